Context: an optimization exercise on an open-source flow, tuned for small area, a short achievable clock period and few clock cycles per item. The choices shown serve that exercise and are no tape-out recipe. RTL that was checked went through simulation tests only; none was proved equivalent to the original. The runs stand in the order in which they began. Some may have run side by side, so a run need not build on the results above it, and the first need not be the original design. Some runs may be left out. An edit can pass the tests and still lose a function that they never use. Only the layout flow was run in runs 2 to 4; the RTL was not checked for function there. No activity file was given, so power comes from the tool's default toggle rates.

## design/flow/config.mk

```make
export PLATFORM = sky130hd
export DESIGN_NAME = rfidmeter_core
export DESIGN_NICKNAME = rfidmeter_core
export VERILOG_FILES = /design/flow/design.v
export SDC_FILE = /design/flow/constraint.sdc
export NUM_CORES = 4
export LEC_CHECK = 0
export CAP_MARGIN = 20
export CORE_MARGIN = 2
export CORE_UTILIZATION = 40
export SLEW_MARGIN = 20
```

## design/flow/constraint.sdc

```tcl
create_clock -name core_clock -period 30.0 [get_ports {clk}]
set_input_delay 6.0000 -clock core_clock [delete_from_list [all_inputs] [get_ports {clk}]]
set_output_delay 6.0000 -clock core_clock [all_outputs]
set_load 0.01 [all_outputs]
```

## design/flow/design.v

```verilog
module rfid_tag_decoder (
    input  wire        clk,
    input  wire        rst_n,
    input  wire        rx_valid,
    input  wire [7:0]  rx_data,
    output reg         dec_valid,
    output reg  [1:0]  dec_status,
    output reg  [39:0] dec_id
);
    localparam [1:0] ST_OK       = 2'd0;
    localparam [1:0] ST_FRAMING  = 2'd1;
    localparam [1:0] ST_ENCODING = 2'd2;
    localparam [1:0] ST_CHECKSUM = 2'd3;
    localparam [7:0] STX = 8'h02;
    localparam [7:0] CR  = 8'h0D;
    localparam [7:0] LF  = 8'h0A;
    localparam [7:0] ETX = 8'h03;
    reg [3:0] pos;
    reg [7:0] buf0, buf1, buf2, buf3, buf4, buf5;
    wire       is_dec = (rx_data >= 8'h30) && (rx_data <= 8'h39);
    wire       is_af  = (rx_data >= 8'h41) && (rx_data <= 8'h46);
    wire       is_hex = is_dec || is_af;
    wire [3:0] nib    = is_dec ? rx_data[3:0] : (rx_data[3:0] + 4'd9);
    wire [7:0] xsum   = buf0 ^ buf1 ^ buf2 ^ buf3 ^ buf4;
    always @(posedge clk) begin
        if (!rst_n) begin
            pos       <= 4'd0;
            dec_valid <= 1'b0;
        end else begin
            dec_valid <= 1'b0;
            if (rx_valid) begin
                if (pos == 4'd0) begin
                    if (rx_data == STX) begin
                        pos <= 4'd1;
                    end else begin
                        dec_valid  <= 1'b1;
                        dec_status <= ST_FRAMING;
                    end
                end else if (pos <= 4'd12) begin
                    if (!is_hex) begin
                        dec_valid  <= 1'b1;
                        dec_status <= ST_ENCODING;
                        pos        <= 4'd0;
                    end else begin
                        case (pos)
                            4'd1:  buf0[7:4] <= nib;
                            4'd2:  buf0[3:0] <= nib;
                            4'd3:  buf1[7:4] <= nib;
                            4'd4:  buf1[3:0] <= nib;
                            4'd5:  buf2[7:4] <= nib;
                            4'd6:  buf2[3:0] <= nib;
                            4'd7:  buf3[7:4] <= nib;
                            4'd8:  buf3[3:0] <= nib;
                            4'd9:  buf4[7:4] <= nib;
                            4'd10: buf4[3:0] <= nib;
                            4'd11: buf5[7:4] <= nib;
                            default: buf5[3:0] <= nib;
                        endcase
                        pos <= pos + 4'd1;
                    end
                end else if (pos == 4'd13) begin
                    if (rx_data == CR) begin
                        pos <= 4'd14;
                    end else begin
                        dec_valid  <= 1'b1;
                        dec_status <= ST_FRAMING;
                        pos        <= 4'd0;
                    end
                end else if (pos == 4'd14) begin
                    if (rx_data == LF) begin
                        pos <= 4'd15;
                    end else begin
                        dec_valid  <= 1'b1;
                        dec_status <= ST_FRAMING;
                        pos        <= 4'd0;
                    end
                end else begin
                    dec_valid <= 1'b1;
                    pos       <= 4'd0;
                    if (rx_data != ETX)
                        dec_status <= ST_FRAMING;
                    else if (xsum != buf5)
                        dec_status <= ST_CHECKSUM;
                    else begin
                        dec_status <= ST_OK;
                        dec_id     <= {buf0, buf1, buf2, buf3, buf4};
                    end
                end
            end
        end
    end
endmodule
module rfid_store #(
    parameter CAPACITY    = 16,
    parameter TIME_UNIT_S = 3600,
    parameter NV_ADDR_W   = 16
) (
    input  wire                 clk,
    input  wire                 rst_n,
    input  wire                 cmd_valid,
    input  wire [63:0]          cmd_data,
    output wire                 cmd_ready,
    output reg                  rsp_valid,
    output reg  [3:0]           rsp_code,
    output reg  [7:0]           rsp_info,
    output reg                  rsp_flag,
    output wire                 st_init,
    output wire [3:0]           st_fault,
    output wire [7:0]           st_count,
    output reg                  nv_req,
    output reg                  nv_we,
    output reg  [NV_ADDR_W-1:0] nv_addr,
    output reg  [7:0]           nv_wdata,
    input  wire                 nv_ack,
    input  wire                 nv_err,
    input  wire [7:0]           nv_rdata
);
    localparam IW = $clog2(CAPACITY);
    localparam [3:0] OP_INIT    = 4'h1;
    localparam [3:0] OP_ADVANCE = 4'h2;
    localparam [3:0] OP_CHECK   = 4'h3;
    localparam [3:0] OP_ADD     = 4'h4;
    localparam [3:0] OP_CLEAR   = 4'h5;
    localparam [3:0] RC_OK       = 4'h0;
    localparam [3:0] RC_ALLOWED  = 4'h1;
    localparam [3:0] RC_DENIED   = 4'h2;
    localparam [3:0] RC_UNKNOWN  = 4'h3;
    localparam [3:0] RC_ILLEGAL  = 4'h8;
    localparam [3:0] RC_NOT_INIT = 4'h9;
    localparam [3:0] RC_NV_FAULT = 4'hA;
    localparam [3:0] RC_LOAD     = 4'hB;
    localparam [3:0] RC_FAULTED  = 4'hC;
    localparam [3:0] S_IDLE      = 4'd0;
    localparam [3:0] S_LOOKUP    = 4'd1;
    localparam [3:0] S_CHECK     = 4'd2;
    localparam [3:0] S_VICTIM    = 4'd3;
    localparam [3:0] S_ADDWR     = 4'd4;
    localparam [3:0] S_ADDNV     = 4'd5;
    localparam [3:0] S_FOLD      = 4'd6;
    localparam [3:0] S_INIT_R1   = 4'd7;
    localparam [3:0] S_INIT_CNT  = 4'd8;
    localparam [3:0] S_INIT_LOAD = 4'd9;
    localparam [3:0] S_CLEAR     = 4'd10;
    reg [39:0] t_id    [0:CAPACITY-1];
    reg [7:0]  t_int   [0:CAPACITY-1];
    reg [31:0] t_carry [0:CAPACITY-1];
    reg [31:0] t_last  [0:CAPACITY-1];
    reg        initialized;
    reg [3:0]  fault;
    reg [7:0]  num;
    reg [31:0] now_reg;
    reg        busy;
    reg [3:0]  state;
    reg [3:0]  c_op;
    reg [31:0] c_now;
    reg [39:0] c_id;
    reg [7:0]  c_int;
    reg [7:0]  idx;        
    reg [2:0]  bi;         
    reg [7:0]  ln;         
    reg        evicted;
    reg [IW-1:0] best;
    reg [31:0] best_e;
    assign cmd_ready = !busy;
    assign st_init   = initialized;
    assign st_fault  = fault;
    assign st_count  = num;
    wire [3:0] w_op  = cmd_data[3:0];
    reg        w_legal;
    always @(*) begin
        case (w_op)
            OP_INIT:    w_legal = (cmd_data & 64'hFFFF00000000FFEF) == 64'h0000000000000001;
            OP_ADVANCE: w_legal = (cmd_data & 64'hFFFF00000000FFFF) == 64'h0000000000000002;
            OP_CHECK:   w_legal = (cmd_data & 64'hFF0000000000FFFF) == 64'h0000000000000003;
            OP_ADD:     w_legal = (cmd_data & 64'h000000000000FFFF) == 64'h0000000000000004;
            OP_CLEAR:   w_legal = cmd_data == 64'h0000000000000005;
            default:    w_legal = 1'b0;
        endcase
    end
    wire [31:0] w_now = cmd_data[47:16];
    wire [IW-1:0] slot     = idx[IW-1:0];
    wire [31:0]   since    = now_reg - t_last[slot];
    wire [31:0]   elapsed  = (since / 32'd1000) + (t_carry[slot] / 32'd1000);
    wire [31:0]   required = t_int[slot] * TIME_UNIT_S;
    wire [32:0]   fold_sum = {1'b0, t_carry[slot]} + {1'b0, since};
    wire [31:0]   fold_sat = fold_sum[32] ? 32'hFFFFFFFF : fold_sum[31:0];
    wire [NV_ADDR_W-1:0] rec_base = 1 + 6 * idx;
    always @(posedge clk) begin
        if (!rst_n) begin
            state       <= S_IDLE;
            busy        <= 1'b0;
            initialized <= 1'b0;
            fault       <= 4'd0;
            num         <= 8'd0;
            rsp_valid   <= 1'b0;
            nv_req      <= 1'b0;
        end else begin
            rsp_valid <= 1'b0;
            case (state)
            S_IDLE: begin
                if (cmd_valid) begin
                    busy  <= 1'b1;
                    c_op  <= w_op;
                    c_now <= w_now;
                    c_id  <= cmd_data[55:16];
                    c_int <= cmd_data[63:56];
                    if (fault != 4'd0) begin
                        respond(RC_FAULTED, 8'd0, 1'b0);
                    end else if (!w_legal) begin
                        raise_fault(RC_ILLEGAL);
                    end else if (w_op != OP_INIT && !initialized) begin
                        raise_fault(RC_NOT_INIT);
                    end else begin
                        case (w_op)
                        OP_INIT: begin
                            nv_req   <= 1'b1;
                            nv_addr  <= 0;
                            if (cmd_data[4]) begin
                                nv_we    <= 1'b1;
                                nv_wdata <= 8'h00;
                                state    <= S_INIT_R1;
                            end else begin
                                nv_we    <= 1'b0;
                                state    <= S_INIT_CNT;
                            end
                        end
                        OP_ADVANCE: begin
                            if (w_now < now_reg && num != 8'd0) begin
                                idx   <= 8'd0;
                                state <= S_FOLD;
                            end else begin
                                now_reg <= w_now;
                                respond(RC_OK, num, w_now < now_reg);
                            end
                        end
                        OP_CLEAR: begin
                            num      <= 8'd0;
                            nv_req   <= 1'b1;
                            nv_we    <= 1'b1;
                            nv_addr  <= 0;
                            nv_wdata <= 8'h00;
                            state    <= S_CLEAR;
                        end
                        default: begin  
                            idx   <= 8'd0;
                            state <= S_LOOKUP;
                        end
                        endcase
                    end
                end
            end
            S_LOOKUP: begin
                if (idx == num) begin
                    if (c_op == OP_CHECK) begin
                        respond(RC_UNKNOWN, 8'd0, 1'b0);
                    end else if (num < CAPACITY) begin
                        num     <= num + 8'd1;
                        evicted <= 1'b0;
                        state   <= S_ADDWR;
                    end else begin
                        idx   <= 8'd0;
                        state <= S_VICTIM;
                    end
                end else if (t_id[slot] == c_id) begin
                    evicted <= 1'b0;
                    state   <= (c_op == OP_CHECK) ? S_CHECK : S_ADDWR;
                end else begin
                    idx <= idx + 8'd1;
                end
            end
            S_CHECK: begin
                if (elapsed >= required) begin
                    t_carry[slot] <= 32'd0;
                    t_last[slot]  <= now_reg;
                    respond(RC_ALLOWED, idx, 1'b0);
                end else begin
                    respond(RC_DENIED, idx, 1'b0);
                end
            end
            S_VICTIM: begin
                if (idx == 8'd0 || elapsed > best_e) begin
                    best   <= slot;
                    best_e <= elapsed;
                end
                if (idx == CAPACITY - 1) begin
                    if (idx == 8'd0 || elapsed > best_e)
                        idx <= idx;
                    else
                        idx <= {{(8-IW){1'b0}}, best};
                    evicted <= 1'b1;
                    state   <= S_ADDWR;
                end else begin
                    idx <= idx + 8'd1;
                end
            end
            S_ADDWR: begin
                t_id[slot]    <= c_id;
                t_int[slot]   <= c_int;
                t_carry[slot] <= 32'hFFFFFFFF;
                t_last[slot]  <= now_reg;
                bi       <= 3'd0;
                nv_req   <= 1'b1;
                nv_we    <= 1'b1;
                nv_addr  <= rec_base;
                nv_wdata <= c_id[39:32];
                state    <= S_ADDNV;
            end
            S_ADDNV: begin
                if (nv_err) begin
                    nv_req <= 1'b0;
                    raise_fault(RC_NV_FAULT);
                end else if (nv_ack) begin
                    bi <= bi + 3'd1;
                    case (bi)
                    3'd0: begin nv_addr <= nv_addr + 1; nv_wdata <= c_id[31:24]; end
                    3'd1: begin nv_addr <= nv_addr + 1; nv_wdata <= c_id[23:16]; end
                    3'd2: begin nv_addr <= nv_addr + 1; nv_wdata <= c_id[15:8];  end
                    3'd3: begin nv_addr <= nv_addr + 1; nv_wdata <= c_id[7:0];   end
                    3'd4: begin nv_addr <= nv_addr + 1; nv_wdata <= c_int;       end
                    3'd5: begin nv_addr <= 0;           nv_wdata <= num;         end
                    default: begin
                        nv_req <= 1'b0;
                        respond(RC_OK, idx, evicted);
                    end
                    endcase
                end
            end
            S_FOLD: begin
                t_carry[slot] <= fold_sat;
                t_last[slot]  <= c_now;
                if (idx == num - 8'd1) begin
                    now_reg <= c_now;
                    respond(RC_OK, num, 1'b1);
                end else begin
                    idx <= idx + 8'd1;
                end
            end
            S_INIT_R1: begin
                if (nv_err) begin
                    nv_req <= 1'b0;
                    raise_fault(RC_NV_FAULT);
                end else if (nv_ack) begin
                    nv_req      <= 1'b0;
                    num         <= 8'd0;
                    now_reg     <= c_now;
                    initialized <= 1'b1;
                    respond(RC_OK, 8'd0, 1'b1);
                end
            end
            S_INIT_CNT: begin
                if (nv_err) begin
                    nv_req <= 1'b0;
                    raise_fault(RC_NV_FAULT);
                end else if (nv_ack) begin
                    if (nv_rdata > CAPACITY) begin
                        nv_req <= 1'b0;
                        raise_fault(RC_LOAD);
                    end else if (nv_rdata == 8'd0) begin
                        nv_req      <= 1'b0;
                        num         <= 8'd0;
                        now_reg     <= c_now;
                        initialized <= 1'b1;
                        respond(RC_OK, 8'd0, 1'b0);
                    end else begin
                        ln      <= nv_rdata;
                        idx     <= 8'd0;
                        bi      <= 3'd0;
                        nv_addr <= 1;
                        state   <= S_INIT_LOAD;
                    end
                end
            end
            S_INIT_LOAD: begin
                if (nv_err) begin
                    nv_req <= 1'b0;
                    raise_fault(RC_NV_FAULT);
                end else if (nv_ack) begin
                    nv_addr <= nv_addr + 1;
                    case (bi)
                    3'd0: t_id[slot][39:32] <= nv_rdata;
                    3'd1: t_id[slot][31:24] <= nv_rdata;
                    3'd2: t_id[slot][23:16] <= nv_rdata;
                    3'd3: t_id[slot][15:8]  <= nv_rdata;
                    3'd4: t_id[slot][7:0]   <= nv_rdata;
                    default: begin
                        t_int[slot]   <= nv_rdata;
                        t_carry[slot] <= 32'hFFFFFFFF;
                        t_last[slot]  <= 32'd0;
                    end
                    endcase
                    if (bi == 3'd5) begin
                        bi <= 3'd0;
                        if (idx == ln - 8'd1) begin
                            nv_req      <= 1'b0;
                            num         <= ln;
                            now_reg     <= c_now;
                            initialized <= 1'b1;
                            respond(RC_OK, ln, 1'b0);
                        end else begin
                            idx <= idx + 8'd1;
                        end
                    end else begin
                        bi <= bi + 3'd1;
                    end
                end
            end
            S_CLEAR: begin
                if (nv_err) begin
                    nv_req <= 1'b0;
                    raise_fault(RC_NV_FAULT);
                end else if (nv_ack) begin
                    nv_req <= 1'b0;
                    respond(RC_OK, 8'd0, 1'b0);
                end
            end
            default: state <= S_IDLE;
            endcase
        end
    end
    task respond(input [3:0] code, input [7:0] info, input flag);
        begin
            rsp_valid <= 1'b1;
            rsp_code  <= code;
            rsp_info  <= info;
            rsp_flag  <= flag;
            busy      <= 1'b0;
            state     <= S_IDLE;
        end
    endtask
    task raise_fault(input [3:0] code);
        begin
            fault <= code;
            respond(code, 8'd0, 1'b0);
        end
    endtask
endmodule
module rfidmeter_core (
    input  wire        clk,
    input  wire        rst_n,
    input  wire        rx_valid,
    input  wire [7:0]  rx_data,
    output wire        rx_ready,
    output wire        dec_valid,
    output wire [1:0]  dec_status,
    output wire [39:0] dec_id,
    input  wire        cmd_valid,
    input  wire [63:0] cmd_data,
    output wire        cmd_ready,
    output wire        rsp_valid,
    output wire [3:0]  rsp_code,
    output wire [7:0]  rsp_info,
    output wire        rsp_flag,
    output wire        st_init,
    output wire [3:0]  st_fault,
    output wire [7:0]  st_count,
    output wire        nv_req,
    output wire        nv_we,
    output wire [15:0] nv_addr,
    output wire [7:0]  nv_wdata,
    input  wire        nv_ack,
    input  wire        nv_err,
    input  wire [7:0]  nv_rdata
);
    assign rx_ready = 1'b1;
    rfid_tag_decoder u_dec (
        .clk        (clk),
        .rst_n      (rst_n),
        .rx_valid   (rx_valid),
        .rx_data    (rx_data),
        .dec_valid  (dec_valid),
        .dec_status (dec_status),
        .dec_id     (dec_id)
    );
    rfid_store #(
        .CAPACITY    (16),
        .TIME_UNIT_S (3600),
        .NV_ADDR_W   (16)
    ) u_store (
        .clk       (clk),
        .rst_n     (rst_n),
        .cmd_valid (cmd_valid),
        .cmd_data  (cmd_data),
        .cmd_ready (cmd_ready),
        .rsp_valid (rsp_valid),
        .rsp_code  (rsp_code),
        .rsp_info  (rsp_info),
        .rsp_flag  (rsp_flag),
        .st_init   (st_init),
        .st_fault  (st_fault),
        .st_count  (st_count),
        .nv_req    (nv_req),
        .nv_we     (nv_we),
        .nv_addr   (nv_addr),
        .nv_wdata  (nv_wdata),
        .nv_ack    (nv_ack),
        .nv_err    (nv_err),
        .nv_rdata  (nv_rdata)
    );
endmodule
```

## design/flow/run.sh

```bash
#!/bin/bash
# synth_recipe.tcl (not shown) runs the flow's synth.tcl, then flattens the netlist and writes it again
# the make line also repeats each setting of config.mk as NAME=value (left out here)
make -C /OpenROAD-flow-scripts/flow DESIGN_CONFIG=/design/flow/config.mk WORK_HOME=/design/flow/orfs CLKGATE_MAP_FILE= SYNTH_SCRIPT=/design/flow/synth_recipe.tcl finish
```

==> results.ini, run 1 <==
[routing]
wire_per_inst_um=27.7
ant_nets=0
routed_wl_mm=296
via_per_inst=6.02
drtIter0Drc=7031
drtPass1Iterations=8
drc=0
dr_total_vias=64500

[worst_setup_path]
end_kind=register
critPathKind=register to register
cp.required_ns=30.47
critPathTopFamily=compound AO/OA/AOI/OAI gates
start_kind=register
cp.depth=95
critical_path.most_common_cell=a21oi_1
worst-path-max-fanout=48
slowest_stage=buf_6
r2r_setup_slack_ns=2.15
reg2reg_depth=95
cp_num_buf_inv=9
crit_arrival_ns=28.32
max_stage_delay_ns=0.64
critPathCapture=u_store.t_last[9][31]
worstReg2RegEnd=u_store.t_last[9][31]

[logic_synthesis]
yosysTopAreaCell=edfxtp_1
ys_top_cells_by_area=edfxtp_1 (60%), mux4_2 (12%), ha_1 (2.8%)
synth_edf_count=2052
synth_cells=6887
ys_ff_latch=2080
synthFlopType=edfxtp_1
synth_top_cell_area_share_pct=60.1
ys_async_sr_fraction_pct=0
synth-seq-area-share_pct=60.7
syn_area_per_cell_um2=14.9
synth_cell_types=158
yosysWarnings=2
syn_area_mm2=0.103

[finish]
stdcell_count=10700
nFillCells=22000
top_regs=u_store.t_id (640), u_store.t_carry (512), u_store.t_last (512)
area_delta_synth_final_pct=13.1
final_cell_mix=edfxtp_1 (2,052), mux4_2 (552), nor2_1 (421)
final_common_cell=edfxtp_1
top_register=u_store.t_id
drive_above_1_share_pct=19.5
post-route-util_pct=45.6
largest_reg_flops=640
nNetsFinal=7470

[floorplanning]
core_area_mm2=0.254
start_util_pct=40.3
num_rows=185
fp.dieH_um=510
fp.dieW_um=510
io_pins=184
dieArea_mm2=0.260

[global_routing]
met1_usage_pct=31.0
grt_pass1_wl_mm=429
grt_overflow=0
met3_usage_pct=3.12
grt_max_degree=94
grt_antenna_before_repair=11
grt_pass1_vias=62400
grt_use_total_pct=22.3
use_met2_pct=35.5
busiest_layer=met2

[sta]
setup-tns-final_ns=0
fin_crit_ns=27.85
timing.fmax_mhz=35.9
max_slew.worst_pin.slew_ns=1.35
hold_viol=0
relSlewSlack_pct=9.60
skew_ns=0.0888
drv_slew=0
fin_crit_sh_pct=92.8
setup_viol=0

[clock_network]
clockBufferDepth=3
cts_tree=done
cts_max_level=4
path_clk_slew_ns=0.07
cts_sinks=2080
clockRootBuffer=clkbuf_16
cts_buffers=213
clock_latency_ns=0.91

[status]
status=finished clean

[worst_hold_path]
worstHoldPathType=register to register

[place]
port_buffers=181
dpl.hpwl_mm=205
place_congestion=0.920
placed_cells=10300

[job]
cap_viol_max_count=0

==> worst reg2reg max path: cells and delay by family, from the launching register on <==
kind | cells | cell delay (ns)
compound gates | 57 | 14.54
xor+xnor | 2 | 0.63
fa+ha+maj | 3 | 0.99
buf+inv | 9 | 2.20
flops | 1 | 0.61
mux | 7 | 3.03
simple gates | 17 | 5.44
==> repair_timing <==
item	CTS	global route
setup endpoints to repair	0	1064
hold endpoints to repair	0	0
gates resized for setup	0	28
setup buffers	0	7
hold buffers	0	0
==> synthesized netlist by cell type, types with 69 or more instances <==
library cell	instances
a21oi_1	318
clkbuf_1	195
edfxtp_1	2052
ha_1	229
inv_1	277
mux2_2	99
mux4_2	552
nand2_1	407
nand3_1	141
nand4_1	70
nor2_1	438
nor3_1	101
o211ai_1	69
o21ai_0	193
xnor2_1	231
==> routing by layer <==
| layer | share of wire (%) | vias up | wire length (um) |
|---|---|---|---|
| met5 | 0.0078 | - | 23 |
| met4 | 4.0 | 4 | 11900 |
| met3 | 6.7 | 496 | 19800 |
| met2 | 47 | 2568 | 140000 |
| met1 | 42 | 33300 | 125000 |
| li1 | - | 28100 | - |
==> kinds of logic (layout without fill, tap and decap cells) <==
logic type	after synthesis	in the layout	synth area share [%]
XOR/XNOR	294	294	2.61
AND/OR/NAND/NOR	1581	1582	7.58
other	2	12	0.00733
AO/OA/AOI/OAI	1338	1338	9.61
adder cells (fa/ha/maj)	252	252	3.14
buffers and inverters	623	1058	2.48
multiplexers	717	717	13.9
flip-flops	2080	2080	60.7
==> worst min path at each step <==
stage	start	end	slack, ns	depth (start not counted)
CTS	u_store.busy	u_store.busy	0.46	2
detailed placement	u_store.busy	u_store.busy	0.45	2
global placement	u_store.busy	u_store.busy	0.44	2
finish	u_store.busy	u_store.busy	0.45	2
floorplan	u_store.busy	u_store.busy	0.43	2
global route	u_dec.buf3[0]	u_dec.dec_id[8]	0.48	0
==> stage by stage <==
step | hold WS, ns | worst slack (ns) | instance area (um2)
final | 0.454 | 2.15 | 116000
after global routing | 0.476 | -0.0226 | 116000
after CTS | 0.456 | 1.03 | 116000
after detailed placement | 0.448 | 1.15 | 109000
after global placement | 0.445 | 1.52 | 109000
after floorplan | 0.432 | -0.941 | 103000
==> layout make-up <==
class	instances	area (um2)	share of cell area [%]
Antenna cell	10	25.0	0.0216
Inverter	311	1180	1.02
Clock buffer	265	5580	4.81
Clock inverter	130	1240	1.07
Tap cell	3366	4210	3.63
Sequential cell	2080	62200	53.6
Timing Repair Buffer	352	3210	2.77
Multi-Input combinational cell	4185	38300	33.0
Testbench counts, summed over its fixed seeds: cycles 41,038, commands 4,800.
Power of run 1 is left out: the tool's default activity adds up to more than one toggle a clock period on the data nets, which glitch-free logic cannot reach.
==> inputs of run 2 (changes only) <==
==> design/flow/design.v (replaced) <==
module rfid_tag_decoder (
    input  wire        clk,
    input  wire        rst_n,
    input  wire        rx_valid,
    input  wire [7:0]  rx_data,
    output reg         dec_valid,
    output reg  [1:0]  dec_status,
    output wire [39:0] dec_id
);
    localparam [1:0] ST_OK       = 2'd0;
    localparam [1:0] ST_FRAMING  = 2'd1;
    localparam [1:0] ST_ENCODING = 2'd2;
    localparam [1:0] ST_CHECKSUM = 2'd3;
    reg [3:0]  pos;
    reg [39:0] idb;      
    reg [7:0]  acc;      
    wire       is_dec = (rx_data[7:4] == 4'h3) && (rx_data[3:0] <= 4'h9);
    wire       is_af  = (rx_data[7:4] == 4'h4) && (rx_data[3:0] != 4'h0) && (rx_data[3:0] <= 4'h6);
    wire       is_hex = is_dec || is_af;
    wire [3:0] nib    = is_dec ? rx_data[3:0] : (rx_data[3:0] + 4'd9);
    assign dec_id = idb;
    wire digit_pos = (pos != 4'd0) && (pos <= 4'd12);
    wire take      = rx_valid && digit_pos && is_hex;
    integer i;
    always @(posedge clk) begin
        if (take) begin
            for (i = 1; i <= 10; i = i + 1)
                if (pos == i) idb[43-4*i -: 4] <= nib;
            if (pos[0]) acc[7:4] <= acc[7:4] ^ nib;
            else        acc[3:0] <= acc[3:0] ^ nib;
        end
        if (rx_valid && pos == 4'd0)
            acc <= 8'h00;
    end
    always @(posedge clk) begin
        if (!rst_n) begin
            pos       <= 4'd0;
            dec_valid <= 1'b0;
        end else begin
            dec_valid <= 1'b0;
            if (rx_valid) begin
                if (pos == 4'd0) begin
                    if (rx_data == 8'h02) begin
                        pos <= 4'd1;
                    end else begin
                        dec_valid  <= 1'b1;
                        dec_status <= ST_FRAMING;
                    end
                end else if (pos <= 4'd12) begin
                    if (!is_hex) begin
                        dec_valid  <= 1'b1;
                        dec_status <= ST_ENCODING;
                        pos        <= 4'd0;
                    end else begin
                        pos <= pos + 4'd1;
                    end
                end else if (pos == 4'd13) begin
                    if (rx_data == 8'h0D) begin
                        pos <= 4'd14;
                    end else begin
                        dec_valid  <= 1'b1;
                        dec_status <= ST_FRAMING;
                        pos        <= 4'd0;
                    end
                end else if (pos == 4'd14) begin
                    if (rx_data == 8'h0A) begin
                        pos <= 4'd15;
                    end else begin
                        dec_valid  <= 1'b1;
                        dec_status <= ST_FRAMING;
                        pos        <= 4'd0;
                    end
                end else begin
                    dec_valid <= 1'b1;
                    pos       <= 4'd0;
                    if (rx_data != 8'h03)
                        dec_status <= ST_FRAMING;
                    else if (acc != 8'h00)
                        dec_status <= ST_CHECKSUM;
                    else
                        dec_status <= ST_OK;
                end
            end
        end
    end
endmodule
module rfid_store #(
    parameter CAPACITY    = 16,
    parameter TIME_UNIT_S = 3600,
    parameter NV_ADDR_W   = 16
) (
    input  wire                 clk,
    input  wire                 rst_n,
    input  wire                 cmd_valid,
    input  wire [63:0]          cmd_data,
    output wire                 cmd_ready,
    output reg                  rsp_valid,
    output reg  [3:0]           rsp_code,
    output wire [7:0]           rsp_info,
    output reg                  rsp_flag,
    output wire                 st_init,
    output wire [3:0]           st_fault,
    output wire [7:0]           st_count,
    output reg                  nv_req,
    output reg                  nv_we,
    output wire [NV_ADDR_W-1:0] nv_addr,
    output reg  [7:0]           nv_wdata,
    input  wire                 nv_ack,
    input  wire                 nv_err,
    input  wire [7:0]           nv_rdata
);
    localparam [22:0] QMAX = 23'd4294967;    
    localparam [9:0]  RMAX = 10'd295;        
    localparam [3:0] OP_INIT    = 4'h1;
    localparam [3:0] OP_ADVANCE = 4'h2;
    localparam [3:0] OP_CHECK   = 4'h3;
    localparam [3:0] OP_ADD     = 4'h4;
    localparam [3:0] OP_CLEAR   = 4'h5;
    localparam [3:0] RC_OK       = 4'h0;
    localparam [3:0] RC_ALLOWED  = 4'h1;
    localparam [3:0] RC_DENIED   = 4'h2;
    localparam [3:0] RC_UNKNOWN  = 4'h3;
    localparam [3:0] RC_ILLEGAL  = 4'h8;
    localparam [3:0] RC_NOT_INIT = 4'h9;
    localparam [3:0] RC_NV_FAULT = 4'hA;
    localparam [3:0] RC_LOAD     = 4'hB;
    localparam [3:0] RC_FAULTED  = 4'hC;
    localparam [3:0] S_IDLE  = 4'd0;
    localparam [3:0] S_CHK   = 4'd1;
    localparam [3:0] S_ADD1  = 4'd2;
    localparam [3:0] S_VICT  = 4'd3;
    localparam [3:0] S_VEND  = 4'd4;
    localparam [3:0] S_ANV   = 4'd5;
    localparam [3:0] S_FW0   = 4'd6;
    localparam [3:0] S_FW1   = 4'd7;
    localparam [3:0] S_FOLD  = 4'd8;
    localparam [3:0] S_IR1   = 4'd9;
    localparam [3:0] S_ICNT  = 4'd10;
    localparam [3:0] S_ILOAD = 4'd11;
    localparam [3:0] S_CLR   = 4'd12;
    reg [39:0]        t_id [0:15];
    reg [7:0]         t_h  [0:15];
    reg signed [23:0] t_k  [0:15];
    reg [9:0]         t_rl [0:15];
    reg [9:0]         t_cr [0:15];
    reg        initialized;
    reg [3:0]  fault;
    reg [4:0]  num;
    reg [31:0] nowr;           
    reg [22:0] qn;             
    reg [9:0]  rn;             
    reg [3:0]  state;
    reg        rdy;
    reg [39:0] c_id;           
    reg [7:0]  c_h;
    reg [15:0] m;              
    reg [4:0]  sc;             
    reg [3:0]  s;              
    reg        evicted;
    reg [4:0]  info;
    reg [6:0]  addr;
    reg [2:0]  bi;
    reg [4:0]  ln;
    reg [3:0]  lk;
    assign cmd_ready = rdy;
    assign st_init   = initialized;
    assign st_fault  = fault;
    assign st_count  = {3'b000, num};
    assign rsp_info  = {3'b000, info};
    assign nv_addr   = {{(NV_ADDR_W-7){1'b0}}, addr};
    wire [3:0]  w_op  = cmd_data[3:0];
    wire [31:0] w_now = cmd_data[47:16];
    wire [39:0] w_id  = cmd_data[55:16];
    wire        z_lo  = cmd_data[15:5] == 11'd0;
    wire        z_b4  = !cmd_data[4];
    wire        z_h8  = cmd_data[63:56] == 8'd0;
    wire        z_h16 = z_h8 && (cmd_data[55:48] == 8'd0);
    wire        z_now = cmd_data[47:16] == 32'd0;
    reg         w_legal;
    always @(*) begin
        case (w_op)
            OP_INIT:    w_legal = z_lo && z_h16;
            OP_ADVANCE: w_legal = z_lo && z_b4 && z_h16;
            OP_CHECK:   w_legal = z_lo && z_b4 && z_h8;
            OP_ADD:     w_legal = z_lo && z_b4;
            OP_CLEAR:   w_legal = z_lo && z_b4 && z_h16 && z_now;
            default:    w_legal = 1'b0;
        endcase
    end
    reg         upd;
    wire [31:0] now_eff = upd ? c_id[31:0] : nowr;
    wire        w_wrap  = w_now < now_eff;
    wire [15:0] live;
    wire [15:0] w_match;
    genvar g;
    generate
        for (g = 0; g < 16; g = g + 1) begin : g_live
            assign live[g]    = num > g;
            assign w_match[g] = live[g] && (t_id[g] == w_id);
        end
    endgenerate
    wire [15:0] sel = m & ~(m - 16'd1);
    wire        found = |m;
    reg [3:0]   sel_i;
    reg signed [23:0] r_k;
    reg [9:0]   r_rl, r_cr;
    reg [7:0]   r_h;
    integer j;
    always @(*) begin
        sel_i = 4'd0;
        r_k   = 24'sd0;
        r_rl  = 10'd0;
        r_cr  = 10'd0;
        r_h   = 8'd0;
        for (j = 0; j < 16; j = j + 1) begin
            sel_i = sel_i | ({4{sel[j]}} & j[3:0]);
            r_k   = r_k   | ({24{sel[j]}} & t_k[j]);
            r_rl  = r_rl  | ({10{sel[j]}} & t_rl[j]);
            r_cr  = r_cr  | ({10{sel[j]}} & t_cr[j]);
            r_h   = r_h   | ({8{sel[j]}} & t_h[j]);
        end
    end
    wire signed [36:0] chk_d = $signed({5'b0, nowr})
                             - ($signed(r_k) <<< 10)
                             + ($signed(r_k) <<< 4)
                             + ($signed(r_k) <<< 3)
                             - $signed({27'b0, r_rl});
    wire chk_ok = !chk_d[36];
    wire [28:0] np = c_id[31:3];
    wire [27:0] qsum = {2'b0, np[28:3]} + {8'b0, np[28:9]} + {9'b0, np[28:10]}
                     + {13'b0, np[28:14]} + {16'b0, np[28:17]} + {19'b0, np[28:20]}
                     + {20'b0, np[28:21]} + {22'b0, np[28:23]} + {23'b0, np[28:24]}
                     + {24'b0, np[28:25]} + {26'b0, np[28:27]};
    reg  [22:0] qe;
    reg         dv2;               
    reg         cm;                
    reg  [22:0] qw;
    reg  [9:0]  rw;
    wire [10:0] r_est = nowr[10:0] + {qe[0], 10'b0} + {qe[6:0], 4'b0} + {qe[7:0], 3'b0};
    wire        r_ge  = r_est >= 11'd1000;
    wire        q_ok  = !(upd || dv2 || cm);
    wire        commit = cm && state != S_FW1 && state != S_FOLD;
    function signed [25:0] x3600(input [7:0] h);
        x3600 = $signed({18'b0, h} << 12) - $signed({18'b0, h} << 9) + $signed({18'b0, h} << 4);
    endfunction
    reg               f_v;
    reg [3:0]         f_i;
    reg signed [23:0] f_k;
    reg [9:0]         f_rl, f_cr;
    reg [7:0]         f_h;
    wire               victim = (state == S_VICT);
    wire signed [25:0] f_r    = x3600(f_h);
    wire               f_b    = rn < f_rl;
    reg                g_v;
    reg [3:0]          g_i;
    reg signed [25:0]  g_base;      
    reg signed [11:0]  g_t;         
    reg signed [25:0]  g_ku;        
    reg signed [25:0]  g_ks;        
    wire               h_neg  = g_t[11];
    wire               h_big  = !g_t[11] && (g_t >= 12'sd1000);
    wire signed [11:0] h_sr   = h_neg ? g_t + 12'sd1000 : (h_big ? g_t - 12'sd1000 : g_t);
    wire signed [25:0] h_sq   = g_base + (h_neg ? -26'sd1 : (h_big ? 26'sd1 : 26'sd0));
    wire               h_sat  = (h_sq > $signed({3'b0, QMAX})) ||
                                ((h_sq == $signed({3'b0, QMAX})) && (h_sr[9:0] > RMAX));
    wire signed [25:0] h_knew = h_sat ? g_ks : g_ku - (h_neg ? -26'sd1 : (h_big ? 26'sd1 : 26'sd0));
    wire [9:0]         h_cr   = h_sat ? RMAX : h_sr[9:0];
    reg signed [25:0]  v_best;
    reg [3:0]          v_bi;
    wire               v_take = (g_i == 4'd0) || (g_base > v_best);
    reg        pw_v, pw_wait;      
    reg [3:0]  pw_i;
    reg [7:0]  pw_h;
    reg        aw_v;               
    reg        ld_v;               
    reg [2:0]  ld_lane;
    reg [3:0]  ld_i;
    reg [7:0]  ld_d;
    reg        idw;                
    reg        we_t, we_h;
    reg [4:0]  we_id;
    reg [3:0]  w_i;
    reg [39:0] wd_id;
    reg [7:0]  wd_h;
    reg signed [23:0] wd_k;
    reg [9:0]  wd_rl, wd_cr;
    reg [7:0]  w_hs;
    reg signed [25:0] w_ys;
    wire fold_w = (state == S_FOLD) && g_v;
    wire pw_go  = pw_v && !pw_wait;
    always @(*) begin
        we_t  = 1'b0;
        we_h  = 1'b0;
        we_id = 5'd0;
        w_i   = s;
        wd_id = c_id;
        wd_h  = c_h;
        wd_rl = rn;
        wd_cr = RMAX;
        w_hs  = c_h;
        w_ys  = $signed({3'b0, qn}) - $signed({3'b0, QMAX});
        if (fold_w) begin
            we_t  = 1'b1;
            w_i   = g_i;
            wd_rl = rw;
            wd_cr = h_cr;
        end else if (ld_v) begin
            w_i   = ld_i;
            wd_id = {5{ld_d}};
            wd_h  = ld_d;
            wd_rl = 10'd0;
            w_hs  = ld_d;
            w_ys  = -$signed({3'b0, QMAX});
            if (ld_lane == 3'd5) begin
                we_h = 1'b1;
                we_t = 1'b1;
            end else begin
                we_id = 5'b10000 >> ld_lane;
            end
        end else if (idw) begin
            we_id = 5'b11111;
        end else if (aw_v) begin
            we_h  = 1'b1;
            we_t  = 1'b1;
        end else if (pw_go) begin
            we_t  = 1'b1;
            w_i   = pw_i;
            wd_cr = 10'd0;
            w_hs  = pw_h;
            w_ys  = $signed({3'b0, qn});
        end
        wd_k = fold_w ? h_knew[23:0] : (x3600(w_hs) + w_ys);
    end
    generate
        for (g = 0; g < 16; g = g + 1) begin : g_tab
            wire hit = (w_i == g);
            always @(posedge clk) begin
                if (hit && we_id[4]) t_id[g][39:32] <= wd_id[39:32];
                if (hit && we_id[3]) t_id[g][31:24] <= wd_id[31:24];
                if (hit && we_id[2]) t_id[g][23:16] <= wd_id[23:16];
                if (hit && we_id[1]) t_id[g][15:8]  <= wd_id[15:8];
                if (hit && we_id[0]) t_id[g][7:0]   <= wd_id[7:0];
                if (hit && we_h)     t_h[g]  <= wd_h;
                if (hit && we_t) begin
                    t_k[g]  <= wd_k;
                    t_rl[g] <= wd_rl;
                    t_cr[g] <= wd_cr;
                end
            end
        end
    endgenerate
    function [6:0] rec_base(input [3:0] k);
        rec_base = {1'b0, k, 2'b00} + {2'b0, k, 1'b0} + 7'd1;
    endfunction
    always @(posedge clk) begin
        f_i    <= sel_i;
        f_k    <= r_k;
        f_rl   <= r_rl;
        f_cr   <= r_cr;
        f_h    <= r_h;
        g_i    <= f_i;
        g_base <= (victim ? 26'sd0 : $signed({3'b0, qn})) + f_r - f_k
                  - (victim ? $signed({25'b0, f_b}) : 26'sd0);
        g_t    <= $signed({2'b0, f_cr}) + $signed({2'b0, rn}) - $signed({2'b0, f_rl});
        g_ku   <= f_k - $signed({3'b0, qn}) + $signed({3'b0, qw});
        g_ks   <= f_r - $signed({3'b0, QMAX}) + $signed({3'b0, qw});
        if (upd) begin
            nowr <= c_id[31:0];
            qe   <= qsum[26:4];
        end
        if (dv2) begin
            qw <= qe + {22'b0, r_ge};
            rw <= r_ge ? r_est[9:0] - 10'd1000 : r_est[9:0];
        end
        if (commit) begin
            qn <= qw;
            rn <= rw;
        end
        if (rdy) begin
            c_id <= w_id;
            c_h  <= cmd_data[63:56];
            m    <= w_match;
        end
        ld_v <= 1'b0;
        aw_v <= 1'b0;
        idw  <= 1'b0;
        if (!rst_n) begin
            state       <= S_IDLE;
            rdy         <= 1'b1;
            initialized <= 1'b0;
            fault       <= 4'd0;
            num         <= 5'd0;
            rsp_valid   <= 1'b0;
            nv_req      <= 1'b0;
            upd         <= 1'b0;
            dv2         <= 1'b0;
            cm          <= 1'b0;
            pw_v        <= 1'b0;
            pw_wait     <= 1'b0;
            f_v         <= 1'b0;
            g_v         <= 1'b0;
        end else begin
            rsp_valid <= 1'b0;
            upd       <= 1'b0;
            dv2       <= upd;
            if (dv2)
                cm <= 1'b1;
            else if (commit)
                cm <= 1'b0;
            f_v <= 1'b0;
            g_v <= f_v;
            if (pw_go)
                pw_v <= 1'b0;
            else if (pw_wait && commit)
                pw_wait <= 1'b0;
            case (state)
            S_IDLE: begin
                if (cmd_valid) begin
                    if (fault != 4'd0) begin
                        respond(RC_FAULTED, 5'd0, 1'b0);
                    end else if (!w_legal) begin
                        raise_fault(RC_ILLEGAL);
                    end else if (w_op != OP_INIT && !initialized) begin
                        raise_fault(RC_NOT_INIT);
                    end else begin
                        rdy <= 1'b0;
                        case (w_op)
                        OP_INIT: begin
                            upd      <= 1'b1;
                            nv_req   <= 1'b1;
                            nv_we    <= cmd_data[4];
                            addr     <= 7'd0;
                            nv_wdata <= 8'h00;
                            state    <= cmd_data[4] ? S_IR1 : S_ICNT;
                        end
                        OP_ADVANCE: begin
                            if (w_wrap && num != 5'd0) begin
                                state <= S_FW0;
                            end else begin
                                upd <= 1'b1;
                                respond(RC_OK, num, w_wrap);
                            end
                        end
                        OP_CLEAR: begin
                            num      <= 5'd0;
                            nv_req   <= 1'b1;
                            nv_we    <= 1'b1;
                            addr     <= 7'd0;
                            nv_wdata <= 8'h00;
                            state    <= S_CLR;
                        end
                        OP_CHECK: state <= S_CHK;
                        default:  state <= S_ADD1;
                        endcase
                    end
                end
            end
            S_CHK: begin
                if (!pw_v) begin
                    if (!found) begin
                        respond(RC_UNKNOWN, 5'd0, 1'b0);
                    end else if (chk_ok) begin
                        respond(RC_ALLOWED, {1'b0, sel_i}, 1'b0);
                        pw_v    <= 1'b1;
                        pw_wait <= dv2 || (cm && !commit);
                        pw_i    <= sel_i;
                        pw_h    <= r_h;
                    end else begin
                        respond(RC_DENIED, {1'b0, sel_i}, 1'b0);
                    end
                end
            end
            S_ADD1: begin
                if (!pw_v) begin
                    if (found) begin
                        s       <= sel_i;
                        evicted <= 1'b0;
                        idw     <= 1'b1;
                        nv_start(rec_base(sel_i));
                    end else if (num != 5'd16) begin
                        s       <= num[3:0];
                        evicted <= 1'b0;
                        num     <= num + 5'd1;
                        idw     <= 1'b1;
                        nv_start(rec_base(num[3:0]));
                    end else if (q_ok) begin
                        m     <= 16'd1;
                        sc    <= 5'd0;
                        state <= S_VICT;
                    end
                end
            end
            S_VICT: begin
                if (sc != 5'd16) begin
                    m   <= {m[14:0], 1'b0};
                    sc  <= sc + 5'd1;
                    f_v <= 1'b1;
                end
                if (g_v) begin
                    if (v_take) begin
                        v_best <= g_base;
                        v_bi   <= g_i;
                    end
                    if (g_i == 4'd15) begin
                        s       <= v_take ? g_i : v_bi;
                        evicted <= 1'b1;
                        state   <= S_VEND;
                    end
                end
            end
            S_VEND: begin
                idw <= 1'b1;
                nv_start(rec_base(s));
            end
            S_ANV: begin
                if (nv_err) begin
                    nv_req <= 1'b0;
                    raise_fault(RC_NV_FAULT);
                end else if (nv_ack) begin
                    bi   <= bi + 3'd1;
                    addr <= addr + 7'd1;
                    case (bi)
                    3'd0: nv_wdata <= c_id[31:24];
                    3'd1: nv_wdata <= c_id[23:16];
                    3'd2: nv_wdata <= c_id[15:8];
                    3'd3: nv_wdata <= c_id[7:0];
                    3'd4: nv_wdata <= c_h;
                    3'd5: begin addr <= 7'd0; nv_wdata <= {3'b000, num}; end
                    default: begin
                        nv_req <= 1'b0;
                        aw_v   <= 1'b1;
                        respond(RC_OK, {1'b0, s}, evicted);
                    end
                    endcase
                end
            end
            S_FW0: begin
                if (q_ok && !pw_v) begin
                    upd   <= 1'b1;
                    state <= S_FW1;
                end
            end
            S_FW1: begin
                if (cm) begin
                    m     <= 16'd1;
                    sc    <= 5'd0;
                    state <= S_FOLD;
                end
            end
            S_FOLD: begin
                if (sc != num) begin
                    m   <= {m[14:0], 1'b0};
                    sc  <= sc + 5'd1;
                    f_v <= 1'b1;
                end
                if (g_v && ({1'b0, g_i} == num - 5'd1)) begin
                    qn <= qw;
                    rn <= rw;
                    cm <= 1'b0;
                    respond(RC_OK, num, 1'b1);
                end
            end
            S_IR1: begin
                if (nv_err) begin
                    nv_req <= 1'b0;
                    raise_fault(RC_NV_FAULT);
                end else if (nv_ack) begin
                    nv_req      <= 1'b0;
                    num         <= 5'd0;
                    initialized <= 1'b1;
                    respond(RC_OK, 5'd0, 1'b1);
                end
            end
            S_ICNT: begin
                if (nv_err) begin
                    nv_req <= 1'b0;
                    raise_fault(RC_NV_FAULT);
                end else if (nv_ack) begin
                    if (nv_rdata > 8'd16) begin
                        nv_req <= 1'b0;
                        raise_fault(RC_LOAD);
                    end else if (nv_rdata == 8'd0) begin
                        nv_req      <= 1'b0;
                        num         <= 5'd0;
                        initialized <= 1'b1;
                        respond(RC_OK, 5'd0, 1'b0);
                    end else begin
                        ln    <= nv_rdata[4:0];
                        lk    <= 4'd0;
                        bi    <= 3'd0;
                        addr  <= 7'd1;
                        state <= S_ILOAD;
                    end
                end
            end
            S_ILOAD: begin
                if (nv_err) begin
                    nv_req <= 1'b0;
                    raise_fault(RC_NV_FAULT);
                end else if (nv_ack) begin
                    addr    <= addr + 7'd1;
                    ld_v    <= 1'b1;
                    ld_d    <= nv_rdata;
                    ld_lane <= bi;
                    ld_i    <= lk;
                    if (bi == 3'd5) begin
                        bi <= 3'd0;
                        lk <= lk + 4'd1;
                        if ({1'b0, lk} == ln - 5'd1) begin
                            nv_req      <= 1'b0;
                            num         <= ln;
                            initialized <= 1'b1;
                            respond(RC_OK, ln, 1'b0);
                        end
                    end else begin
                        bi <= bi + 3'd1;
                    end
                end
            end
            S_CLR: begin
                if (nv_err) begin
                    nv_req <= 1'b0;
                    raise_fault(RC_NV_FAULT);
                end else if (nv_ack) begin
                    nv_req <= 1'b0;
                    respond(RC_OK, 5'd0, 1'b0);
                end
            end
            default: begin
                state <= S_IDLE;
                rdy   <= 1'b1;
            end
            endcase
        end
    end
    task nv_start(input [6:0] a);
        begin
            nv_req   <= 1'b1;
            nv_we    <= 1'b1;
            addr     <= a;
            nv_wdata <= c_id[39:32];
            bi       <= 3'd0;
            state    <= S_ANV;
        end
    endtask
    task respond(input [3:0] code, input [4:0] inf, input flag);
        begin
            rsp_valid <= 1'b1;
            rsp_code  <= code;
            info      <= inf;
            rsp_flag  <= flag;
            rdy       <= 1'b1;
            state     <= S_IDLE;
        end
    endtask
    task raise_fault(input [3:0] code);
        begin
            fault <= code;
            respond(code, 5'd0, 1'b0);
        end
    endtask
endmodule
module rfidmeter_core (
    input  wire        clk,
    input  wire        rst_n,
    input  wire        rx_valid,
    input  wire [7:0]  rx_data,
    output wire        rx_ready,
    output wire        dec_valid,
    output wire [1:0]  dec_status,
    output wire [39:0] dec_id,
    input  wire        cmd_valid,
    input  wire [63:0] cmd_data,
    output wire        cmd_ready,
    output wire        rsp_valid,
    output wire [3:0]  rsp_code,
    output wire [7:0]  rsp_info,
    output wire        rsp_flag,
    output wire        st_init,
    output wire [3:0]  st_fault,
    output wire [7:0]  st_count,
    output wire        nv_req,
    output wire        nv_we,
    output wire [15:0] nv_addr,
    output wire [7:0]  nv_wdata,
    input  wire        nv_ack,
    input  wire        nv_err,
    input  wire [7:0]  nv_rdata
);
    assign rx_ready = 1'b1;
    rfid_tag_decoder u_dec (
        .clk        (clk),
        .rst_n      (rst_n),
        .rx_valid   (rx_valid),
        .rx_data    (rx_data),
        .dec_valid  (dec_valid),
        .dec_status (dec_status),
        .dec_id     (dec_id)
    );
    rfid_store #(
        .CAPACITY    (16),
        .TIME_UNIT_S (3600),
        .NV_ADDR_W   (16)
    ) u_store (
        .clk       (clk),
        .rst_n     (rst_n),
        .cmd_valid (cmd_valid),
        .cmd_data  (cmd_data),
        .cmd_ready (cmd_ready),
        .rsp_valid (rsp_valid),
        .rsp_code  (rsp_code),
        .rsp_info  (rsp_info),
        .rsp_flag  (rsp_flag),
        .st_init   (st_init),
        .st_fault  (st_fault),
        .st_count  (st_count),
        .nv_req    (nv_req),
        .nv_we     (nv_we),
        .nv_addr   (nv_addr),
        .nv_wdata  (nv_wdata),
        .nv_ack    (nv_ack),
        .nv_err    (nv_err),
        .nv_rdata  (nv_rdata)
    );
endmodule
==> run 2 against run 1 <==
Net effect: core utilization about the same; flip-flop and latch count down 91; via count up 2.3%; count of clock-buffer cells in the layout up 2; die area down 4.5%; wire length up 13%; worst hold slack worse by 0.13 ns; worst setup slack better by 17 ns; critical path depth down 81; synthesized cell count up 14%; first-iteration DRC count up 12%; largest cell class unchanged.
==> results.ini, run 2 <==
[power]
p_per_area_mw_per_mm2=65.6
ir_drop_mv=0.0594
power_frac_comb_pct=19.4
p_sw_mw=2.07
p_seq_share_pct=44.5
power.total_mw=7.27
power_frac_clock_pct=36.1
swShare_pct=28.5
intPower_mw=5.20
power.leakage_nw=41.0

[sta]
setup_viol=0
hold_viol=0
fin_crit_ns=10.75
setup-tns-final_ns=0
relSlewSlack_pct=9.84
rsz0062_at_grt=false
max_slew.worst_pin.slew_ns=1.35
skew_ns=0.0892
setup_ws_ns=19.25
whs_ns=0.326
timing.fmax_mhz=93.0
drv_slew=0
fin_crit_sh_pct=35.8

[clock_network]
post-cts-setup-buffers=0
clockRootBuffer=clkbuf_16
clockBufferDepth=3
cts_tree=done
post_cts_resized=0
clock_latency_ns=0.90
cts_max_level=4
cts_sinks=1989
cts.hold.buffers_added=0
cts_buffers=208
path_clk_slew_ns=0.06

[worst_setup_path]
worst-path-max-fanout=19
crit_arrival_ns=11.20
r2r_setup_slack_ns=19.57
reg2reg_depth=38
cp.required_ns=30.45
end_kind=register
critPathKind=primary input to register
rr_startpoint=u_store.m[1]
critical_path.most_common_cell=nand2_1
cp_num_buf_inv=2
start_kind=primary input
critPathTopFamily=simple AND/OR/NAND/NOR gates
max_stage_delay_ns=0.93
worstReg2RegEnd=u_store.pw_h[0]
cp_cell_sequence=clkdlybuf4s50_1 -> buf_4 -> nor4_1 -> nand4_1 -> nor3_1 -> o21bai_1 -> a21oi_1 -> o211ai_1 -> a211oi_1 -> nand2_1 -> o21ai_0 -> nand2_1 -> or3_1 -> a2111oi_2
slowest_stage=a2111oi_2

[place]
place_congestion=0.980
dp_slack_ns=18.48
placed_area_mm2=0.104
placed_cells=11000
dpl.hpwl_mm=239
port_buffers=166

[finish]
final_cell_mix=edfxtp_1 (1,723), nand2_1 (579), inv_1 (569)
final_common_cell=edfxtp_1
design_area_mm2=0.111
post-route-util_pct=45.6
largest_reg_flops=640
drive_above_1_share_pct=7.38
area_delta_synth_final_pct=13.3
stdcell_count=11500
top_register=u_store.t_id
top_regs=u_store.t_id (640), u_store.t_k (384)
nNetsFinal=8850
nFillCells=21900
multi_input_area_mm2=0.0378
ff_latch_area_mm2=0.0571

[logic_synthesis]
synth_commonest_cells=edfxtp_1 (1,723), nand2_1 (582), inv_1 (569), ha_1 (560), xor2_1 (506)
synth-seq-area-share_pct=58.3
synth_cell_types=91
synth_cells=7817
yosysWarnings=7
ys_top_cells_by_area=edfxtp_1 (53%), ha_1 (7.2%), dfxtp_1 (5.4%)
synth_most_common_cell=edfxtp_1
yosysTopAreaCell=edfxtp_1
synth_edf_count=1723
syn_area_mm2=0.0978
synthFlopType=edfxtp_1
ys_async_sr_fraction_pct=0
synth_top_cell_area_share_pct=52.9
syn_area_per_cell_um2=12.5
ys_ff_latch=1989

[global_routing]
grt_max_degree=69
grt_pass1_wl_mm=472
grt_antenna_before_repair=30
grt_overflow=0
grt_use_total_pct=26.4
grt_pass1_vias=64500

[worst_hold_path]
worstHoldPathType=register to register
holdPathStages=0
whs_endpoint=u_store.g_i[0]
holdCritStartpoint=u_store.f_i[0]

[floorplanning]
fp.dieW_um=499
fp.dieH_um=499
num_rows=181
dieArea_mm2=0.249
start_util_pct=40.2
core_area_mm2=0.243
io_pins=184

[routing]
ant_nets=0
drtIter0Drc=7850
dr_total_vias=66000
wire_per_inst_um=29.3
via_per_inst=5.76
routed_wl_mm=336
drc=0
drtPass1Iterations=10

[status]
status=finished clean

[job]
cap_viol_max_count=0

[run 2: cell count changes after synthesis, sizes merged, moves of 89 or more]
cell,before,now
edfxtp,2052,1723
dfxtp,28,266
xnor2,239,425
xor2,55,506
inv,299,569
fa,12,146
ha,229,560
a222oi,17,106
mux4,552,0
nand2,407,582
[run 2: layer usage]
layer | track usage, % | vias to the layer above | share of wire (%)
li1 | - | 29200 | -
met5 | 0 | - | 0.0077
met2 | 42.8 | 3001 | 47
met4 | 17.2 | 4 | 7.7
met3 | 4.72 | 785 | 7.3
met1 | 32.5 | 32900 | 38
[run 2: how the worst max path moves through the flow]
stage                       from                  end  depth (start not counted)  slack [ns]
global placement    cmd_data[20]  u_store.nv_wdata[1]                         14       18.54
detailed placement  cmd_data[20]  u_store.nv_wdata[5]                         14       18.48
global route        cmd_data[21]      u_store.addr[6]                         14       19.03
finish              cmd_data[21]      u_store.addr[6]                         14       19.25
floorplan            cmd_data[1]      u_store.addr[0]                         13       19.97
CTS                 cmd_data[20]      u_store.addr[6]                         14       19.39
[run 2: worst register-to-register path: cells and delay by family, from the launching register on]
family                     cells  cell delay, ns
DFF                            1            0.31
xor gates and xnor gates       2            0.35
adders and majority gates      4            1.11
AOI/OAI and AO/OA             19            3.60
and+or+nand+nor                8            3.37
muxes                          1            0.19
buffers and inverters          4            1.21
[run 2: area by class of cell]
cell class	instances	area share [%]
repair buffers	331	2.60
well taps	3202	3.61
flip-flops and latches	1989	51.5
clock inverters	121	1.26
clock buffers	267	5.04
inverters	570	1.93
multi-input cells	4958	34.1
diodes	12	0.0271
[run 2: cells by family (layout without fill, tap and decap cells)]
family	after synthesis	after routing	share of synthesized area, %
and+or+nand+nor	1848	1848	9.15
DFF	1989	1989	58.3
buffers and inverters	885	1289	3.49
AOI/OAI and AO/OA	1423	1423	10.2
muxes	33	33	0.366
other	2	29	0.00768
adders and majority gates	706	706	10.1
xor gates and xnor gates	931	931	8.33
[run 2: power by group through the flow]
stage / registers [mW] / clock network [mW] / logic, mW
2_1_floorplan: 3.28 / 0 / 0.923
3_3_place_gp: 3.29 / 0 / 1.36
3_5_place_dp: 3.29 / 0 / 1.38
4_1_cts: 3.23 / 2.65 / 1.40
5_1_grt: 3.23 / 2.76 / 1.55
6_report: 3.23 / 2.63 / 1.41
==> inputs of run 3 (changes only) <==
--- a/design/flow/design.v
+++ b/design/flow/design.v
@@ -128,4 +128,2 @@
     localparam [3:0] S_IDLE  = 4'd0;
-    localparam [3:0] S_CHK   = 4'd1;
-    localparam [3:0] S_ADD1  = 4'd2;
     localparam [3:0] S_VICT  = 4'd3;
@@ -133,3 +131,2 @@
     localparam [3:0] S_ANV   = 4'd5;
-    localparam [3:0] S_FW0   = 4'd6;
     localparam [3:0] S_FW1   = 4'd7;
@@ -140,2 +137,3 @@
     localparam [3:0] S_CLR   = 4'd12;
+    localparam [3:0] S_CMD   = 4'd13;
     reg [39:0]        t_id [0:15];
@@ -155,2 +153,5 @@
     reg [7:0]  c_h;
+    reg        c_r;
+    reg [3:0]  c_op;
+    reg        c_legal;
     reg [15:0] m;              
@@ -192,2 +193,4 @@
     wire        w_wrap  = w_now < now_eff;
+    wire adv_fast = (w_op == OP_ADVANCE) && z_lo && z_b4 && z_h16 &&
+                    (fault == 4'd0) && initialized;
     wire [15:0] live;
@@ -236,2 +239,3 @@
     reg         cm;                
+    reg         upd_h, dv2_h, cm_h;    
     reg  [22:0] qw;
@@ -241,3 +245,3 @@
     wire        q_ok  = !(upd || dv2 || cm);
-    wire        commit = cm && state != S_FW1 && state != S_FOLD;
+    wire        commit = cm && !cm_h;
     function signed [25:0] x3600(input [7:0] h);
@@ -250,22 +254,20 @@
     reg [7:0]         f_h;
-    wire               victim = (state == S_VICT);
     wire signed [25:0] f_r    = x3600(f_h);
     wire               f_b    = rn < f_rl;
-    reg                g_v;
-    reg [3:0]          g_i;
-    reg signed [25:0]  g_base;      
-    reg signed [11:0]  g_t;         
-    reg signed [25:0]  g_ku;        
-    reg signed [25:0]  g_ks;        
-    wire               h_neg  = g_t[11];
-    wire               h_big  = !g_t[11] && (g_t >= 12'sd1000);
-    wire signed [11:0] h_sr   = h_neg ? g_t + 12'sd1000 : (h_big ? g_t - 12'sd1000 : g_t);
-    wire signed [25:0] h_sq   = g_base + (h_neg ? -26'sd1 : (h_big ? 26'sd1 : 26'sd0));
-    wire               h_sat  = (h_sq > $signed({3'b0, QMAX})) ||
-                                ((h_sq == $signed({3'b0, QMAX})) && (h_sr[9:0] > RMAX));
-    wire signed [25:0] h_knew = h_sat ? g_ks : g_ku - (h_neg ? -26'sd1 : (h_big ? 26'sd1 : 26'sd0));
-    wire [9:0]         h_cr   = h_sat ? RMAX : h_sr[9:0];
+    wire signed [11:0] f_t    = $signed({2'b0, f_cr}) + $signed({2'b0, rn}) - $signed({2'b0, f_rl});
+    wire               f_neg  = f_t[11];
+    wire               f_big  = !f_t[11] && (f_t >= 12'sd1000);
+    wire signed [11:0] f_sr   = f_neg ? f_t + 12'sd1000 : (f_big ? f_t - 12'sd1000 : f_t);
+    wire signed [2:0]  f_c    = (f_t <= -12'sd705) ? 3'sd1 :
+                                (f_t <=  12'sd295) ? 3'sd0 :
+                                (f_t <= 12'sd1295) ? -3'sd1 : -3'sd2;
+    wire signed [27:0] f_sx   = $signed({5'b0, qn}) + f_r - f_k - $signed({5'b0, QMAX}) - 28'sd1 - f_c;
+    wire               f_sat  = !f_sx[27];
+    wire signed [25:0] f_kun  = f_k - $signed({3'b0, qn}) + $signed({3'b0, qw})
+                                - (f_neg ? -26'sd1 : (f_big ? 26'sd1 : 26'sd0));
+    wire [9:0]         f_crn  = f_sat ? RMAX : f_sr[9:0];
+    wire signed [25:0] v_val  = f_r - f_k - $signed({25'b0, f_b});
     reg signed [25:0]  v_best;
     reg [3:0]          v_bi;
-    wire               v_take = (g_i == 4'd0) || (g_base > v_best);
+    wire               v_take = (f_i == 4'd0) || (v_val > v_best);
     reg        pw_v, pw_wait;      
@@ -288,3 +290,3 @@
     reg signed [25:0] w_ys;
-    wire fold_w = (state == S_FOLD) && g_v;
+    wire fold_w = (state == S_FOLD) && f_v;
     wire pw_go  = pw_v && !pw_wait;
@@ -303,5 +305,7 @@
             we_t  = 1'b1;
-            w_i   = g_i;
+            w_i   = f_i;
             wd_rl = rw;
-            wd_cr = h_cr;
+            wd_cr = f_crn;
+            w_hs  = f_h;
+            w_ys  = $signed({3'b0, qw}) - $signed({3'b0, QMAX});
         end else if (ld_v) begin
@@ -331,3 +335,3 @@
         end
-        wd_k = fold_w ? h_knew[23:0] : (x3600(w_hs) + w_ys);
+        wd_k = (fold_w && !f_sat) ? f_kun[23:0] : (x3600(w_hs) + w_ys);
     end
@@ -360,8 +364,2 @@
         f_h    <= r_h;
-        g_i    <= f_i;
-        g_base <= (victim ? 26'sd0 : $signed({3'b0, qn})) + f_r - f_k
-                  - (victim ? $signed({25'b0, f_b}) : 26'sd0);
-        g_t    <= $signed({2'b0, f_cr}) + $signed({2'b0, rn}) - $signed({2'b0, f_rl});
-        g_ku   <= f_k - $signed({3'b0, qn}) + $signed({3'b0, qw});
-        g_ks   <= f_r - $signed({3'b0, QMAX}) + $signed({3'b0, qw});
         if (upd) begin
@@ -381,3 +379,9 @@
             c_h  <= cmd_data[63:56];
+            c_r  <= cmd_data[4];
+            c_op <= w_op;
+            c_legal <= w_legal;
             m    <= w_match;
+            rsp_code <= RC_OK;
+            info     <= num;
+            rsp_flag <= w_wrap;
         end
@@ -397,2 +401,5 @@
             cm          <= 1'b0;
+            upd_h       <= 1'b0;
+            dv2_h       <= 1'b0;
+            cm_h        <= 1'b0;
             pw_v        <= 1'b0;
@@ -400,3 +407,2 @@
             f_v         <= 1'b0;
-            g_v         <= 1'b0;
         end else begin
@@ -404,9 +410,12 @@
             upd       <= 1'b0;
+            upd_h     <= 1'b0;
             dv2       <= upd;
-            if (dv2)
-                cm <= 1'b1;
-            else if (commit)
-                cm <= 1'b0;
+            dv2_h     <= upd_h;
+            if (dv2) begin
+                cm   <= 1'b1;
+                cm_h <= dv2_h;
+            end else if (commit) begin
+                cm   <= 1'b0;
+            end
             f_v <= 1'b0;
-            g_v <= f_v;
             if (pw_go)
@@ -418,74 +427,81 @@
                 if (cmd_valid) begin
-                    if (fault != 4'd0) begin
-                        respond(RC_FAULTED, 5'd0, 1'b0);
-                    end else if (!w_legal) begin
-                        raise_fault(RC_ILLEGAL);
-                    end else if (w_op != OP_INIT && !initialized) begin
-                        raise_fault(RC_NOT_INIT);
-                    end else begin
-                        rdy <= 1'b0;
-                        case (w_op)
-                        OP_INIT: begin
-                            upd      <= 1'b1;
-                            nv_req   <= 1'b1;
-                            nv_we    <= cmd_data[4];
-                            addr     <= 7'd0;
-                            nv_wdata <= 8'h00;
-                            state    <= cmd_data[4] ? S_IR1 : S_ICNT;
+                    if (adv_fast) begin
+                        upd       <= 1'b1;
+                        rsp_valid <= 1'b1;
+                        if (w_wrap && num != 5'd0) begin
+                            upd_h <= 1'b1;
+                            rdy   <= 1'b0;
+                            state <= S_FW1;
                         end
-                        OP_ADVANCE: begin
-                            if (w_wrap && num != 5'd0) begin
-                                state <= S_FW0;
+                    end else begin
+                        rdy   <= 1'b0;
+                        state <= S_CMD;
+                    end
+                end
+            end
+            S_CMD: begin
+                if (fault != 4'd0) begin
+                    respond(RC_FAULTED, 5'd0, 1'b0);
+                end else if (!c_legal) begin
+                    raise_fault(RC_ILLEGAL);
+                end else if (c_op != OP_INIT && !initialized) begin
+                    raise_fault(RC_NOT_INIT);
+                end else begin
+                    case (c_op)
+                    OP_INIT: begin
+                        upd      <= 1'b1;
+                        nv_req   <= 1'b1;
+                        nv_we    <= c_r;
+                        addr     <= 7'd0;
+                        nv_wdata <= 8'h00;
+                        state    <= c_r ? S_IR1 : S_ICNT;
+                    end
+                    OP_CLEAR: begin
+                        num      <= 5'd0;
+                        nv_req   <= 1'b1;
+                        nv_we    <= 1'b1;
+                        addr     <= 7'd0;
+                        nv_wdata <= 8'h00;
+                        state    <= S_CLR;
+                    end
+                    OP_CHECK: begin
+                        if (!pw_v) begin
+                            if (!found) begin
+                                respond(RC_UNKNOWN, 5'd0, 1'b0);
+                            end else if (chk_ok) begin
+                                respond(RC_ALLOWED, {1'b0, sel_i}, 1'b0);
+                                pw_v    <= 1'b1;
+                                pw_wait <= dv2 || (cm && !commit);
+                                pw_i    <= sel_i;
+                                pw_h    <= r_h;
                             end else begin
-                                upd <= 1'b1;
-                                respond(RC_OK, num, w_wrap);
+                                respond(RC_DENIED, {1'b0, sel_i}, 1'b0);
                             end
                         end
-                        OP_CLEAR: begin
-                            num      <= 5'd0;
-                            nv_req   <= 1'b1;
-                            nv_we    <= 1'b1;
-                            addr     <= 7'd0;
-                            nv_wdata <= 8'h00;
-                            state    <= S_CLR;
-                        end
-                        OP_CHECK: state <= S_CHK;
-                        default:  state <= S_ADD1;
-                        endcase
                     end
-                end
-            end
-            S_CHK: begin
-                if (!pw_v) begin
-                    if (!found) begin
-                        respond(RC_UNKNOWN, 5'd0, 1'b0);
-                    end else if (chk_ok) begin
-                        respond(RC_ALLOWED, {1'b0, sel_i}, 1'b0);
-                        pw_v    <= 1'b1;
-                        pw_wait <= dv2 || (cm && !commit);
-                        pw_i    <= sel_i;
-                        pw_h    <= r_h;
-                    end else begin
-                        respond(RC_DENIED, {1'b0, sel_i}, 1'b0);
+                    OP_ADD: begin
+                        if (!pw_v) begin
+                            if (found) begin
+                                s       <= sel_i;
+                                evicted <= 1'b0;
+                                idw     <= 1'b1;
+                                nv_start(rec_base(sel_i));
+                            end else if (num != 5'd16) begin
+                                s       <= num[3:0];
+                                evicted <= 1'b0;
+                                num     <= num + 5'd1;
+                                idw     <= 1'b1;
+                                nv_start(rec_base(num[3:0]));
+                            end else if (q_ok) begin
+                                m     <= 16'd1;
+                                sc    <= 5'd0;
+                                state <= S_VICT;
+                            end
+                        end
                     end
-                end
-            end
-            S_ADD1: begin
-                if (!pw_v) begin
-                    if (found) begin
-                        s       <= sel_i;
-                        evicted <= 1'b0;
-                        idw     <= 1'b1;
-                        nv_start(rec_base(sel_i));
-                    end else if (num != 5'd16) begin
-                        s       <= num[3:0];
-                        evicted <= 1'b0;
-                        num     <= num + 5'd1;
-                        idw     <= 1'b1;
-                        nv_start(rec_base(num[3:0]));
-                    end else if (q_ok) begin
-                        m     <= 16'd1;
-                        sc    <= 5'd0;
-                        state <= S_VICT;
+                    default: begin
+                        rdy   <= 1'b1;
+                        state <= S_IDLE;
                     end
+                    endcase
                 end
@@ -498,9 +514,9 @@
                 end
-                if (g_v) begin
+                if (f_v) begin
                     if (v_take) begin
-                        v_best <= g_base;
-                        v_bi   <= g_i;
+                        v_best <= v_val;
+                        v_bi   <= f_i;
                     end
-                    if (g_i == 4'd15) begin
-                        s       <= v_take ? g_i : v_bi;
+                    if (f_i == 4'd15) begin
+                        s       <= v_take ? f_i : v_bi;
                         evicted <= 1'b1;
@@ -536,10 +552,4 @@
             end
-            S_FW0: begin
-                if (q_ok && !pw_v) begin
-                    upd   <= 1'b1;
-                    state <= S_FW1;
-                end
-            end
             S_FW1: begin
-                if (cm) begin
+                if (cm && cm_h && !pw_v) begin
                     m     <= 16'd1;
@@ -555,7 +565,9 @@
                 end
-                if (g_v && ({1'b0, g_i} == num - 5'd1)) begin
-                    qn <= qw;
-                    rn <= rw;
-                    cm <= 1'b0;
-                    respond(RC_OK, num, 1'b1);
+                if (f_v && ({1'b0, f_i} == num - 5'd1)) begin
+                    qn    <= qw;
+                    rn    <= rw;
+                    cm    <= 1'b0;
+                    cm_h  <= 1'b0;
+                    rdy   <= 1'b1;
+                    state <= S_IDLE;
                 end
==> run 3 against run 2 <==
Net effect: count of clock-buffer cells in the layout down 7; die area down 2.4%; design area down 2.2%; fmax up 8.7%; first-iteration DRC count up 14%.
==> results.ini, run 3 <==
[finish]
nFillCells=21200
multi_input_area_mm2=0.0373
drive_above_1_share_pct=8.86
final_cell_mix=edfxtp_1 (1,719), inv_1 (581), ha_1 (517)
top_register=u_store.t_id
nNetsFinal=8561
ff_latch_area_mm2=0.0554
area_delta_synth_final_pct=13.5
post-route-util_pct=45.6
final_common_cell=edfxtp_1
largest_reg_flops=640
top_regs=u_store.t_id (640), u_store.t_k (384)

[logic_synthesis]
syn_area_per_cell_um2=12.7
synth_cells=7501
synth_most_common_cell=edfxtp_1
yosysWarnings=7
ys_ff_latch=1907
synth_edf_count=1719
synth_cell_types=100
synth_commonest_cells=edfxtp_1 (1,719), inv_1 (581), ha_1 (517), xnor2_1 (505), nand2_1 (457)
ys_top_cells_by_area=edfxtp_1 (54%), ha_1 (6.8%), xnor2_1 (4.6%)
synth_top_cell_area_share_pct=54.1
synthFlopType=edfxtp_1
syn_area_mm2=0.0955
ys_async_sr_fraction_pct=0
yosysTopAreaCell=edfxtp_1
synth-seq-area-share_pct=58.0

[place]
place_congestion=0.986
port_buffers=166
dpl.hpwl_mm=231

[worst_setup_path]
cp.depth=32
cp_num_buf_inv=2
max_stage_delay_ns=0.88
slowest_stage=a2111oi_0
crit_arrival_ns=10.63
critical_path.startpoint=u_store.m[4]
rr_startpoint=u_store.m[4]
critPathTopFamily=compound AO/OA/AOI/OAI gates
start_kind=register
reg2reg_depth=32
end_kind=register
critPathKind=register to register
worst-path-max-fanout=28
cp.required_ns=30.74

[floorplanning]
dieArea_mm2=0.243
io_pins=184
core_area_mm2=0.238
start_util_pct=40.2
fp.dieW_um=493
num_rows=179
fp.dieH_um=493

[clock_network]
cts.hold.buffers_added=0
clockBufferDepth=3
cts_max_level=4
clockRootBuffer=clkbuf_16
cts_buffers=197
cts_sinks=1907
cts_tree=done
clock_latency_ns=0.89
path_clk_slew_ns=0.06
post-cts-setup-buffers=0
post_cts_resized=0

[sta]
relSlewSlack_pct=12.1
max_slew.worst_pin.slew_ns=1.31
fin_crit_ns=9.89
fin_crit_sh_pct=33.0
hold_viol=0
setup-tns-final_ns=0
timing.fmax_mhz=101
rsz0062_at_grt=false
drv_slew=0
setup_viol=0
skew_ns=0.0673

[global_routing]
grt_antenna_before_repair=37
grt_max_degree=79
grt_pass1_vias=63600
grt_pass1_wl_mm=482
grt_overflow=0
grt_use_total_pct=28.1

[routing]
drtPass1Iterations=6
via_per_inst=5.93
routed_wl_mm=348
dr_total_vias=66000
ant_nets=0
drc=0
wire_per_inst_um=31.3
drtIter0Drc=8931

[power]
p_per_area_mw_per_mm2=88.0
power.leakage_nw=39.2
ir_drop_mv=0.198

[worst_hold_path]
holdCritStartpoint=u_store.upd_h
worstHoldPathType=register to register
holdPathStages=1

[job]
cap_viol_max_count=0

[status]
status=finished clean

[run 3: cell count changes in the layout (fill, tap and decap cells not counted), moves of 38 or more]
cell,change
ha_1,-43
a22oi_1,+111
a22o_1,+52
fa_1,+49
o21ai_0,-38
dfxtp_1,-78
xor2_1,-120
xnor2_1,+83
a222oi_1,-55
nand2_1,-142
[run 3: where the power goes]
group	switching, mW	internal [mW]	leakage [nW]
clock network	1.10	1.42	3.20
logic	2.22	1.27	18.9
registers	0.0997	3.43	17.1
[run 3: worst paths after layout]
path / to / slack, ns
worst max-delay path: u_store.rsp_code[0] / 20.11
worst min-delay path: u_store.dv2_h / 0.44
worst max register to register: u_store.rsp_code[0] / 20.11
worst min register to register: u_store.dv2_h / 0.44
[run 3: layout make-up]
class | count | share of cell area [%]
antenna | 17 | 0.0393
inverter | 586 | 2.03
tap | 3167 | 3.66
clock buffer | 260 | 4.93
clock inverter | 112 | 1.17
multi-input combinational | 4727 | 34.4
timing repair buffer | 344 | 2.63
sequential | 1907 | 51.1
[run 3: cell families after synthesis]
logic type                 after synthesis  synth area share, %
and+or+nand+nor                       1661                 8.56
xor gates and xnor gates               892                 8.20
other                                    2              0.00787
AOI/OAI and AO/OA                     1377                 10.0
buffers and inverters                  882                 3.57
adders and majority gates              712                 10.9
muxes                                   68                0.765
DFF                                   1907                 58.0
[run 3: routing by layer]
layer	share of wire [%]	up-vias	GRT usage, %
li1	-	28100	-
met2	45	3840	43.4
met1	39	33100	36.9
met4	6.5	22	15.6
met3	10	892	5.72
met5	0.041	-	0
[run 3: through the flow]
stage | hold WS, ns | setup slack, ns | std cells | instance area, um2 | power, mW
after floorplan | 0.412 | 21.68 | 7516 | 95500 | 5.82
after global placement | 0.434 | 20.39 | 10700 | 102000 | 6.93
after detailed placement | 0.440 | 20.33 | 10700 | 102000 | 7.02
after CTS | 0.430 | 20.25 | 11100 | 108000 | 9.53
after global routing | 0.452 | 19.49 | 11100 | 108000 | 10.0
final | 0.440 | 20.11 | 11100 | 108000 | 9.53
==> inputs of run 4 (changes only) <==
==> design/flow/flow/run.sh (new file) <==
#!/bin/bash
set -euo pipefail
bash standard.sh SETUP_SLACK_MARGIN=22 TNS_END_PERCENT=100 finish > standard_make.log 2>&1
==> design/flow/standard.sh (new file) <==
#!/bin/bash
# synth_recipe.tcl (not shown) runs the flow's synth.tcl, then flattens the netlist and writes it again
# the make line also repeats each setting of config.mk as NAME=value (left out here)
make -C /OpenROAD-flow-scripts/flow DESIGN_CONFIG=/design/flow/config.mk WORK_HOME=/design/flow/orfs CLKGATE_MAP_FILE= SYNTH_SCRIPT=/design/flow/synth_recipe.tcl "${@:-finish}"
removed: design/flow/run.sh
==> run 4 against run 3 <==
Net effect: still clean; synthesized cell count stayed put; design area up 2.0%; synthesized area did not move; wire length is 0.67% higher; global-route usage up 0.090 points; sequential share of layout area decreased by 0.94 points; register-to-register slack better by 2.1 ns; non-clock buffer count grew 96; critical path type is now primary input to register; critical endpoint is now u_store.m[8]; largest power group is now combinational logic.
==> results.ini, run 4 <==
[status]
status=finished clean

[power]
ir_drop_mv=0.291
p_per_area_mw_per_mm2=88.1
power.leakage_nw=40.0
power.total_mw=9.73

[logic_synthesis]
synth_top_cell_area_share_pct=54.1
syn_area_per_cell_um2=12.7
synthXorXnorAreaFrac_pct=8.20
yosysWarnings=7
synth_fa_ha_area_share_pct=10.9
synthSimpleGateAreaFrac_pct=8.56
ys_ff_latch=1907
synth_most_common_cell=edfxtp_1
ys_top_cells_by_area=edfxtp_1 (54%), ha_1 (6.8%), xnor2_1 (4.6%)
synth_compound_area_share_pct=10.0
muxShareOfSynthArea_pct=0.765
synth_cells=7501
ys_async_sr_fraction_pct=0
synth_edf_count=1719
synth_cell_types=100
synth-seq-area-share_pct=58.0
yosysTopAreaCell=edfxtp_1
synth_commonest_cells=edfxtp_1 (1,719), inv_1 (581), ha_1 (517), xnor2_1 (505), nand2_1 (457)
synthFlopType=edfxtp_1
syn_area_mm2=0.0955
synth_comb_area_leader=adder cells

[sta]
fin_crit_ns=8.07
timing.fmax_mhz=124
drv_slew=0
setup_viol=0
relSlewSlack_pct=12.8
hold_viol=0
rsz0062_at_grt=true
fin_crit_sh_pct=26.9
skew_ns=0.0708
setup-tns-final_ns=0
max_slew.worst_pin.slew_ns=1.30

[finish]
final_cell_mix=edfxtp_1 (1,719), inv_1 (576), ha_1 (513)
top_register=u_store.t_id
drive_above_1_share_pct=11.2
final_common_cell=edfxtp_1
area_delta_synth_final_pct=15.7
nNetsFinal=8660
nFillCells=21000
top_regs=u_store.t_id (640), u_store.t_k (384)
largest_reg_flops=640

[worst_setup_path]
critPathKind=primary input to register
reg2reg_depth=30
start_kind=primary input
crit_arrival_ns=8.85
rr_startpoint=u_store.rn[1]
end_kind=register
worst-path-max-fanout=12
cp.required_ns=30.78
worstReg2RegEnd=u_store.t_k[15][22]
r2r_setup_slack_ns=22.22

[clock_network]
clock_latency_ns=0.90
clockRootBuffer=clkbuf_16
cts_tree=done
clockBufferDepth=3
path_clk_slew_ns=0.06
cts_buffers=198
cts.hold.buffers_added=0
cts_max_level=4
cts_sinks=1907

[global_routing]
busiest_layer=met2
grt_pass1_wl_mm=486
grt_overflow=0
met1_usage_pct=36.0
met3_usage_pct=5.86
grt_antenna_before_repair=28
grt_use_total_pct=28.1
grt_pass1_vias=64900
grt_max_degree=81
use_met2_pct=43.5

[worst_hold_path]
holdPathStages=1
worstHoldPathType=register to register
holdCritStartpoint=u_store.upd_h
whs_endpoint=u_store.dv2_h

[floorplanning]
fp.dieW_um=493
core_area_mm2=0.238
num_rows=179
fp.dieH_um=493
dieArea_mm2=0.243
io_pins=184
start_util_pct=40.2

[routing]
drtIter0Drc=9026
wire_per_inst_um=31.2
dr_total_vias=66500
drtPass1Iterations=9
routed_wl_mm=350
drc=0
ant_nets=0
via_per_inst=5.93

[place]
port_buffers=166
place_congestion=0.993
dpl.hpwl_mm=231

[job]
cap_viol_max_count=0

-- run 4: timing repair --
action,in CTS,in global routing
gates resized for setup,136,158
endpoints found under the setup margin,640,660
cloned,9,4
setup buffers,44,45
pin swaps,12,44
-- run 4: worst max path at each step --
stage / from / to / slack, ns / depth (start not counted)
2_1_floorplan: nv_rdata[1] / u_store.num[2] / 21.97 / 9
3_3_place_gp: u_store.m[1] / u_store.rsp_code[0] / 20.32 / 33
3_5_place_dp: u_store.m[1] / u_store.rsp_code[0] / 20.43 / 33
4_1_cts: u_store.f_h[3] / u_store.t_k[0][14] / 21.91 / 28
5_1_grt: u_store.f_h[3] / u_store.t_k[12][22] / 21.91 / 30
6_report: cmd_data[35] / u_store.m[8] / 21.94 / 8
-- run 4: area by class of cell --
class                      count  area, um2  area share [%]
sequential                  1907      55400            50.2
inverter                     586       2210            2.00
tap                         3167       3960            3.59
clock buffer                 249       5190            4.70
timing repair buffer         440       4270            3.86
clock inverter               115       1130            1.03
antenna                       24       60.1          0.0544
multi-input combinational   4729      38200            34.6
-- run 4: cells by family after synthesis --
family,count (synthesis)
DFF,1907
and+or+nand+nor,1661
AOI/OAI and AO/OA,1377
other,2
buffers and inverters,882
xor gates and xnor gates,892
adders and majority gates,712
muxes,68
-- run 4: routing by layer --
| metal | wire length (um) | vias to the layer above |
|---|---|---|
| met5 | 77 | - |
| met4 | 25700 | 12 |
| met3 | 34100 | 928 |
| met2 | 156000 | 3730 |
| met1 | 134000 | 33500 |
| li1 | - | 28300 |
-- run 4: per-stage QoR --
| stage | cells | setup WS, ns | cell area, um2 | hold WS [ns] | utilization, % |
|---|---|---|---|---|---|
| 2_1_floorplan | 7516 | 21.97 | 95600 | 0.412 | - |
| 3_3_place_gp | 10700 | 20.32 | 102000 | 0.422 | 42.7 |
| 3_5_place_dp | 10700 | 20.43 | 102000 | 0.420 | 42.7 |
| 4_1_cts | 11100 | 21.91 | 109000 | 0.433 | 46.0 |
| 5_1_grt | 11200 | 21.91 | 110000 | 0.464 | 46.5 |
| 6_report | 11200 | 21.94 | 111000 | 0.440 | 46.5 |
-- run 4: where the power goes --
part	switching (mW)	total (mW)	internal, mW	leakage (nW)
Clock	1.09	2.43	1.35	3.06
Combinational	2.33	3.76	1.43	19.9
Sequential	0.118	3.54	3.42	17.1
Total	3.53	9.73	6.20	40.0
-- run 4: worst max-delay path, stage by stage --
cell and delay [ns]:
buf_2 0.51, buf_4 0.47, xor2_1 0.11, nor4_1 0.61, nand4_1 0.29, nor4_4 0.57, a21oi_1 0.08, o21ai_0 0.18
==> inputs of run 5 (changes only) <==
--- a/design/flow/design.v
+++ b/design/flow/design.v
@@ -140,3 +140,3 @@
     reg [7:0]         t_h  [0:15];
-    reg signed [23:0] t_k  [0:15];
+    reg [23:0]        t_k  [0:15];
     reg [9:0]         t_rl [0:15];
@@ -204,6 +204,22 @@
     endgenerate
-    wire [15:0] sel = m & ~(m - 16'd1);
+    wire [15:0] sel   = m;
     wire        found = |m;
+    wire [15:0] m_low = m & ~(m - 16'd1);
+    wire        multi = two_set(m);
+    function two_set(input [15:0] v);
+        reg [15:0] a, t;
+        integer w, k;
+        begin
+            a = v;
+            t = 16'd0;
+            for (w = 8; w >= 1; w = w / 2)
+                for (k = 0; k < w; k = k + 1) begin
+                    t[k] = t[2*k] | t[2*k+1] | (a[2*k] & a[2*k+1]);
+                    a[k] = a[2*k] | a[2*k+1];
+                end
+            two_set = t[0];
+        end
+    endfunction
     reg [3:0]   sel_i;
-    reg signed [23:0] r_k;
+    reg [23:0]  r_k;
     reg [9:0]   r_rl, r_cr;
@@ -213,3 +229,3 @@
         sel_i = 4'd0;
-        r_k   = 24'sd0;
+        r_k   = 24'd0;
         r_rl  = 10'd0;
@@ -225,7 +241,5 @@
     end
-    wire signed [36:0] chk_d = $signed({5'b0, nowr})
-                             - ($signed(r_k) <<< 10)
-                             + ($signed(r_k) <<< 4)
-                             + ($signed(r_k) <<< 3)
-                             - $signed({27'b0, r_rl});
+    wire [36:0] r_kx  = {{13{r_k[23]}}, r_k};
+    wire [36:0] chk_d = {5'b0, nowr} - (r_kx << 10) + (r_kx << 4) + (r_kx << 3)
+                      - {27'b0, r_rl};
     wire chk_ok = !chk_d[36];
@@ -246,4 +260,4 @@
     wire        commit = cm && !cm_h;
-    function signed [25:0] x3600(input [7:0] h);
-        x3600 = $signed({18'b0, h} << 12) - $signed({18'b0, h} << 9) + $signed({18'b0, h} << 4);
+    function [25:0] x3600(input [7:0] h);
+        x3600 = ({18'b0, h} << 12) - ({18'b0, h} << 9) + ({18'b0, h} << 4);
     endfunction
@@ -251,23 +265,20 @@
     reg [3:0]         f_i;
-    reg signed [23:0] f_k;
-    reg [9:0]         f_rl, f_cr;
-    reg [7:0]         f_h;
-    wire signed [25:0] f_r    = x3600(f_h);
-    wire               f_b    = rn < f_rl;
-    wire signed [11:0] f_t    = $signed({2'b0, f_cr}) + $signed({2'b0, rn}) - $signed({2'b0, f_rl});
-    wire               f_neg  = f_t[11];
-    wire               f_big  = !f_t[11] && (f_t >= 12'sd1000);
-    wire signed [11:0] f_sr   = f_neg ? f_t + 12'sd1000 : (f_big ? f_t - 12'sd1000 : f_t);
-    wire signed [2:0]  f_c    = (f_t <= -12'sd705) ? 3'sd1 :
-                                (f_t <=  12'sd295) ? 3'sd0 :
-                                (f_t <= 12'sd1295) ? -3'sd1 : -3'sd2;
-    wire signed [27:0] f_sx   = $signed({5'b0, qn}) + f_r - f_k - $signed({5'b0, QMAX}) - 28'sd1 - f_c;
+    reg [23:0]        f_k;
+    wire [11:0]        s_t    = {2'b0, r_cr} + {2'b0, rn} - {2'b0, r_rl};    
+    reg                f_b;         
+    reg                f_neg;       
+    reg                f_big;       
+    reg [9:0]          f_sr;        
+    reg [2:0]          f_c;         
+    reg [19:0]        f_r;         
+    wire [27:0]        f_sx   = {5'b0, qn} + {8'b0, f_r} - {{4{f_k[23]}}, f_k} - {5'b0, QMAX} - 28'd1 - {{25{f_c[2]}}, f_c};
     wire               f_sat  = !f_sx[27];
-    wire signed [25:0] f_kun  = f_k - $signed({3'b0, qn}) + $signed({3'b0, qw})
-                                - (f_neg ? -26'sd1 : (f_big ? 26'sd1 : 26'sd0));
-    wire [9:0]         f_crn  = f_sat ? RMAX : f_sr[9:0];
-    wire signed [25:0] v_val  = f_r - f_k - $signed({25'b0, f_b});
-    reg signed [25:0]  v_best;
+    wire [25:0]        f_kun  = {{2{f_k[23]}}, f_k} - {3'b0, qn} + {3'b0, qw}
+                                + {25'b0, f_neg} - {25'b0, f_big};
+    wire [9:0]         f_crn  = f_sat ? RMAX : f_sr;
+    wire [25:0]        k_sat  = {6'b0, f_r} - {3'b0, QMAX} + {3'b0, qw};
+    wire [25:0]        v_val  = {6'b0, f_r} - {{2{f_k[23]}}, f_k} - {25'b0, f_b};
+    reg [25:0]         v_best;
     reg [3:0]          v_bi;
-    wire               v_take = (f_i == 4'd0) || (v_val > v_best);
+    wire               v_take = (f_i == 4'd0) || ({~v_val[25], v_val[24:0]} > {~v_best[25], v_best[24:0]});
     reg        pw_v, pw_wait;      
@@ -286,6 +297,6 @@
     reg [7:0]  wd_h;
-    reg signed [23:0] wd_k;
+    reg [23:0]  wd_k;
     reg [9:0]  wd_rl, wd_cr;
     reg [7:0]  w_hs;
-    reg signed [25:0] w_ys;
+    reg [25:0]  w_ys;
     wire fold_w = (state == S_FOLD) && f_v;
@@ -302,3 +313,3 @@
         w_hs  = c_h;
-        w_ys  = $signed({3'b0, qn}) - $signed({3'b0, QMAX});
+        w_ys  = {3'b0, qn} - {3'b0, QMAX};
         if (fold_w) begin
@@ -308,4 +319,2 @@
             wd_cr = f_crn;
-            w_hs  = f_h;
-            w_ys  = $signed({3'b0, qw}) - $signed({3'b0, QMAX});
         end else if (ld_v) begin
@@ -316,3 +325,3 @@
             w_hs  = ld_d;
-            w_ys  = -$signed({3'b0, QMAX});
+            w_ys  = 26'd0 - {3'b0, QMAX};
             if (ld_lane == 3'd5) begin
@@ -333,5 +342,5 @@
             w_hs  = pw_h;
-            w_ys  = $signed({3'b0, qn});
+            w_ys  = {3'b0, qn};
         end
-        wd_k = (fold_w && !f_sat) ? f_kun[23:0] : (x3600(w_hs) + w_ys);
+        wd_k = fold_w ? (f_sat ? k_sat[23:0] : f_kun[23:0]) : (x3600(w_hs) + w_ys);
     end
@@ -361,5 +370,10 @@
         f_k    <= r_k;
-        f_rl   <= r_rl;
-        f_cr   <= r_cr;
-        f_h    <= r_h;
+        f_b    <= rn < r_rl;
+        f_neg  <= s_t[11];
+        f_big  <= !s_t[11] && (s_t >= 12'd1000);
+        f_sr   <= s_t[11] ? s_t[9:0] + 10'd1000 : ((s_t >= 12'd1000) ? s_t[9:0] - 10'd1000 : s_t[9:0]);
+        f_c    <= s_t[11] ? ((s_t <= 12'd3391) ? 3'b001 : 3'b000) :    
+                  (s_t <= 12'd295)  ? 3'b000 :
+                  (s_t <= 12'd1295) ? 3'b111 : 3'b110;
+        f_r    <= x3600(r_h);
         if (upd) begin
@@ -467,3 +481,5 @@
                     OP_CHECK: begin
-                        if (!pw_v) begin
+                        if (multi) begin
+                            m <= m_low;
+                        end else if (!pw_v) begin
                             if (!found) begin
@@ -482,3 +498,5 @@
                     OP_ADD: begin
-                        if (!pw_v) begin
+                        if (multi) begin
+                            m <= m_low;
+                        end else if (!pw_v) begin
                             if (found) begin
==> design/flow/flow/run.sh (replaced) <==
#!/bin/bash
set -euo pipefail
bash standard.sh SETUP_SLACK_MARGIN=22.5 TNS_END_PERCENT=100 finish > standard_make.log 2>&1
==> run 5 against run 4 <==
Net effect: worst hold slack improved by 0.0030 ns; largest cell class unchanged; design area is 2.2% higher; critical endpoint is now nv_wdata[0]; cell count is 1.7% higher.
==> results.ini, run 5 <==
[place]
place_congestion=0.959
dpl.hpwl_mm=232
placed_area_mm2=0.102
placed_cells=10800
port_buffers=166
dp_slack_ns=20.45

[finish]
stdcell_count=11400
top_regs=u_store.t_id (640), u_store.t_k (384)
largest_reg_flops=640
top_register=u_store.t_id
area_delta_synth_final_pct=18.5
final_common_cell=edfxtp_1
post-route-util_pct=47.6
drive_above_1_share_pct=14.5
final_cell_mix=edfxtp_1 (1,719), ha_1 (531), xnor2_1 (509)
nNetsFinal=8854
design_area_mm2=0.113

[sta]
setup-tns-final_ns=0
setup_ws_ns=22.18
relSlewSlack_pct=9.11
hold_viol=0
setup_viol=0
max_slew.worst_pin.slew_ns=1.36
timing.fmax_mhz=128
rsz0062_at_grt=true
fin_crit_ns=7.82
drv_slew=0
skew_ns=0.0797
whs_ns=0.443
fin_crit_sh_pct=26.1

[power]
power.leakage_nw=41.6
power_frac_clock_pct=27.6
ir_drop_mv=0.210
p_per_area_mw_per_mm2=82.1
power.total_mw=9.28
power_frac_comb_pct=35.4
swShare_pct=35.3
p_seq_share_pct=37.0
intPower_mw=6.00
p_sw_mw=3.27

[worst_hold_path]
worstHoldPathType=register to register

[clock_network]
clockBufferDepth=3
cts_tree=done
clock_latency_ns=0.91
cts.hold.buffers_added=0
cts_sinks=1910
clockRootBuffer=clkbuf_16
cts_buffers=202
path_clk_slew_ns=0.06
cts_max_level=4

[floorplanning]
start_util_pct=40.1
dieArea_mm2=0.242
num_rows=179
core_area_mm2=0.237
io_pins=184
fp.dieW_um=492
fp.dieH_um=492

[routing]
via_per_inst=6.01
drtPass1Iterations=6
ant_nets=0
drc=0
drtIter0Drc=8774
dr_total_vias=68500
routed_wl_mm=366
wire_per_inst_um=32.1

[logic_synthesis]
ys_ff_latch=1910
synth_most_common_cell=edfxtp_1
synth_commonest_cells=edfxtp_1 (1,719), ha_1 (544), xnor2_1 (510), nand2_1 (504), inv_1 (485)
synth_top_cell_area_share_pct=54.2
synth_cell_types=107
syn_area_per_cell_um2=12.7
synth-seq-area-share_pct=58.2
synthFlopType=edfxtp_1
synth_cells=7521
ys_async_sr_fraction_pct=0
yosysWarnings=7
ys_top_cells_by_area=edfxtp_1 (54%), ha_1 (7.1%), xnor2_1 (4.7%)
syn_area_mm2=0.0953
yosysTopAreaCell=edfxtp_1
synth_edf_count=1719

[global_routing]
grt_use_total_pct=29.1
grt_antenna_before_repair=13
grt_pass1_vias=65400
grt_overflow=0
grt_max_degree=69
grt_pass1_wl_mm=500

[status]
status=finished clean

[worst_setup_path]
critPathTopFamily=flip-flops
critPathKind=register to output port
slowest_stage=edfxtp_1
cp.required_ns=24.00
max_stage_delay_ns=0.73
start_kind=register
end_kind=output port
cp_cell_sequence=buf_6
worst-path-max-fanout=1
crit_arrival_ns=1.82
cp_num_buf_inv=1

[job]
cap_viol_max_count=0

run 5: cell count changes after synthesis, sizes merged, moves of 43 or more:
cell	before	now
a222oi	51	2
nand2	457	505
nand4	129	183
o21ai	256	213
a22oi	182	310
inv	581	485
nor2	391	443
nand3	159	104
run 5: per-layer routing:
layer	track usage (%)	wire length, um
met1	37.7	139000
met2	46.1	167000
met3	6.61	39200
met4	14.2	21200
met5	0	13
run 5: kinds of logic (layout without fill, tap and decap cells):
kind of cell | Yosys count | count (layout) | share of synthesized area [%]
AO/OA/AOI/OAI | 1413 | 1414 | 10.3
XOR/XNOR | 869 | 869 | 7.99
adder cells (fa/ha/maj) | 712 | 712 | 10.7
buffers and inverters | 796 | 1482 | 3.21
flip-flops | 1910 | 1910 | 58.2
multiplexers | 61 | 61 | 0.675
other | 2 | 36 | 0.00788
AND/OR/NAND/NOR | 1758 | 1759 | 9.00
run 5: path summary, 6_finish.rpt:
| check | slack [ns] | start | end | cells after the start |
|---|---|---|---|---|
| worst max-delay path | 22.18 | u_store.nv_wdata[0] | nv_wdata[0] | 1 |
| worst min-delay path | 0.44 | u_store.upd_h | u_store.dv2_h | 1 |
| worst max register to register | 22.67 | u_store.state[3] | u_store.t_k[8][22] | 26 |
| worst min register to register | 0.44 | u_store.upd_h | u_store.dv2_h | 1 |
run 5: cell type report:
type	count	area, um2
Antenna cell	19	47.5
Clock buffer	259	5310
Clock inverter	112	1400
Fill cell	20900	124000
Inverter	489	1840
Multi-Input combinational cell	4832	38500
Sequential cell	1910	55600
Tap cell	3167	3960
Timing Repair Buffer	622	6320
run 5: timing repair:
action,CTS,global route
pin swaps,47,76
gates resized for setup,655,130
setup buffers,169,79
gates cloned,8,8
endpoints found under the setup margin,793,673
run 5: power by group through the flow:
stage	combinational (mW)	sequential (mW)	clock, mW
after floorplan	1.89	3.45	0
after global placement	2.94	3.50	0
after detailed placement	3.01	3.50	0
after CTS	3.23	3.43	2.57
after global routing	3.56	3.44	2.66
final	3.28	3.43	2.56
Testbench counts for the RTL of run 5, summed over its fixed seeds: cycles 15,828, commands 4,800.
==> inputs of run 6 (changes only) <==
==> design/flow/flow/run.sh (replaced) <==
#!/bin/bash
set -euo pipefail
bash standard.sh SETUP_SLACK_MARGIN=23 TNS_END_PERCENT=100 finish > standard_make.log 2>&1
--- a/design/flow/config.mk
+++ b/design/flow/config.mk
@@ -9,3 +9,3 @@
 export CORE_MARGIN = 2
-export CORE_UTILIZATION = 40
+export CORE_UTILIZATION = 55
 export SLEW_MARGIN = 20
==> run 6 against run 5 <==
Net effect: still clean; sequential share of layout area is 0.97 points lower; core utilization is 19 points higher; die area is 27% lower; non-clock buffer count is 153 higher; cell count is 6.1% lower; power is 5.4% higher; register-to-register slack better by 0.12 ns; combinational power is 18% higher; design area is 2.0% higher; via count is 3.3% higher; critical path type is now primary input to register.
==> results.ini, run 6 <==
[status]
status=finished clean

[logic_synthesis]
syn_area_per_cell_um2=12.7
synth_edf_count=1719
yosysTopAreaCell=edfxtp_1
synth_cell_types=107
synthFlopType=edfxtp_1
synth-seq-area-share_pct=58.2
synth_cells=7521
ys_ff_latch=1910
synth_commonest_cells=edfxtp_1 (1,719), ha_1 (544), xnor2_1 (510), nand2_1 (504), inv_1 (485)
synth_most_common_cell=edfxtp_1
yosysWarnings=7
ys_async_sr_fraction_pct=0
syn_area_mm2=0.0953
ys_top_cells_by_area=edfxtp_1 (54%), ha_1 (7.1%), xnor2_1 (4.7%)
synth_top_cell_area_share_pct=54.2

[finish]
final_common_cell=edfxtp_1
nFillCells=12700
top_regs=u_store.t_id (640), u_store.t_k (384)
largest_reg_flops=640
nNetsFinal=9012
area_delta_synth_final_pct=20.9
drive_above_1_share_pct=18.4
post-route-util_pct=67.0
top_register=u_store.t_id
final_cell_mix=edfxtp_1 (1,719), ha_1 (534), xnor2_1 (475)

[floorplanning]
io_pins=184
fp.dieW_um=420
dieArea_mm2=0.177
core_area_mm2=0.172
fp.dieH_um=420
start_util_pct=55.4
num_rows=152

[power]
p_per_area_mw_per_mm2=84.9
power_frac_comb_pct=39.7
p_seq_share_pct=35.0
ir_drop_mv=0.182
power.leakage_nw=43.1
p_sw_mw=3.47
power_frac_clock_pct=25.3
intPower_mw=6.30
swShare_pct=35.5
power.total_mw=9.78

[sta]
skew_ns=0.0643
fin_crit_sh_pct=25.3
drv_slew=0
setup-tns-final_ns=0
setup_ws_ns=22.40
hold_viol=0
relSlewSlack_pct=8.53
fin_crit_ns=7.60
rsz0062_at_grt=true
setup_viol=0
max_slew.worst_pin.slew_ns=1.37
timing.fmax_mhz=132
whs_ns=0.437

[worst_setup_path]
cp.required_ns=30.74
critPathTopFamily=compound AO/OA/AOI/OAI gates
critPathKind=primary input to register
worstReg2RegEnd=u_store.t_k[4][3]
reg2reg_depth=38
rr_startpoint=u_store.f_r[4]
worst-path-max-fanout=3
cp.depth=13
end_kind=register
cp_cell_sequence=buf_6 -> buf_12 -> ha_4 -> a21o_1 -> a21o_1 -> a221o_1 -> a31oi_2 -> o211ai_1 -> a31oi_4 -> buf_12 -> a31oi_4 -> o21ai_1 -> o211ai_1
slowest_stage=a221o_1
max_stage_delay_ns=0.33
start_kind=primary input
cp_num_buf_inv=3
r2r_setup_slack_ns=22.79
crit_arrival_ns=8.34

[routing]
wire_per_inst_um=33.8
dr_total_vias=70800
drc=0
ant_nets=0
via_per_inst=6.60
routed_wl_mm=362
drtPass1Iterations=6
drtIter0Drc=11400

[worst_hold_path]
holdCritStartpoint=u_store.upd_h
whs_endpoint=u_store.dv2_h
worstHoldPathType=register to register
holdPathStages=1

[global_routing]
grt_max_degree=60
grt_pass1_vias=65300
met1_usage_pct=56.5
grt_overflow=0
met3_usage_pct=12.9
busiest_layer=met2
use_met2_pct=57.6
grt_pass1_wl_mm=494
grt_use_total_pct=40.2
grt_antenna_before_repair=37

[job]
cap_viol_max_count=0

[clock_network]
cts_max_level=4
clock_latency_ns=0.89
clockBufferDepth=3
cts.hold.buffers_added=0
path_clk_slew_ns=0.06
clockRootBuffer=clkbuf_16
cts_tree=done
cts_sinks=1910
cts_buffers=197

[place]
port_buffers=166
place_congestion=0.960
dp_slack_ns=20.60
dpl.hpwl_mm=213

run 6: changes by cell type in the layout (fill, tap and decap cells not counted), moves of 12 or more:
| cell | before | now |
|---|---|---|
| a21oi_1 | 237 | 218 |
| a21oi_4 | 5 | 18 |
| buf_12 | 90 | 132 |
| buf_16 | 4 | 20 |
| buf_2 | 57 | 84 |
| buf_4 | 343 | 373 |
| buf_6 | 20 | 84 |
| buf_8 | 7 | 23 |
| clkdlybuf4s50_1 | 40 | 14 |
| dfxtp_2 | 7 | 19 |
| xnor2_1 | 509 | 475 |
| xnor2_2 | 1 | 30 |
run 6: cell families after synthesis:
| family | after synthesis | share of synthesized area (%) |
|---|---|---|
| flops | 1910 | 58.2 |
| simple gates | 1758 | 9.00 |
| compound gates | 1413 | 10.3 |
| xor+xnor | 869 | 7.99 |
| buf+inv | 796 | 3.21 |
| fa+ha+maj | 712 | 10.7 |
| mux | 61 | 0.675 |
| other cells | 2 | 0.00788 |
run 6: timing repair:
action | in CTS | in global routing
resized for setup | 1039 | 230
setup endpoints to repair | 870 | 798
gates cloned | 27 | 12
setup buffers | 298 | 107
pin swaps | 185 | 186
run 6: cell type report:
cell class	count	area, um2	share of cell area (%)
antenna	22	55.1	0.0478
clock buffer	254	5210	4.53
clock inverter	116	1230	1.07
inverter	489	1870	1.63
multi-input combinational	4842	39800	34.6
sequential	1910	55600	48.3
tap	2310	2890	2.51
timing repair buffer	775	8500	7.38
run 6: layer usage:
| metal | part of all wire (%) | vias to the layer above |
|---|---|---|
| met3 | 15 | 979 |
| met1 | 38 | 35200 |
| met4 | 5.0 | 14 |
| met5 | 0.025 | - |
| li1 | - | 29300 |
| met2 | 42 | 5265 |
run 6: worst max-delay path by stage:
stage / startpoint / to / slack, ns
2_1_floorplan: rx_data[2] / u_dec.idb[32] / 22.23
3_3_place_gp: cmd_data[23] / u_store.rdy / 20.60
3_5_place_dp: cmd_data[22] / u_store.rdy / 20.60
4_1_cts: u_store.nv_we / nv_we / 22.45
5_1_grt: cmd_data[21] / u_store.rdy / 22.42
6_report: cmd_data[21] / u_store.rdy / 22.40
run 6: power groups by stage:
stage	sequential (mW)	combinational (mW)	clock, mW
floorplan	3.45	1.94	0
detailed placement	3.49	2.92	0
CTS	3.42	3.64	2.48
global route	3.42	4.16	2.57
global placement	3.49	2.88	0
finish	3.43	3.88	2.47
run 6: per-stage QoR:
step / std cells / instance area (um2)
after floorplan: 7536 / 97400
after global placement: 9879 / 101000
after detailed placement: 9881 / 101000
after CTS: 10600 / 113000
after global routing: 10700 / 115000
final: 10700 / 115000
==> inputs of run 7 (changes only) <==
--- a/design/flow/design.v
+++ b/design/flow/design.v
@@ -241,6 +241,6 @@
     end
-    wire [36:0] r_kx  = {{13{r_k[23]}}, r_k};
-    wire [36:0] chk_d = {5'b0, nowr} - (r_kx << 10) + (r_kx << 4) + (r_kx << 3)
-                      - {27'b0, r_rl};
-    wire chk_ok = !chk_d[36];
+    wire [33:0] r_kx  = {11'b0, r_k[22:0]};
+    wire [33:0] chk_d = {2'b0, nowr} - (r_kx << 10) + (r_kx << 4) + (r_kx << 3)
+                      - {24'b0, r_rl};
+    wire chk_ok = r_k[23] || (r_k[22:0] <= QMAX && !chk_d[33]);
     wire [28:0] np = c_id[31:3];
@@ -253,3 +253,3 @@
     reg         cm;                
-    reg         upd_h, dv2_h, cm_h;    
+    reg         upd_h, dv2_h;          
     reg  [22:0] qw;
@@ -259,3 +259,2 @@
     wire        q_ok  = !(upd || dv2 || cm);
-    wire        commit = cm && !cm_h;
     function [25:0] x3600(input [7:0] h);
@@ -271,10 +270,9 @@
     reg [9:0]          f_sr;        
-    reg [2:0]          f_c;         
     reg [19:0]        f_r;         
-    wire [27:0]        f_sx   = {5'b0, qn} + {8'b0, f_r} - {{4{f_k[23]}}, f_k} - {5'b0, QMAX} - 28'd1 - {{25{f_c[2]}}, f_c};
-    wire               f_sat  = !f_sx[27];
     wire [25:0]        f_kun  = {{2{f_k[23]}}, f_k} - {3'b0, qn} + {3'b0, qw}
                                 + {25'b0, f_neg} - {25'b0, f_big};
-    wire [9:0]         f_crn  = f_sat ? RMAX : f_sr;
     wire [25:0]        k_sat  = {6'b0, f_r} - {3'b0, QMAX} + {3'b0, qw};
+    wire               f_sat  = ({~f_kun[25], f_kun[24:0]} < {~k_sat[25], k_sat[24:0]}) ||
+                                ((f_kun == k_sat) && (f_sr > RMAX));
+    wire [9:0]         f_crn  = f_sat ? RMAX : f_sr;
     wire [25:0]        v_val  = {6'b0, f_r} - {{2{f_k[23]}}, f_k} - {25'b0, f_b};
@@ -283,3 +281,3 @@
     wire               v_take = (f_i == 4'd0) || ({~v_val[25], v_val[24:0]} > {~v_best[25], v_best[24:0]});
-    reg        pw_v, pw_wait;      
+    reg        pw_v;               
     reg [3:0]  pw_i;
@@ -302,3 +300,3 @@
     wire fold_w = (state == S_FOLD) && f_v;
-    wire pw_go  = pw_v && !pw_wait;
+    wire pw_go  = pw_v && q_ok;
     always @(*) begin
@@ -374,5 +372,2 @@
         f_sr   <= s_t[11] ? s_t[9:0] + 10'd1000 : ((s_t >= 12'd1000) ? s_t[9:0] - 10'd1000 : s_t[9:0]);
-        f_c    <= s_t[11] ? ((s_t <= 12'd3391) ? 3'b001 : 3'b000) :    
-                  (s_t <= 12'd295)  ? 3'b000 :
-                  (s_t <= 12'd1295) ? 3'b111 : 3'b110;
         f_r    <= x3600(r_h);
@@ -382,3 +377,3 @@
         end
-        if (dv2) begin
+        if (dv2 && dv2_h) begin
             qw <= qe + {22'b0, r_ge};
@@ -386,5 +381,5 @@
         end
-        if (commit) begin
-            qn <= qw;
-            rn <= rw;
+        if (dv2 && !dv2_h) begin
+            qn <= qe + {22'b0, r_ge};
+            rn <= r_ge ? r_est[9:0] - 10'd1000 : r_est[9:0];
         end
@@ -417,5 +412,3 @@
             dv2_h       <= 1'b0;
-            cm_h        <= 1'b0;
             pw_v        <= 1'b0;
-            pw_wait     <= 1'b0;
             f_v         <= 1'b0;
@@ -427,8 +420,4 @@
             dv2_h     <= upd_h;
-            if (dv2) begin
-                cm   <= 1'b1;
-                cm_h <= dv2_h;
-            end else if (commit) begin
-                cm   <= 1'b0;
-            end
+            if (dv2 && dv2_h)
+                cm <= 1'b1;
             f_v <= 1'b0;
@@ -436,4 +425,2 @@
                 pw_v <= 1'b0;
-            else if (pw_wait && commit)
-                pw_wait <= 1'b0;
             case (state)
@@ -489,3 +476,2 @@
                                 pw_v    <= 1'b1;
-                                pw_wait <= dv2 || (cm && !commit);
                                 pw_i    <= sel_i;
@@ -512,3 +498,3 @@
                                 nv_start(rec_base(num[3:0]));
-                            end else if (q_ok) begin
+                            end else if (!upd && !cm) begin    
                                 m     <= 16'd1;
@@ -571,3 +557,3 @@
             S_FW1: begin
-                if (cm && cm_h && !pw_v) begin
+                if (!pw_v) begin    
                     m     <= 16'd1;
@@ -587,3 +573,2 @@
                     cm    <= 1'b0;
-                    cm_h  <= 1'b0;
                     rdy   <= 1'b1;
==> design/flow/flow/run.sh (replaced) <==
#!/bin/bash
set -euo pipefail
bash standard.sh SETUP_SLACK_MARGIN=22.5 TNS_END_PERCENT=100 finish > standard_make.log 2>&1
--- a/design/flow/config.mk
+++ b/design/flow/config.mk
@@ -9,3 +9,3 @@
 export CORE_MARGIN = 2
-export CORE_UTILIZATION = 55
+export CORE_UTILIZATION = 40
 export SLEW_MARGIN = 20
==> run 7 against run 6 <==
Net effect: combinational power down about 20%; sequential share of layout area is 2.7 points higher; cell count grew 3.6%; register-to-register slack got worse by 0.16 ns; non-clock buffer count shrank 329; critical path depth grew 2; fmax shrank 3.3%; global-route usage is 11 points lower; critical path type unchanged; critical endpoint is now u_store.state[1]; worst hold slack better by 0.052 ns; power shrank 7.6%; count of clock-buffer cells in the layout up 13; flip-flop and latch count down 4; highest routed layer unchanged.
==> results.ini, run 7 <==
[status]
status=finished clean

[worst_setup_path]
start_kind=primary input
end_kind=register
worst-path-max-fanout=4
r2r_setup_slack_ns=22.63
critPathCapture=u_store.state[1]
rr_startpoint=u_store.m[8]
worstReg2RegEnd=u_store.pw_h[3]
critPathKind=primary input to register
crit_arrival_ns=8.64
reg2reg_depth=22
critical_path.startpoint=cmd_data[33]
cp.required_ns=30.78

[place]
placed_area_mm2=0.100
dpl.hpwl_mm=224
port_buffers=166
dp_slack_ns=20.52
place_congestion=0.968
placed_cells=10600

[floorplanning]
dieArea_mm2=0.239
start_util_pct=40.1
fp.dieW_um=489
num_rows=178
core_area_mm2=0.235
fp.dieH_um=489
io_pins=184

[finish]
top_regs=u_store.t_id (640), u_store.t_k (384)
final_cell_mix=edfxtp_1 (1,719), xnor2_1 (509), inv_1 (479)
largest_reg_flops=640
stdcell_count=11100
post-route-util_pct=46.4
design_area_mm2=0.109
top_register=u_store.t_id
nFillCells=21000
nNetsFinal=8466
drive_above_1_share_pct=12.0
area_delta_synth_final_pct=15.7
ff_latch_area_mm2=0.0555
final_common_cell=edfxtp_1
multi_input_area_mm2=0.0371

[sta]
relSlewSlack_pct=11.6
fin_crit_ns=7.86
setup_ws_ns=22.14
drv_slew=0
rsz0062_at_grt=true
max_slew.worst_pin.slew_ns=1.32
whs_ns=0.489
setup-tns-final_ns=0
setup_viol=0
timing.fmax_mhz=127
fin_crit_sh_pct=26.2
skew_ns=0.0774
hold_viol=0

[global_routing]
grt_use_total_pct=28.9
grt_max_degree=67
grt_overflow=0
grt_pass1_vias=64500
grt_pass1_wl_mm=488
grt_antenna_before_repair=26

[clock_network]
cts_max_level=4
cts_tree=done
path_clk_slew_ns=0.06
cts.hold.buffers_added=0
clockRootBuffer=clkbuf_16
clock_latency_ns=0.89
cts_buffers=199
clockBufferDepth=3
cts_sinks=1906

[logic_synthesis]
syn_area_per_cell_um2=12.7
synth-seq-area-share_pct=58.8
synth_cells=7410
synth_top_cell_area_share_pct=54.9
syn_area_mm2=0.0941
ys_async_sr_fraction_pct=0
synth_cell_types=98
synth_commonest_cells=edfxtp_1 (1,719), xnor2_1 (513), ha_1 (485), inv_1 (482), nand2_1 (461)
ys_ff_latch=1906
synth_edf_count=1719
synth_most_common_cell=edfxtp_1
yosysTopAreaCell=edfxtp_1
synthFlopType=edfxtp_1
ys_top_cells_by_area=edfxtp_1 (55%), ha_1 (6.4%), xnor2_1 (4.8%)
yosysWarnings=7

[power]
p_per_area_mw_per_mm2=83.0
power.total_mw=9.04
ir_drop_mv=0.175
power.leakage_nw=39.4

[routing]
wire_per_inst_um=31.9
routed_wl_mm=354
ant_nets=0
via_per_inst=6.04
drtPass1Iterations=8
dr_total_vias=67100
drc=0
drtIter0Drc=8790

[worst_hold_path]
worstHoldPathType=register to register

[job]
cap_viol_max_count=0

run 7: where the power goes:
group | switching [mW] | leakage, nW | total [mW] | internal (mW)
clock | 1.08 | 3.11 | 2.44 | 1.36
sequential | 0.0820 | 17.2 | 3.48 | 3.39
combinational | 1.94 | 19.2 | 3.12 | 1.17
total | 3.11 | 39.4 | 9.04 | 5.93
run 7: cell type report:
type                    instances  area share [%]
well taps                    3150            3.62
flip-flops and latches       1906            50.9
multi-input cells            4721            34.1
clock buffers                 267            4.93
repair buffers                446            3.72
inverters                     485            1.69
diodes                         15          0.0345
clock inverters               111           0.967
run 7: logic make-up (layout without fill, tap and decap cells):
| group | after synthesis | in the layout | synth area share [%] |
|---|---|---|---|
| DFF | 1906 | 1906 | 58.8 |
| adders and majority gates | 627 | 627 | 9.41 |
| muxes | 60 | 60 | 0.641 |
| xor gates and xnor gates | 890 | 890 | 8.28 |
| and+or+nand+nor | 1742 | 1742 | 9.09 |
| AOI/OAI and AO/OA | 1384 | 1385 | 10.4 |
| buffers and inverters | 799 | 1309 | 3.30 |
| other | 2 | 32 | 0.00798 |
run 7: critical path, stage by stage:
cell	delay [ns]
buf_6	0.10
buf_12	0.14
ha_4	0.22
a21o_1	0.16
a21o_1	0.15
a21o_1	0.15
a21o_1	0.16
a21o_1	0.15
a21o_1	0.15
a21o_1	0.19
a2111oi_4	0.28
buf_4	0.20
nand3b_1	0.14
a21oi_4	0.24
mux2i_1	0.21
run 7: how the worst min path moves through the flow:
stage | startpoint | end | slack [ns] | cells past startpoint
finish | u_store.rw[6] | u_store.rn[6] | 0.49 | 2
global route | u_store.upd_h | u_store.dv2_h | 0.49 | 1
CTS | u_store.upd_h | u_store.dv2_h | 0.47 | 1
detailed placement | u_store.rw[3] | u_store.rn[3] | 0.48 | 2
global placement | u_store.rw[9] | u_store.rn[9] | 0.46 | 2
floorplan | u_store.upd_h | u_store.dv2_h | 0.41 | 1
run 7: routing by layer:
| layer | global-route usage, % | wire [um] | up-vias |
|---|---|---|---|
| met4 | 15.2 | 22900 | 8 |
| met5 | 0.463 | 57 | - |
| li1 | - | - | 28200 |
| met2 | 45.2 | 158000 | 4242 |
| met3 | 7.31 | 39500 | 945 |
| met1 | 36.9 | 133000 | 33700 |
run 7: what timing repair did:
action                     CTS  global route
cloned                       3             6
gates resized for setup    499           107
setup endpoints to repair  834           664
setup buffers               71            20
pin swaps                   26            43
Testbench counts for the RTL of run 7, summed over its fixed seeds: cycles 15,593, commands 4,800.
==> inputs of run 8 (changes only) <==
--- a/design/flow/config.mk
+++ b/design/flow/config.mk
@@ -10,2 +10,4 @@
 export CORE_UTILIZATION = 40
+export CTS_CLUSTER_DIAMETER = 100
+export CTS_CLUSTER_SIZE = 22
 export SLEW_MARGIN = 20
==> run 8 against run 7 <==
Net effect: still clean; power is 8.6% lower; core utilization fell by 1.1 points; sequential share of layout area is 1.2 points higher; global-route usage down 0.14 points; flip-flop and latch count did not move; wire length barely moved; synthesized area is the same; cell count down 1.5%; combinational power barely moved; design area is 2.4% lower; fmax decreased by 0.42%; synthesized cell count stayed put; critical endpoint unchanged; largest power group unchanged.
==> results.ini, run 8 <==
[status]
status=finished clean

[finish]
final_cell_mix=edfxtp_1 (1,719), xnor2_1 (507), inv_1 (478), ha_1 (478), nand2_1 (445)
nNetsFinal=8398
final_common_cell=edfxtp_1
area_delta_synth_final_pct=12.9
drive_above_1_share_pct=10.5
top_regs=u_store.t_id (640), u_store.t_k (384)
design_area_mm2=0.106
nFillCells=21100
top_register=u_store.t_id
largest_reg_flops=640

[logic_synthesis]
synth_cell_types=98
yosysWarnings=7
synth_most_common_cell=edfxtp_1
synth_top_cell_area_share_pct=54.9
yosysTopAreaCell=edfxtp_1
ys_top_cells_by_area=edfxtp_1 (55%), ha_1 (6.4%), xnor2_1 (4.8%)
syn_area_mm2=0.0941
synthFlopType=edfxtp_1
synth_edf_count=1719
synth_cells=7410
ys_async_sr_fraction_pct=0
synth_commonest_cells=edfxtp_1 (1,719), xnor2_1 (513), ha_1 (485), inv_1 (482), nand2_1 (461)
synth-seq-area-share_pct=58.8
ys_ff_latch=1906
syn_area_per_cell_um2=12.7

[sta]
setup_viol=0
timing.fmax_mhz=127
skew_ns=0.112
setup_ws_ns=22.11
relSlewSlack_pct=11.5
drv_slew=0
hold_viol=0
setup-tns-final_ns=0
max_slew.worst_pin.slew_ns=1.32
fin_crit_sh_pct=26.3
rsz0062_at_grt=true
whs_ns=0.490
fin_crit_ns=7.89

[power]
intPower_mw=5.28
p_seq_share_pct=42.0
swShare_pct=36.1
p_per_area_mw_per_mm2=77.7
power.total_mw=8.26
power_frac_comb_pct=38.1
ir_drop_mv=0.170
power_frac_clock_pct=19.9
power.leakage_nw=38.2
p_sw_mw=2.98

[worst_setup_path]
cp.required_ns=30.76
critPathKind=primary input to register
worst-path-max-fanout=4
cp_cell_sequence=buf_6 -> buf_12 -> ha_4 -> a21o_1 -> a21o_1 -> a21o_1 -> a21o_1 -> a21o_1 -> a21o_1 -> a21o_1 -> a2111oi_4 -> buf_4 -> nand3b_1 -> a21oi_4 -> mux2i_1
start_kind=primary input
slowest_stage=a2111oi_4
critPathTopFamily=compound AO/OA/AOI/OAI gates
critical_path.most_common_cell=a21o_1
crit_arrival_ns=8.66
cp_num_buf_inv=3
max_stage_delay_ns=0.28
end_kind=register

[floorplanning]
dieArea_mm2=0.239
io_pins=184
fp.dieW_um=489
num_rows=178
fp.dieH_um=489
start_util_pct=40.1
core_area_mm2=0.235

[clock_network]
cts_tree=done
clockRootBuffer=clkbuf_16
path_clk_slew_ns=0.10
cts_max_level=3
clock_latency_ns=0.85
cts_sinks=1906
cts_buffers=105
clockBufferDepth=3

[place]
placed_area_mm2=0.100
dp_slack_ns=20.52
place_congestion=0.968
port_buffers=166
dpl.hpwl_mm=224

[routing]
dr_total_vias=66400
routed_wl_mm=354
drc=0
drtPass1Iterations=8
wire_per_inst_um=32.4
ant_nets=0
drtIter0Drc=8990
via_per_inst=6.07

[global_routing]
grt_pass1_wl_mm=485
grt_use_total_pct=28.7
grt_antenna_before_repair=20
grt_pass1_vias=63600
grt_overflow=0
grt_max_degree=67

[worst_hold_path]
worstHoldPathType=register to register

[job]
cap_viol_max_count=0

run 8: tightest hold or removal path: cells and delay by family (launching register included):
family | cells | cell delay (ns)
compound gates | 1 | 0.06
simple gates | 1 | 0.05
flops | 1 | 0.36
run 8: logic make-up (layout without fill, tap and decap cells):
family	after synthesis	count (layout)	synth area share [%]
DFF	1906	1906	58.8
and+or+nand+nor	1742	1743	9.09
AOI/OAI and AO/OA	1384	1385	10.4
xor gates and xnor gates	890	890	8.28
buffers and inverters	799	1154	3.30
adders and majority gates	627	627	9.41
muxes	60	60	0.641
other	2	24	0.00798
run 8: power groups by stage:
stage / Clock, mW / Sequential, mW / Combinational (mW)
2_1_floorplan: 0 / 3.51 / 1.90
3_3_place_gp: 0 / 3.54 / 2.83
3_5_place_dp: 0 / 3.54 / 2.90
4_1_cts: 1.65 / 3.46 / 3.00
5_1_grt: 1.74 / 3.47 / 3.44
6_report: 1.64 / 3.47 / 3.15
run 8: final timing paths:
| check | from | to | slack, ns | cells past startpoint |
|---|---|---|---|---|
| setup / recovery | cmd_data[33] | u_store.state[1] | 22.11 | 15 |
| hold / removal | u_store.rw[8] | u_store.rn[8] | 0.49 | 2 |
| setup reg to reg | u_store.qn[1] | u_store.t_k[8][11] | 22.59 | 32 |
| hold reg to reg | u_store.rw[8] | u_store.rn[8] | 0.49 | 2 |
run 8: metrics by stage:
step,cells,utilization [%]
2_1_floorplan,7425,-
3_3_place_gp,10600,42.8
3_5_place_dp,10600,42.8
4_1_cts,10900,44.8
5_1_grt,10900,45.3
6_report,10900,45.3
run 8: area by class of cell:
cell class,instances,area [um2],share of cell area (%)
clock inverter,24,404,0.380
multi-input combinational,4722,37300,35.1
sequential,1906,55500,52.2
timing repair buffer,471,4430,4.17
tap,3150,3940,3.71
clock buffer,174,2930,2.76
inverter,485,1840,1.74
antenna,7,17.5,0.0165
run 8: what timing repair did:
item                       in CTS  in global routing
hold buffers                    0                  0
setup buffers                  75                 36
pin swaps                      29                 57
setup endpoints to repair     834                695
resized for setup             471                150
cloned                          4                 10
run 8: per-layer routing:
layer	track usage (%)	part of all wire, %	wire [um]	vias up
met5	0.161	0.072	254	-
met4	14.3	6.1	21800	16
met3	6.88	11	39800	889
met2	45.3	45	159000	4028
met1	37.0	38	133000	33500
li1	-	-	-	28000
==> inputs of run 9 (changes only) <==
--- a/design/flow/config.mk
+++ b/design/flow/config.mk
@@ -7,2 +7,3 @@
 export LEC_CHECK = 0
+export ABC_AREA = 1
 export CAP_MARGIN = 20
==> run 9 against run 8 <==
Net effect: worst hold slack lost 0.055 ns; critical path depth shrank 2; clock skew shrank 0.032 ns; wire length grew 11%; die area grew 3.0%; non-clock buffer count grew 227; first-iteration DRC count grew 9.2%; core utilization grew 1.6 points.
==> results.ini, run 9 <==
[global_routing]
grt_overflow=0
grt_max_degree=89
grt_use_total_pct=30.9
grt_pass1_vias=70700
grt_pass1_wl_mm=536
grt_antenna_before_repair=29

[worst_setup_path]
start_kind=primary input
r2r_setup_slack_ns=22.66
end_kind=register
worst-path-max-fanout=5
cp.required_ns=30.75
crit_arrival_ns=8.37
critPathKind=primary input to register

[logic_synthesis]
synthXorXnorAreaFrac_pct=4.86
yosysWarnings=7
synthSimpleGateAreaFrac_pct=14.8
muxShareOfSynthArea_pct=0.0103
ys_ff_latch=1906
syn_area_mm2=0.0969
synth_fa_ha_area_share_pct=9.08
synthFlopType=edfxtp_1
synth-seq-area-share_pct=57.1
synth_commonest_cells=nand2_1 (1,903), edfxtp_1 (1,719), inv_1 (1,006), nor2_1 (627), o21ai_0 (486)
synth_cells=9152
synth_compound_area_share_pct=8.96
synth_cell_types=78
yosysTopAreaCell=edfxtp_1
synth_most_common_cell=nand2_1
synth_comb_area_leader=simple AND/OR/NAND/NOR gates
synth_top_cell_area_share_pct=53.2
ys_top_cells_by_area=edfxtp_1 (53%), nand2_1 (7.4%), ha_1 (6.3%)
syn_area_per_cell_um2=10.6
synth_edf_count=1719
ys_async_sr_fraction_pct=0

[finish]
nNetsFinal=10400
post-route-util_pct=46.9
final_cell_mix=nand2_1 (1,861), edfxtp_1 (1,719), inv_1 (962)
top_regs=u_store.t_id (640), u_store.t_k (384)
final_common_cell=nand2_1
top_register=u_store.t_id
stdcell_count=13000
drive_above_1_share_pct=12.9
nFillCells=21800
multi_input_area_mm2=0.0389
ff_latch_area_mm2=0.0554
largest_reg_flops=640
area_delta_synth_final_pct=16.6

[sta]
relSlewSlack_pct=17.3
hold_viol=0
drv_slew=0
setup_ws_ns=22.38
fin_crit_sh_pct=25.4
setup_viol=0
setup-tns-final_ns=0
rsz0062_at_grt=true
fin_crit_ns=7.62
timing.fmax_mhz=131
skew_ns=0.0802
max_slew.worst_pin.slew_ns=1.24

[routing]
wl_met3_mm=41.1
via_per_inst=5.83
met1_length_mm=152
highest_layer=met5
wl_met2_mm=173
drc=0
routed_wl_mm=392
ant_nets=0
dr_total_vias=75700
drtIter0Drc=9820
wire_per_inst_um=30.2
drtPass1Iterations=6

[floorplanning]
fp.dieW_um=496
start_util_pct=40.3
dieArea_mm2=0.246
fp.dieH_um=496
num_rows=180
io_pins=184
core_area_mm2=0.241

[clock_network]
cts_sinks=1906
clockBufferDepth=3
cts_buffers=105
path_clk_slew_ns=0.10
cts_tree=done
clock_latency_ns=0.83
clockRootBuffer=clkbuf_16
cts_max_level=3

[place]
placed_cells=12400
dp_slack_ns=20.10
dpl.hpwl_mm=264
place_congestion=1.02
port_buffers=166

[job]
cap_viol_max_count=0

[status]
status=finished clean

[worst_hold_path]
worstHoldPathType=register to register

==> run 9: final timing paths <==
check / startpoint / to / cells past startpoint
min reg2reg: u_store.upd_h / u_store.dv2_h / 2
max reg2reg: u_store.state[2] / u_store.t_k[5][22] / 29
min: u_store.upd_h / u_store.dv2_h / 2
max: cmd_data[37] / u_store.m[0] / 13
==> run 9: cell families after synthesis <==
kind of cell	Yosys count
adder cells (fa/ha/maj)	622
buffers and inverters	1317
XOR/XNOR	538
AND/OR/NAND/NOR	3350
multiplexers	1
AO/OA/AOI/OAI	1416
other	2
flip-flops	1906
==> run 9: what timing repair did <==
| action | CTS | global route |
|---|---|---|
| hold endpoints to repair | 0 | 0 |
| endpoints found under the setup margin | 726 | 614 |
| hold buffers | 0 | 0 |
| gates cloned | 14 | 10 |
| setup buffers | 224 | 77 |
| gates resized for setup | 789 | 272 |
| pin swaps | 101 | 148 |
==> run 9: critical path, cell delays in order <==
cell and delay, ns:
buf_6 0.10, buf_12 0.14, clkinv_8 0.06, buf_12 0.11
buf_16 0.13, buf_12 0.09, buf_4 0.19, o21ai_0 0.10
a211oi_1 0.20, nand4_1 0.57, nor4_2 0.38, a22oi_1 0.10
o21ai_0 0.19
==> run 9: layout make-up <==
| cell class | count | share of cell area (%) |
|---|---|---|
| timing repair inverter | 9 | 0.0963 |
| antenna | 27 | 0.0598 |
| clock buffer | 165 | 2.58 |
| clock inverter | 23 | 0.312 |
| timing repair buffer | 698 | 6.27 |
| inverter | 1029 | 3.72 |
| multi-input combinational | 5945 | 34.4 |
| tap | 3185 | 3.53 |
| sequential | 1906 | 49.0 |
==> run 9: stage by stage <==
| step | hold slack (ns) | cell area (um2) |
|---|---|---|
| after floorplan | 0.390 | 97500 |
| after global placement | 0.403 | 104000 |
| after detailed placement | 0.419 | 104000 |
| after CTS | 0.439 | 111000 |
| after global routing | 0.458 | 113000 |
| final | 0.436 | 113000 |
==> run 9: routing by layer <==
layer  track usage [%]  up-vias
li1                  -    32900
met1              41.0    37500
met2              47.6     4502
met3              5.90      830
met4              17.0       12
met5                 0        -
Power of run 9 is not shown: the default activity estimate is doubtful for this run.
==> inputs of run 10 (changes only) <==
==> design/flow/flow/run.sh (replaced) <==
#!/bin/bash
set -euo pipefail
bash standard.sh SETUP_SLACK_MARGIN=22.3 TNS_END_PERCENT=100 finish > standard_make.log 2>&1
--- a/design/flow/config.mk
+++ b/design/flow/config.mk
@@ -7,3 +7,2 @@
 export LEC_CHECK = 0
-export ABC_AREA = 1
 export CAP_MARGIN = 20
==> run 10 against run 9 <==
Net effect: global-route usage down 2.7 points; synthesized cell count decreased by 19%; critical path depth rose by 1; worst setup slack lost 0.26 ns; clock skew increased by 0.0050 ns; design area fell by 7.1%; core utilization down 2.2 points; die area is 2.9% lower; non-clock buffer count decreased by 292; cell count is 16% lower; via count decreased by 13%; sequential share of layout area up 3.8 points; critical endpoint is now u_store.state[3]; largest cell class unchanged.
==> results.ini, run 10 <==
[finish]
top_regs=u_store.t_id (640), u_store.t_k (384)
nNetsFinal=8332
final_cell_mix=edfxtp_1 (1,719), xnor2_1 (511), inv_1 (480)
post-route-util_pct=44.8
ff_latch_area_mm2=0.0554
drive_above_1_share_pct=8.28
nFillCells=21200
area_delta_synth_final_pct=11.5
final_common_cell=edfxtp_1
largest_reg_flops=640
multi_input_area_mm2=0.0368
top_register=u_store.t_id

[worst_hold_path]
holdCritStartpoint=u_store.upd_h
worstHoldPathType=register to register
whs_endpoint=u_store.dv2_h
holdPathStages=1

[logic_synthesis]
ys_top_cells_by_area=edfxtp_1 (55%), ha_1 (6.4%), xnor2_1 (4.8%)
synth_edf_count=1719
synth_top_cell_area_share_pct=54.9
synth_most_common_cell=edfxtp_1
syn_area_mm2=0.0941
synthFlopType=edfxtp_1
synth_commonest_cells=edfxtp_1 (1,719), xnor2_1 (513), ha_1 (485), inv_1 (482), nand2_1 (461)
synth_cell_types=98
yosysTopAreaCell=edfxtp_1
ys_async_sr_fraction_pct=0
syn_area_per_cell_um2=12.7
synth-seq-area-share_pct=58.8
synth_cells=7410
ys_ff_latch=1906
yosysWarnings=7

[global_routing]
grt_max_degree=67
grt_antenna_before_repair=23
grt_overflow=0
grt_use_total_pct=28.2
grt_pass1_vias=63000
grt_pass1_wl_mm=476

[sta]
fin_crit_ns=7.88
timing.fmax_mhz=127
setup_viol=0
hold_viol=0
max_slew.worst_pin.slew_ns=1.36
fin_crit_sh_pct=26.3
setup_ws_ns=22.12
setup-tns-final_ns=0
relSlewSlack_pct=8.81
skew_ns=0.0852
drv_slew=0
rsz0062_at_grt=true

[routing]
wire_per_inst_um=31.7
via_per_inst=6.05
routed_wl_mm=345
dr_total_vias=65900
drc=0
ant_nets=0
drtIter0Drc=8940
drtPass1Iterations=9

[clock_network]
clock_latency_ns=0.83
clockRootBuffer=clkbuf_16
path_clk_slew_ns=0.10
cts_max_level=3
clockBufferDepth=3
cts_tree=done
cts_buffers=104
cts_sinks=1906

[status]
status=finished clean

[worst_setup_path]
cp.required_ns=30.76
rr_startpoint=u_store.qn[1]
reg2reg_depth=32
worst-path-max-fanout=5
end_kind=register
worstReg2RegEnd=u_store.t_k[3][22]
start_kind=primary input
critPathKind=primary input to register
crit_arrival_ns=8.65
r2r_setup_slack_ns=22.47

[floorplanning]
dieArea_mm2=0.239
start_util_pct=40.1
fp.dieW_um=489
io_pins=184
core_area_mm2=0.235
fp.dieH_um=489
num_rows=178

[power]
power.leakage_nw=37.6
power.total_mw=8.10
ir_drop_mv=0.156
p_per_area_mw_per_mm2=77.1

[place]
dp_slack_ns=20.62
place_congestion=0.962
port_buffers=166
dpl.hpwl_mm=222

[job]
cap_viol_max_count=0

-- run 10: cell types whose count changed after synthesis, moves of 53 or more --
cell,previous run,this run
nand2_1,1903,461
inv_1,1006,482
xnor2_1,201,513
o21ai_0,486,198
a22oi_1,9,231
nor2_1,627,437
nand3_1,260,123
a21oi_1,360,239
a221oi_1,54,130
o22ai_1,106,37
a21o_1,21,81
mux2i_1,1,58
a22o_1,61,117
o21a_1,8,61
-- run 10: power by group --
part           internal, mW  switching, mW
Sequential             3.39         0.0799
Combinational          1.12           1.89
Clock                 0.691          0.927
Total                  5.20           2.89
-- run 10: per-stage QoR --
stage | hold slack [ns] | std cells | instance area (um2)
6_report | 0.478 | 10900 | 105000
5_1_grt | 0.514 | 10900 | 105000
4_1_cts | 0.481 | 10800 | 104000
3_5_place_dp | 0.447 | 10600 | 100000
3_3_place_gp | 0.455 | 10600 | 100000
2_1_floorplan | 0.412 | 7425 | 94300
-- run 10: layer usage --
metal  track usage [%]  part of all wire (%)  vias up
li1                  -                     -    27800
met1              37.4                    39    33400
met2              44.0                    44     3863
met3              5.51                    11      783
met4              14.1                   6.1        8
met5                 0                 0.015        -
-- run 10: timing repair --
item,CTS,global route
pin swaps,10,30
cloned,2,5
gates resized for setup,221,121
setup endpoints to repair,721,728
hold buffers,0,0
setup buffers,26,25
-- run 10: area by class of cell --
type | instances | share of cell area [%]
antenna | 13 | 0.0310
timing repair buffer | 406 | 3.51
clock buffer | 175 | 2.79
sequential | 1906 | 52.8
inverter | 485 | 1.74
clock inverter | 21 | 0.318
multi-input combinational | 4722 | 35.0
tap | 3150 | 3.76
-- run 10: worst max-delay path by stage --
stage,start,slack [ns],endpoint,cells after the start
detailed placement,cmd_data[24],20.62,u_store.state[1],14
global route,cmd_data[33],22.06,u_store.state[1],14
finish,cmd_data[25],22.12,u_store.state[3],14
CTS,cmd_data[25],22.09,u_store.state[3],14
floorplan,cmd_data[33],21.85,u_store.state[0],12
global placement,cmd_data[24],20.56,u_store.state[3],14
-- run 10: cells by family after synthesis --
logic type	share of synthesized area, %
buffers and inverters	3.30
AOI/OAI and AO/OA	10.4
adders and majority gates	9.41
other	0.00798
DFF	58.8
muxes	0.641
xor gates and xnor gates	8.28
and+or+nand+nor	9.09
-- run 10: worst max-delay path, stage by stage --
cell and delay, ns:
buf_2 0.12, buf_12 0.14, ha_4 0.23, a21o_1 0.16
a21o_1 0.18, a21o_1 0.17, a21o_1 0.18, a21o_1 0.18
a21oi_2 0.13, nor2b_2 0.07, o311ai_4 0.44, nand3b_1 0.21
a21oi_4 0.24, mux2i_1 0.20

## re-timing with driven ports
Ports are ideal in the flow. The routed layouts listed here were re-timed in OpenROAD. Step 1 (the two cells are an assumption about what drives the block):
set clk [get_ports {clk}]
set_driving_cell -lib_cell sky130_fd_sc_hd__clkbuf_16 $clk
set_driving_cell -lib_cell sky130_fd_sc_hd__buf_2 [delete_from_list [all_inputs] $clk]
Step 2 adds t to the input delays and takes it off the output delays; t is the mean of the earliest and latest rising clock arrival at the registers after step 1. Input paths then give back, and output paths get back, about the clock's delay inside the block. a / b / c = ideal / step 1 / step 2; a / b = the first two.
run	t, ns	setup WS [ns]	latest minus earliest clock arrival (ns)
run 1	0.954	2.151 / 2.151 / 2.151	0.097 / 0.097
run 2	0.952	19.248 / 19.298 / 18.347	0.101 / 0.101
run 3	0.953	20.108 / 20.108 / 20.108	0.075 / 0.074
run 4	0.959	21.935 / 21.885 / 21.042	0.072 / 0.073
run 5	0.964	22.175 / 22.079 / 21.396	0.080 / 0.079
run 6	0.947	22.400 / 22.412 / 21.504	0.072 / 0.073
run 7	0.936	22.140 / 22.198 / 21.261	0.086 / 0.085
run 8	0.876	22.107 / 22.163 / 21.287	0.130 / 0.130
run 9	0.883	22.376 / 22.438 / 21.555	0.085 / 0.085
run 10	0.873	22.117 / 22.178 / 21.305	0.093 / 0.094
After both steps setup and hold are still met in every run listed. The setup slack of run 2, which loses most, moves by +0.050 ns with the drivers and by -0.901 ns with both steps.
